Source: an optimization exercise on an open RTL-to-GDS flow (aim: small area, a short achievable clock period and few clock cycles). Production flows keep margins and buffers that such runs may drop. The RTL was checked by simulation tests, not by an equivalence proof against the original design. Order is by start time. A run may have started before the one above it ended, and the first run may already hold edits. Not every run is shown, and edits may drop behaviour that the tests do not exercise. Power is estimated from default activity; no workload was simulated.

==> flow/design.v <==
module ptwb (
    input  wire        clk,
    input  wire        rst,           
    input  wire        host_we,
    input  wire [3:0]  host_addr,
    input  wire [63:0] host_wdata,
    output reg  [63:0] host_rdata,
    output wire        busy,
    output wire        mem_req,
    output wire        mem_we,
    output wire [63:0] mem_addr,
    output wire [63:0] mem_wdata,
    input  wire        mem_ready,
    input  wire [63:0] mem_rdata,
    output wire        alloc_req,
    input  wire        alloc_ready,
    input  wire        alloc_oom,
    input  wire [63:0] alloc_frame
);
    localparam [3:0] OP_FRAME_TO_PHYS    = 4'h1;
    localparam [3:0] OP_PHYS_TO_FRAME    = 4'h2;
    localparam [3:0] OP_PHYS_TO_ROOT_REG = 4'h3;
    localparam [3:0] OP_VPN              = 4'h4;
    localparam [3:0] OP_INDEX            = 4'h5;
    localparam [3:0] OP_ENTRY_READ       = 4'h6;
    localparam [3:0] OP_ENTRY_WRITE      = 4'h7;
    localparam [3:0] OP_WALK_LOOKUP      = 4'h8;
    localparam [3:0] OP_WALK_ALLOC       = 4'h9;
    localparam [3:0] OP_PAGE_MAP         = 4'hA;
    localparam [2:0] ERR_NONE            = 3'd0;
    localparam [2:0] ERR_OUT_OF_MEMORY   = 3'd1;
    localparam [2:0] ERR_PAGE_FAULT      = 3'd2;
    localparam [2:0] ERR_ALREADY_MAPPED  = 3'd3;
    localparam [2:0] ERR_INVALID_ADDRESS = 3'd4;
    localparam [3:0] FC_NONE             = 4'd0;
    localparam [3:0] FC_ILLEGAL_OP       = 4'd1;
    localparam [3:0] FC_RESERVED_BITS    = 4'd2;
    localparam [3:0] FC_INDEX_OOB        = 4'd3;
    localparam [3:0] FC_ROOT_MISALIGNED  = 4'd4;
    localparam [3:0] FC_SIZE_ZERO        = 4'd5;
    localparam [3:0] FC_FLAGS_NO_RWX     = 4'd6;
    localparam [3:0] FC_WRITE_WHILE_BUSY = 4'd7;
    reg [31:0] r_cmd;
    reg [63:0] r_root, r_va, r_pa, r_size, r_pte, r_idx;
    reg [63:0] r_result;
    reg        s_done, s_fault;
    reg [2:0]  s_err;
    reg [3:0]  s_cause;
    reg [51:0] cv;           
    reg [63:0] cp;           
    reg        s_rd;         
    reg        s_alloc;      
    reg        s_link;       
    reg        s_lrd;        
    reg        s_lwr;        
    reg        s_ard;        
    reg        s_awr;        
    reg        c_map;        
    reg        c_alc;        
    reg        c_l1;         
    reg [63:3] ma;           
    reg [51:0] fr;           
    reg [26:0] lst;          
    reg        lst_hi;       
    assign busy = s_rd | s_alloc | s_link | s_lrd | s_lwr | s_ard | s_awr;
    assign mem_req   = s_rd | s_link | s_lrd | s_lwr | s_ard | s_awr;
    assign mem_we    = s_link | s_lwr | s_awr;
    assign alloc_req = s_alloc;
    assign mem_addr  = {ma, 3'b0};
    assign mem_wdata = s_awr ? r_pte
                             : {2'b00, (s_link ? fr : cp[63:12]), 2'b00,
                                (s_link ? 8'h00 : r_cmd[15:8]) | 8'h01};
    wire [31:0] status = {20'b0, s_cause, 1'b0, 1'b0, s_fault, s_err, s_done, busy};
    always @(*) begin
        case (host_addr)
            4'd0:    host_rdata = {32'b0, r_cmd};
            4'd1:    host_rdata = {32'b0, status};
            4'd2:    host_rdata = r_root;
            4'd3:    host_rdata = r_va;
            4'd4:    host_rdata = r_pa;
            4'd5:    host_rdata = r_size;
            4'd6:    host_rdata = r_pte;
            4'd7:    host_rdata = r_idx;
            4'd8:    host_rdata = r_result;
            4'd9:    host_rdata = {cv, 12'b0};
            4'd10:   host_rdata = cp;
            default: host_rdata = 64'b0;
        endcase
    end
    wire [31:0] w    = host_wdata[31:0];
    wire [3:0]  w_op = w[3:0];
    wire        uses_root = (w_op >= OP_INDEX) && (w_op <= OP_PAGE_MAP);
    wire        uses_idx  = (w_op >= OP_INDEX) && (w_op <= OP_ENTRY_WRITE);
    reg [3:0] issue_cause;
    always @(*) begin
        if (w_op == 4'h0 || w_op > OP_PAGE_MAP)
            issue_cause = FC_ILLEGAL_OP;
        else if (w[7:6] != 2'b0 || w[31:16] != 16'b0)
            issue_cause = FC_RESERVED_BITS;
        else if (uses_root && r_root[11:0] != 12'b0)
            issue_cause = FC_ROOT_MISALIGNED;
        else if (uses_idx && r_idx[63:9] != 55'b0)
            issue_cause = FC_INDEX_OOB;
        else if (w_op == OP_PAGE_MAP && r_size == 64'b0)
            issue_cause = FC_SIZE_ZERO;
        else if (w_op == OP_PAGE_MAP && (w[15:8] & 8'h0E) == 8'b0)
            issue_cause = FC_FLAGS_NO_RWX;
        else
            issue_cause = FC_NONE;
    end
    wire cmd_wr = host_we && !busy && host_addr == 4'd0 && !s_fault;
    wire issue  = cmd_wr && issue_cause == FC_NONE;
    reg [63:0] pure_result;
    always @(*) begin
        case (w_op)
            OP_FRAME_TO_PHYS:    pure_result = {r_pte[61:10], 12'b0};
            OP_PHYS_TO_FRAME:    pure_result = {2'b00, r_pa[63:12], 10'b0};
            OP_PHYS_TO_ROOT_REG: pure_result = {4'b1000, 8'b0, r_pa[63:12]};
            OP_VPN: begin
                case (w[5:4])
                    2'd0:    pure_result = {55'b0, r_va[20:12]};
                    2'd1:    pure_result = {55'b0, r_va[29:21]};
                    2'd2:    pure_result = {55'b0, r_va[38:30]};
                    default: pure_result = {55'b0, r_va[47:39]};
                endcase
            end
            default:             pure_result = {r_root[63:12], r_idx[8:0], 3'b0};   
        endcase
    end
    wire va_bad = r_va[63:39] != 25'b0;
    wire [64:0] map_end = {1'b0, r_va} + {1'b0, r_size} - 65'd1;
    wire [26:0] wv = c_map ? cv[26:0] : r_va[38:12];
    wire [51:0] nt = s_link ? fr : mem_rdata[61:10];
    wire [27:0] cv_inc  = cv[27:0] + 28'd1;
    wire        is_last = !lst_hi && cv[26:0] == lst;
    wire        nxt_bad = cv_inc[27];
    wire rd_ok   = s_rd & mem_ready;
    wire link_ok = s_link & mem_ready;
    wire step    = (rd_ok & mem_rdata[0]) | link_ok;    
    always @(posedge clk) begin
        if (rst) begin
            r_cmd    <= 32'b0;
            r_root   <= 64'b0;
            r_va     <= 64'b0;
            r_pa     <= 64'b0;
            r_size   <= 64'b0;
            r_pte    <= 64'b0;
            r_idx    <= 64'b0;
            r_result <= 64'b0;
            s_done   <= 1'b0;
            s_fault  <= 1'b0;
            s_err    <= ERR_NONE;
            s_cause  <= FC_NONE;
            cv       <= 52'b0;
            cp       <= 64'b0;
            s_rd     <= 1'b0;
            s_alloc  <= 1'b0;
            s_link   <= 1'b0;
            s_lrd    <= 1'b0;
            s_lwr    <= 1'b0;
            s_ard    <= 1'b0;
            s_awr    <= 1'b0;
        end else begin
            if (host_we) begin
                if (busy) begin
                    if (!s_fault) begin
                        s_fault <= 1'b1;
                        s_cause <= FC_WRITE_WHILE_BUSY;
                    end
                end else begin
                    case (host_addr)
                        4'd2: r_root <= host_wdata;
                        4'd3: r_va   <= host_wdata;
                        4'd4: r_pa   <= host_wdata;
                        4'd5: r_size <= host_wdata;
                        4'd6: r_pte  <= host_wdata;
                        4'd7: r_idx  <= host_wdata;
                        default: ;
                    endcase
                end
            end
            if (cmd_wr) begin
                r_cmd  <= w;
                s_done <= 1'b0;
                s_err  <= ERR_NONE;
                if (!issue) begin
                    s_fault <= 1'b1;
                    s_cause <= issue_cause;
                end else begin
                    r_result <= 64'b0;
                    case (w_op)
                        OP_ENTRY_READ:  s_ard <= 1'b1;
                        OP_ENTRY_WRITE: s_awr <= 1'b1;
                        OP_WALK_LOOKUP, OP_WALK_ALLOC, OP_PAGE_MAP: begin
                            if (va_bad) begin
                                s_done <= 1'b1;
                                s_err  <= ERR_INVALID_ADDRESS;
                            end else begin
                                s_rd <= 1'b1;
                            end
                        end
                        default: begin
                            r_result <= pure_result;
                            s_done   <= 1'b1;
                        end
                    endcase
                    if (w_op == OP_PAGE_MAP) begin
                        cv <= r_va[63:12];
                        cp <= r_pa;
                    end
                end
            end
            if (s_ard && mem_ready) begin
                r_result <= mem_rdata;
                s_done   <= 1'b1;
                s_ard    <= 1'b0;
            end
            if (s_awr && mem_ready) begin
                s_done <= 1'b1;
                s_awr  <= 1'b0;
            end
            if (rd_ok && !mem_rdata[0]) begin
                s_rd <= 1'b0;
                if (c_alc) begin
                    s_alloc <= 1'b1;
                end else begin
                    s_err  <= ERR_PAGE_FAULT;
                    s_done <= 1'b1;
                end
            end
            if (s_alloc && alloc_ready) begin
                s_alloc <= 1'b0;
                if (alloc_oom) begin
                    s_err  <= ERR_OUT_OF_MEMORY;
                    s_done <= 1'b1;
                end else begin
                    s_link <= 1'b1;
                end
            end
            if (step) begin
                s_link <= 1'b0;
                if (!c_l1) begin
                    s_rd <= 1'b1;
                end else begin
                    s_rd <= 1'b0;
                    if (c_map) begin
                        s_lrd <= 1'b1;
                    end else begin
                        r_result <= {nt, wv[8:0], 3'b0};
                        s_done   <= 1'b1;
                    end
                end
            end
            if (s_lrd && mem_ready) begin
                s_lrd <= 1'b0;
                if (mem_rdata[0]) begin
                    s_err  <= ERR_ALREADY_MAPPED;
                    s_done <= 1'b1;
                end else begin
                    s_lwr <= 1'b1;
                end
            end
            if (s_lwr && mem_ready) begin
                s_lwr <= 1'b0;
                cv[27:0]  <= cv_inc;
                cp[63:12] <= cp[63:12] + 52'd1;
                if (is_last) begin
                    s_done <= 1'b1;
                end else if (nxt_bad) begin
                    s_err  <= ERR_INVALID_ADDRESS;
                    s_done <= 1'b1;
                end else begin
                    s_rd <= 1'b1;
                end
            end
        end
    end
    always @(posedge clk) begin
        if (issue) begin
            c_map  <= (w_op == OP_PAGE_MAP);
            c_alc  <= (w_op == OP_WALK_ALLOC) || (w_op == OP_PAGE_MAP);
            c_l1   <= 1'b0;
            lst    <= map_end[38:12];
            lst_hi <= map_end[64:39] != 26'b0;
            if (w_op == OP_ENTRY_READ || w_op == OP_ENTRY_WRITE)
                ma <= {r_root[63:12], r_idx[8:0]};
            else
                ma <= {r_root[63:12], r_va[38:30]};
        end
        if (step) begin
            c_l1 <= ~c_l1;
            ma   <= {nt, (c_l1 ? wv[8:0] : wv[17:9])};
        end
        if (s_alloc && alloc_ready)
            fr <= alloc_frame[63:12];
        if (s_lwr && mem_ready) begin
            ma <= {r_root[63:12], cv_inc[26:18]};
        end
    end
endmodule
==> flow/run.sh <==
#!/bin/bash
# synth_recipe.tcl (not shown) runs the flow's synth.tcl, then flattens the netlist and writes it again
# the make line also repeats each setting of config.mk as NAME=value (left out here)
make -C /OpenROAD-flow-scripts/flow DESIGN_CONFIG=/design/flow/config.mk WORK_HOME=/design/flow/orfs CLKGATE_MAP_FILE= SYNTH_SCRIPT=/design/flow/synth_recipe.tcl finish
==> flow/config.mk <==
export PLATFORM = sky130hd
export DESIGN_NAME = ptwb
export DESIGN_NICKNAME = ptwb
export VERILOG_FILES = /design/flow/design.v
export SDC_FILE = /design/flow/constraint.sdc
export NUM_CORES = 4
export LEC_CHECK = 0
export CAP_MARGIN = 20
export CORE_MARGIN = 2
export CORE_UTILIZATION = 40
export PLACE_DENSITY = 0.6
export SLEW_MARGIN = 20
==> flow/constraint.sdc <==
create_clock -name core_clock -period 8.0 [get_ports {clk}]
set_input_delay 1.6000 -clock core_clock [delete_from_list [all_inputs] [get_ports {clk}]]
set_output_delay 1.6000 -clock core_clock [all_outputs]
set_load 0.01 [all_outputs]
==> flow_metrics.tcl, run 1 <==
set metrics [dict create \
    finalWeightedCongestion 0.962 \
    numCtsBuffers 88 \
    fin_nets 5794 \
    fin_worst_skew_ns 0.0338 \
    grt_pass1_wl_um 278000 \
    tns_ns 0 \
    ctsResizeCount 0 \
    drtIter0Drc 5615 \
    die_h_um 328 \
    nFillCells 10100 \
    cts_tree "done" \
    min_to "r_cmd[28]" \
    r2r-start "r_va[18]" \
    core_area_mm2 0.104 \
    worst_ep_required_time_ns 6.40 \
    area_growth_pct 18.2 \
    vias 43000 \
    drv_cap 0 \
    min_period_over_period 0.807 \
    vias_per_cell 6.21 \
    path_class "in2out" \
    grtUsageTotal 0.345 \
    fmax_mhz 155 \
    clock_sinks 756 \
    yosys.area.top_type "dfxtp_1" \
    hold-path-cell-count 2 \
    final_core_util 0.478 \
    overflow 0 \
    syn_inst 5364 \
    vdd_ir_drop_max_mv 0.160 \
    r2r_end "lst_hi" \
    synth_edf_count 144 \
    synth_top_area_share 0.292 \
    cp_max_fo 38 \
    grt_start_max_net_pins 203 \
    drv_slew 0 \
    critical_path_arrival_ns 4.86 \
    synth_commonest_cells "nand2_1, a21oi_1, dfxtp_1" \
    p_leak_uw 0.0169 \
    synthFlopType "dfxtp_1" \
    cts_buffer_depth 3 \
    cts.clk_slew.worst_paths_ns 0.06 \
    place_inst 6755 \
    hold_start "r_cmd[28]" \
    synth_most_common_cell "nand2_1" \
    finalWirelength_um 192000 \
    first_pass_iters 7 \
    first_global_vias 40100 \
    yosysUniqueCellTypes 80 \
    status "complete, no violations" \
    slew_headroom 0.168 \
    cts_setup_buffers 0 \
    netlist_top_cells_area "dfxtp_1, nand2_1, edfxtp_1, a21oi_1, ha_1" \
    period_needed_ns 6.46 \
    grt_antenna_before_repair 10 \
    die_w_um 328 \
    power_per_cell_area_mw_per_mm2 181 \
    holdBufCountCts 0 \
    holdCritPathClass "reg2reg" \
    h-tree-depth 3 \
    drive_gt1_frac 0.0515 \
    insertion_delay_ns 0.69 \
    yosys_warnings 1 \
    rsz0062_at_grt "false" \
    initial_core_util 0.404 \
    cts_root_buffer "clkbuf_16" \
    postRouteAntennaNets 0 \
    ys_seq_area_frac 0.396 \
    rows 118 \
    io-pin-count 398 \
    hpwl_um 133000 \
    drc 0 \
    final_cells 6917 \
    drt-wirelength-per-cell_um 27.8 \
    end_kind "output pin" \
    yosys_register_bits 756 \
    numPortBuffers 382 \
    tightest_slew_ns 1.23 \
    r2r_setup_slack_ns 2.78 \
    startpoint_type "primary input" \
    setup_violations 0 \
    syn-cell-area_mm2 0.0419 \
    finalHoldViolCount 0 \
    reg2reg_depth 15 \
    async_flop_share 0 \
    die-area_mm2 0.107 \
    postSynthAreaPerCell_um2 7.81 \
]
critical path: stages:
cell and delay (ns):
clkdlybuf4s50_1 0.71, nand2b_1 0.32, nor3_2 0.77, buf_12 0.32, a22o_1 0.20, a221oi_1 0.05
nand4_1 0.23, clkdlybuf4s50_1 0.58
registers in the layout, indices dropped and copies added (netlist names), 3 cells and up:
register and flops:
r_cmd 32, s_err 3, r_pte 64, r_root 64
ma 61, s_cause 4, r_pa 64, r_result 64
r_idx 64, cv 52, cp 64, r_size 64
lst 27, r_va 64, fr 52
where the power goes:
part / internal [µW] / switching (µW)
clock network: 2320 / 1730
logic: 336 / 608
registers: 3910 / 46.5
total: 6570 / 2390
cell usage in the layout (no fill, tap or decap), types with 22 or more instances in the layout:
| master | instances |
|---|---|
| nand3_1 | 109 |
| buf_4 | 55 |
| a21oi_1 | 768 |
| mux2i_1 | 115 |
| clkbuf_16 | 92 |
| a222oi_1 | 91 |
| xor2_1 | 35 |
| dfxtp_1 | 610 |
| a221oi_1 | 84 |
| edfxtp_1 | 144 |
| a22oi_1 | 138 |
| clkdlybuf4s50_1 | 380 |
| nand4_1 | 71 |
| nor2_1 | 231 |
| o211ai_1 | 63 |
| ha_1 | 127 |
| a211oi_1 | 69 |
| a21o_1 | 26 |
| o21ai_0 | 167 |
| xnor2_1 | 40 |
| nor3_1 | 55 |
| nand2_1 | 1178 |
| nand2b_1 | 71 |
| a211o_1 | 47 |
| inv_1 | 287 |
| a22o_1 | 69 |
| a31oi_1 | 30 |
| clkbuf_1 | 22 |
| nor4_1 | 62 |
metal layers:
| metal | vias to the layer above | track usage | share of wire |
|---|---|---|---|
| li1 | 19400 | - | - |
| met1 | 20700 | 0.458 | 0.40 |
| met2 | 2486 | 0.545 | 0.45 |
| met3 | 446 | 0.0641 | 0.094 |
| met4 | 4 | 0.158 | 0.049 |
| met5 | - | 0 | 0.00011 |
per-stage QoR:
step	hold WS, ns	setup slack (ns)	total power, µW	area, µm²
final	0.454	1.54	8950	49500
after global routing	0.471	1.45	9190	49500
after CTS	0.453	1.60	8950	49500
after detailed placement	0.446	1.60	4960	46700
after global placement	0.441	1.60	4970	46700
after floorplan	0.436	2.22	4560	41900
cell families after synthesis:
family                   share of synthesized area
AND/OR/NAND/NOR                              0.197
AO/OA/AOI/OAI                                0.249
flip-flops                                   0.396
buffers and inverters                       0.0683
multiplexers                                0.0366
adder cells (fa/ha/maj)                     0.0379
XOR/XNOR                                    0.0157
other                                    0.0000895
worst max path at each step:
stage	start	to	slack [ns]	depth (start not counted)
2_1_floorplan	host_wdata[0]	ma[10]	2.22	12
3_3_place_gp	host_addr[1]	host_rdata[27]	1.60	8
3_5_place_dp	host_addr[1]	host_rdata[29]	1.60	8
4_1_cts	host_addr[1]	host_rdata[29]	1.60	8
5_1_grt	host_addr[1]	host_rdata[29]	1.45	8
6_report	host_addr[1]	host_rdata[27]	1.54	8
final cells by class:
cell class / instances / area [µm²] / share of cell area
antenna: 5 / 12.5 / 0.000253
clock buffer: 130 / 2600 / 0.0525
clock inverter: 27 / 240 / 0.00485
inverter: 288 / 1080 / 0.0218
multi-input combinational: 3876 / 22700 / 0.458
sequential: 756 / 16600 / 0.335
tap: 1380 / 1730 / 0.0349
timing repair buffer: 455 / 4600 / 0.0928
Testbench counts, summed over its fixed seeds: cycles 34,859.
==> run 2, diff against run 1 <==
--- a/flow/design.v
+++ b/flow/design.v
@@ -59,7 +59,6 @@
     reg        c_alc;        
     reg        c_l1;         
     reg [63:3] ma;           
-    reg [51:0] fr;           
     reg [26:0] lst;          
     reg        lst_hi;       
     assign busy = s_rd | s_alloc | s_link | s_lrd | s_lwr | s_ard | s_awr;
@@ -68,7 +67,7 @@
     assign alloc_req = s_alloc;
     assign mem_addr  = {ma, 3'b0};
     assign mem_wdata = s_awr ? r_pte
-                             : {2'b00, (s_link ? fr : cp[63:12]), 2'b00,
+                             : {2'b00, (s_link ? r_result[63:12] : cp[63:12]), 2'b00,
                                 (s_link ? 8'h00 : r_cmd[15:8]) | 8'h01};
     wire [31:0] status = {20'b0, s_cause, 1'b0, 1'b0, s_fault, s_err, s_done, busy};
     always @(*) begin
@@ -81,7 +80,7 @@
             4'd5:    host_rdata = r_size;
             4'd6:    host_rdata = r_pte;
             4'd7:    host_rdata = r_idx;
-            4'd8:    host_rdata = r_result;
+            4'd8:    host_rdata = busy ? 64'b0 : r_result;    
             4'd9:    host_rdata = {cv, 12'b0};
             4'd10:   host_rdata = cp;
             default: host_rdata = 64'b0;
@@ -130,7 +129,7 @@
     wire va_bad = r_va[63:39] != 25'b0;
     wire [64:0] map_end = {1'b0, r_va} + {1'b0, r_size} - 65'd1;
     wire [26:0] wv = c_map ? cv[26:0] : r_va[38:12];
-    wire [51:0] nt = s_link ? fr : mem_rdata[61:10];
+    wire [51:0] nt = s_link ? r_result[63:12] : mem_rdata[61:10];
     wire [27:0] cv_inc  = cv[27:0] + 28'd1;
     wire        is_last = !lst_hi && cv[26:0] == lst;
     wire        nxt_bad = cv_inc[27];
@@ -234,9 +233,12 @@
                     s_err  <= ERR_OUT_OF_MEMORY;
                     s_done <= 1'b1;
                 end else begin
-                    s_link <= 1'b1;
+                    s_link   <= 1'b1;
+                    r_result <= {alloc_frame[63:12], 12'b0};
                 end
             end
+            if (link_ok)
+                r_result <= 64'b0;
             if (step) begin
                 s_link <= 1'b0;
                 if (!c_l1) begin
@@ -291,8 +293,6 @@
             c_l1 <= ~c_l1;
             ma   <= {nt, (c_l1 ? wv[8:0] : wv[17:9])};
         end
-        if (s_alloc && alloc_ready)
-            fr <= alloc_frame[63:12];
         if (s_lwr && mem_ready) begin
             ma <= {r_root[63:12], cv_inc[26:18]};
         end
==> flow/flow/run.sh (new file) <==
#!/bin/bash
# Standard ORFS layout (standard.sh, standard synthesis unchanged), with the port
# buffers made from plain sky130 buffers instead of the delay buffer buffer_ports picks by
# default. The make output goes to standard_make.log; ORFS keeps each step's log under orfs/logs.
set -euo pipefail
bash standard.sh "BUFFER_PORTS_ARGS=-buffer_cell sky130_fd_sc_hd__buf_1" finish > standard_make.log 2>&1
==> flow/standard.sh (new file) <==
#!/bin/bash
# synth_recipe.tcl (not shown) runs the flow's synth.tcl, then flattens the netlist and writes it again
# the make line also repeats each setting of config.mk as NAME=value (left out here)
make -C /OpenROAD-flow-scripts/flow DESIGN_CONFIG=/design/flow/config.mk WORK_HOME=/design/flow/orfs CLKGATE_MAP_FILE= SYNTH_SCRIPT=/design/flow/synth_recipe.tcl "${@:-finish}"
--- a/flow/config.mk
+++ b/flow/config.mk
@@ -9,4 +9,5 @@
 export CORE_MARGIN = 2
 export CORE_UTILIZATION = 40
 export PLACE_DENSITY = 0.6
+export SETUP_SLACK_MARGIN = 3.5
 export SLEW_MARGIN = 20
removed: flow/run.sh
==> run 2 against run 1 <==
Net effect: still clean on timing, DRC and antenna; synthesized cell count rose by 1.2%; cell count increased by 3.1%; clock power is essentially flat; utilization grew 0.96 points; setup slack better by 1.4 ns; design area fell by 0.15%; maximum frequency grew 28%; critical path type unchanged.
==> flow_metrics.tcl, run 2 <==
set metrics [dict create \
    status "complete, no violations" \
    grt_pass1_wl_um 300000 \
    grtUsageTotal 0.394 \
    hpwl_um 142000 \
    drt-wirelength-per-cell_um 30.8 \
    area_growth_pct 21.4 \
    grt_start_max_net_pins 198 \
    nFillCells 10000 \
    die_w_um 323 \
    path_class "in2out" \
    synth_most_common_cell "nand2_1" \
    yosysUniqueCellTypes 91 \
    overflow 0 \
    ys_seq_area_frac 0.369 \
    yosys.area.top_type "dfxtp_1" \
    end_kind "output pin" \
    mostFrequentLayoutCell "nand2_1" \
    numCtsBuffers 83 \
    startpoint_type "primary input" \
    drv_slew 0 \
    drtIter0Drc 8175 \
    tightest_slew_ns 1.21 \
    crit_family "buffers and inverters" \
    first_pass_iters 9 \
    crit_chain "buf_12 > clkinvlp_4 > nand2_8 > buf_6 > nor2_4 > buf_12 > buf_12 > a22o_1 > a221oi_2 > nand4_1 > buf_2" \
    async_flop_share 0 \
    cts_buffer_depth 3 \
    io-pin-count 398 \
    min_period_over_period 0.633 \
    slowest_stage "nand4_1" \
    tns_ns 0 \
    die_h_um 323 \
    finalWeightedCongestion 0.995 \
    h-tree-depth 3 \
    cp_common_cell "buf_12" \
    synth_top_area_share 0.301 \
    holdBufCountCts 0 \
    synth_edf_count 92 \
    yosys_register_bits 704 \
    slew_headroom 0.189 \
    syn_inst 5428 \
    numPortBuffers 382 \
    slowest_delay_ns 0.41 \
    core_area_mm2 0.101 \
    p_leak_uw 0.0177 \
    power.total_uw 8790 \
    postRouteAntennaNets 0 \
    syn-cell-area_mm2 0.0407 \
    setup_violations 0 \
    period_needed_ns 5.06 \
    fin_nets 6016 \
    grt_antenna_before_repair 18 \
    first_global_vias 41500 \
    rsz0062_at_grt "true" \
    rows 117 \
    drc 0 \
    synthFlopType "dfxtp_1" \
    netlist_top_cells_area "dfxtp_1, nand2_1, a21oi_1, edfxtp_1, ha_1" \
    cts_root_buffer "clkbuf_16" \
    clock_sinks 704 \
    power_per_cell_area_mw_per_mm2 178 \
    vdd_ir_drop_max_mv 0.144 \
    initial_core_util 0.402 \
    cp_max_fo 7 \
    insertion_delay_ns 0.69 \
    synth_commonest_cells "nand2_1, a21oi_1, dfxtp_1" \
    postSynthAreaPerCell_um2 7.51 \
    drv_cap 0 \
    critical_path_arrival_ns 3.46 \
    die-area_mm2 0.104 \
    fin_worst_skew_ns 0.0371 \
    fmax_mhz 198 \
    finalHoldViolCount 0 \
    drive_gt1_frac 0.115 \
    mostFrequentLayoutCells "nand2_1, a21oi_1, dfxtp_1, buf_1, inv_1" \
    cts.clk_slew.worst_paths_ns 0.06 \
    vias_per_cell 6.50 \
    finalWirelength_um 220000 \
    worst_ep_required_time_ns 6.40 \
    vias 46400 \
    cts_tree "done" \
    yosys_warnings 1 \
    crit_buf_inv 6 \
    holdCritPathClass "reg2reg" \
]
run 2: layout make-up:
type / count / area [µm²] / area share
Inverter: 286 / 1080 / 0.0218
Timing Repair Buffer: 623 / 4740 / 0.0958
Multi-Input combinational cell: 3989 / 24100 / 0.487
Tap cell: 1368 / 1710 / 0.0346
Sequential cell: 704 / 15000 / 0.304
Antenna cell: 11 / 27.5 / 0.000556
Clock buffer: 112 / 2380 / 0.0481
Clock inverter: 40 / 425 / 0.00860
run 2: cell families (layout without fill, tap and decap cells):
kind of cell             Yosys count  count (layout)  synth area share
other                              1              14         0.0000920
XOR/XNOR                          70              70            0.0150
flip-flops                       704             704             0.369
AND/OR/NAND/NOR                 2064            2068             0.218
multiplexers                     131             131            0.0366
buffers and inverters            741            1061            0.0707
adder cells (fa/ha/maj)          127             127            0.0390
AO/OA/AOI/OAI                   1590            1590             0.252
run 2: final timing paths:
check / start / to / slack [ns] / depth (start not counted)
max reg2reg: r_size[20] / lst_hi / 3.51 / 15
min reg2reg: cv[44] / cv[44] / 0.45 / 2
max: host_addr[3] / host_rdata[13] / 2.94 / 11
min: cv[44] / cv[44] / 0.45 / 2
run 2: tightest hold or removal path, stage by stage (launching register included):
cell	delay (ns)
dfxtp_1	0.30
nand2_1	0.05
a21oi_1	0.05
run 2: metal layers:
metal,global-route usage,part of all wire,vias to the layer above,wire length (µm)
met5,0,0.00065,-,144
met4,0.201,0.057,24,12500
met3,0.110,0.14,638,31600
met2,0.576,0.41,3564,91000
met1,0.527,0.39,22200,84800
li1,-,-,20000,-
run 2: what timing repair did:
item / CTS / global route
endpoints found under the setup margin: 332 / 246
pin swaps: 69 / 88
resized for setup: 233 / 134
setup buffers: 78 / 38
gates cloned: 17 / 16
run 2: report_power, final:
| part | switching [µW] | internal (µW) | total (µW) |
|---|---|---|---|
| registers | 50.3 | 3610 | 3660 |
| logic | 731 | 362 | 1090 |
| clock network | 1710 | 2320 | 4030 |
| total | 2490 | 6300 | 8790 |
run 2: stage by stage:
step / instances / cell area [µm²] / utilization / setup WS, ns / hold WS (ns)
floorplan: 5430 / 40900 / - / 3.50 / 0.436
global placement: 6821 / 43200 / 0.426 / 1.94 / 0.441
detailed placement: 6821 / 43200 / 0.426 / 1.87 / 0.446
CTS: 7068 / 48100 / 0.474 / 3.08 / 0.454
global route: 7128 / 49500 / 0.487 / 3.00 / 0.469
finish: 7133 / 49500 / 0.488 / 2.94 / 0.454
Testbench counts for the RTL of run 2, summed over its fixed seeds: cycles 34,859.
==> run 3, diff against run 2 <==
--- a/flow/design.v
+++ b/flow/design.v
@@ -138,20 +138,10 @@
     wire step    = (rd_ok & mem_rdata[0]) | link_ok;    
     always @(posedge clk) begin
         if (rst) begin
-            r_cmd    <= 32'b0;
-            r_root   <= 64'b0;
-            r_va     <= 64'b0;
-            r_pa     <= 64'b0;
-            r_size   <= 64'b0;
-            r_pte    <= 64'b0;
-            r_idx    <= 64'b0;
-            r_result <= 64'b0;
             s_done   <= 1'b0;
             s_fault  <= 1'b0;
             s_err    <= ERR_NONE;
             s_cause  <= FC_NONE;
-            cv       <= 52'b0;
-            cp       <= 64'b0;
             s_rd     <= 1'b0;
             s_alloc  <= 1'b0;
             s_link   <= 1'b0;
@@ -160,33 +150,17 @@
             s_ard    <= 1'b0;
             s_awr    <= 1'b0;
         end else begin
-            if (host_we) begin
-                if (busy) begin
-                    if (!s_fault) begin
-                        s_fault <= 1'b1;
-                        s_cause <= FC_WRITE_WHILE_BUSY;
-                    end
-                end else begin
-                    case (host_addr)
-                        4'd2: r_root <= host_wdata;
-                        4'd3: r_va   <= host_wdata;
-                        4'd4: r_pa   <= host_wdata;
-                        4'd5: r_size <= host_wdata;
-                        4'd6: r_pte  <= host_wdata;
-                        4'd7: r_idx  <= host_wdata;
-                        default: ;
-                    endcase
-                end
+            if (host_we && busy && !s_fault) begin
+                s_fault <= 1'b1;
+                s_cause <= FC_WRITE_WHILE_BUSY;
             end
             if (cmd_wr) begin
-                r_cmd  <= w;
                 s_done <= 1'b0;
                 s_err  <= ERR_NONE;
                 if (!issue) begin
                     s_fault <= 1'b1;
                     s_cause <= issue_cause;
                 end else begin
-                    r_result <= 64'b0;
                     case (w_op)
                         OP_ENTRY_READ:  s_ard <= 1'b1;
                         OP_ENTRY_WRITE: s_awr <= 1'b1;
@@ -198,19 +172,11 @@
                                 s_rd <= 1'b1;
                             end
                         end
-                        default: begin
-                            r_result <= pure_result;
-                            s_done   <= 1'b1;
-                        end
+                        default: s_done <= 1'b1;
                     endcase
-                    if (w_op == OP_PAGE_MAP) begin
-                        cv <= r_va[63:12];
-                        cp <= r_pa;
-                    end
                 end
             end
             if (s_ard && mem_ready) begin
-                r_result <= mem_rdata;
                 s_done   <= 1'b1;
                 s_ard    <= 1'b0;
             end
@@ -234,11 +200,8 @@
                     s_done <= 1'b1;
                 end else begin
                     s_link   <= 1'b1;
-                    r_result <= {alloc_frame[63:12], 12'b0};
                 end
             end
-            if (link_ok)
-                r_result <= 64'b0;
             if (step) begin
                 s_link <= 1'b0;
                 if (!c_l1) begin
@@ -248,7 +211,6 @@
                     if (c_map) begin
                         s_lrd <= 1'b1;
                     end else begin
-                        r_result <= {nt, wv[8:0], 3'b0};
                         s_done   <= 1'b1;
                     end
                 end
@@ -264,8 +226,6 @@
             end
             if (s_lwr && mem_ready) begin
                 s_lwr <= 1'b0;
-                cv[27:0]  <= cv_inc;
-                cp[63:12] <= cp[63:12] + 52'd1;
                 if (is_last) begin
                     s_done <= 1'b1;
                 end else if (nxt_bad) begin
@@ -284,17 +244,60 @@
             c_l1   <= 1'b0;
             lst    <= map_end[38:12];
             lst_hi <= map_end[64:39] != 26'b0;
-            if (w_op == OP_ENTRY_READ || w_op == OP_ENTRY_WRITE)
-                ma <= {r_root[63:12], r_idx[8:0]};
-            else
-                ma <= {r_root[63:12], r_va[38:30]};
         end
-        if (step) begin
+        if (step)
             c_l1 <= ~c_l1;
-            ma   <= {nt, (c_l1 ? wv[8:0] : wv[17:9])};
-        end
-        if (s_lwr && mem_ready) begin
-            ma <= {r_root[63:12], cv_inc[26:18]};
-        end
+    end
+    wire nrst   = ~rst;
+    wire we_idl = host_we & ~busy & nrst;
+    wire ld_cmd  = cmd_wr & nrst;
+    wire ld_root = we_idl & (host_addr == 4'd2);
+    wire ld_va   = we_idl & (host_addr == 4'd3);
+    wire ld_pa   = we_idl & (host_addr == 4'd4);
+    wire ld_size = we_idl & (host_addr == 4'd5);
+    wire ld_pte  = we_idl & (host_addr == 4'd6);
+    wire ld_idx  = we_idl & (host_addr == 4'd7);
+    always @(posedge clk) begin
+        r_cmd  <= (w          & {32{ld_cmd}})  | (r_cmd  & {32{nrst & ~ld_cmd}});
+        r_root <= (host_wdata & {64{ld_root}}) | (r_root & {64{nrst & ~ld_root}});
+        r_va   <= (host_wdata & {64{ld_va}})   | (r_va   & {64{nrst & ~ld_va}});
+        r_pa   <= (host_wdata & {64{ld_pa}})   | (r_pa   & {64{nrst & ~ld_pa}});
+        r_size <= (host_wdata & {64{ld_size}}) | (r_size & {64{nrst & ~ld_size}});
+        r_pte  <= (host_wdata & {64{ld_pte}})  | (r_pte  & {64{nrst & ~ld_pte}});
+        r_idx  <= (host_wdata & {64{ld_idx}})  | (r_idx  & {64{nrst & ~ld_idx}});
+    end
+    wire iss     = issue & nrst;
+    wire is_pure = (w_op == OP_FRAME_TO_PHYS) || (w_op == OP_PHYS_TO_FRAME) ||
+                   (w_op == OP_PHYS_TO_ROOT_REG) || (w_op == OP_VPN) || (w_op == OP_INDEX);
+    wire e_pure  = iss & is_pure;
+    wire e_rd    = s_ard & mem_ready & nrst;
+    wire e_fr    = s_alloc & alloc_ready & ~alloc_oom & nrst;
+    wire e_leaf  = step & c_l1 & ~c_map & nrst;
+    wire h_res   = nrst & ~issue & ~(s_ard & mem_ready) & ~(s_alloc & alloc_ready) & ~link_ok & ~e_leaf;
+    always @(posedge clk) begin
+        r_result <= (pure_result                 & {64{e_pure}}) |
+                    (mem_rdata                   & {64{e_rd}})   |
+                    ({alloc_frame[63:12], 12'b0} & {64{e_fr}})   |
+                    ({nt, wv[8:0], 3'b0}         & {64{e_leaf}}) |
+                    (r_result                    & {64{h_res}});
+    end
+    wire e_mld = iss & (w_op == OP_PAGE_MAP);
+    wire e_inc = s_lwr & mem_ready & nrst;
+    wire h_cur = nrst & ~e_mld & ~(s_lwr & mem_ready);
+    always @(posedge clk) begin
+        cv[27:0]  <= (r_va[39:12] & {28{e_mld}}) | (cv_inc & {28{e_inc}}) | (cv[27:0] & {28{h_cur}});
+        cv[51:28] <= (r_va[63:40] & {24{e_mld}}) | (cv[51:28] & {24{h_cur | e_inc}});
+        cp[11:0]  <= (r_pa[11:0]  & {12{e_mld}}) | (cp[11:0]  & {12{h_cur | e_inc}});
+        cp[63:12] <= (r_pa[63:12] & {52{e_mld}}) | ((cp[63:12] + 52'd1) & {52{e_inc}}) |
+                     (cp[63:12] & {52{h_cur}});
+    end
+    wire acc    = (w_op == OP_ENTRY_READ) || (w_op == OP_ENTRY_WRITE);
+    wire a_rt   = issue | (s_lwr & mem_ready);
+    wire h_ma   = ~a_rt & ~step;
+    wire [8:0] idx_a = issue ? (acc ? r_idx[8:0] : r_va[38:30]) : cv_inc[26:18];
+    always @(posedge clk) begin
+        ma[63:12] <= (r_root[63:12] & {52{a_rt}}) | (nt & {52{step}}) | (ma[63:12] & {52{h_ma}});
+        ma[11:3]  <= (idx_a & {9{a_rt}}) | ((c_l1 ? wv[8:0] : wv[17:9]) & {9{step}}) |
+                     (ma[11:3] & {9{h_ma}});
     end
 endmodule
==> flow/flow/run.sh (replaced) <==
#!/bin/bash
# Layout flow: the standard synthesis (standard.sh synth, unchanged), then the combinational
# cells re-mapped for area by Yosys/ABC with every flip-flop kept as the standard synthesis made
# and named it, then the standard ORFS layout (standard.sh) from floorplan to finish, with the
# port buffers made from plain buffers (buf_1) instead of the delay buffer buffer_ports picks.
# Each tool's output goes to a log file of its own in this folder; ORFS keeps its step logs
# under orfs/logs.
set -euo pipefail
W=$PWD
RES=$W/orfs/results/$FLOW_PLATFORM/ptwb/base
LIB=$FLOW_HOME/platforms/$FLOW_PLATFORM/lib/sky130_fd_sc_hd__tt_025C_1v80.lib
BP="BUFFER_PORTS_ARGS=-buffer_cell sky130_fd_sc_hd__buf_1"

bash standard.sh "$BP" synth > make_synth.log 2>&1
cp "$RES/1_2_yosys.v" "$W/standard_synth.v"

python3 flow/libfunc.py "$LIB" "$RES/1_2_yosys.v" "$W/cells_func.v" > libfunc.log 2>&1
sed -e "s|@WORK@|$W|g" -e "s|@LIB@|$LIB|g" -e "s|@NETLIST@|$RES/1_2_yosys.v|g" \
    -e "s|@TOP@|$FLOW_TOP|g" flow/remap.ys.in > "$W/remap.ys"
yosys -s "$W/remap.ys" > yosys_remap.log 2>&1

# rebuild the synthesis database from the re-mapped netlist, then lay it out
rm -f "$RES/1_synth.odb" "$RES/1_synth.sdc"
touch "$RES/1_2_yosys.v"
bash standard.sh "$BP" finish > make_finish.log 2>&1
==> flow/flow/libfunc.py (new file) <==
# Write Verilog models (assign from the liberty "function") of the combinational cells used in a netlist.
import re, sys
lib = open(sys.argv[1]).read()
used = set(re.findall(r'(sky130_fd_sc_hd__\w+)\s+\S+\s*\(', open(sys.argv[2]).read()))
out = []
for m in re.finditer(r'\n\s*cell \("(sky130_fd_sc_hd__\w+)"\) \{', lib):
    name = m.group(1)
    if name not in used: continue
    # cell body: up to next top-level cell
    start = m.end(); nxt = lib.find('\n    cell (', start)
    body = lib[start: nxt if nxt > 0 else len(lib)]
    if re.search(r'\b(ff|latch|statetable)\s*\(', body): continue
    pins = re.findall(r'(?<!pg_)pin \("(\w+)"\) \{(.*?)\n        \}', body, re.S)
    ins, outs = [], []
    for p, pb in pins:
        d = re.search(r'direction\s*:\s*"?(\w+)', pb).group(1)
        if d == 'input': ins.append(p)
        elif d == 'output':
            f = re.search(r'function\s*:\s*"([^"]+)"', pb)
            outs.append((p, f.group(1) if f else None))
    if not outs or any(f is None for _, f in outs): 
        sys.stderr.write('skip %s\n' % name); continue
    def conv(f):
        f = f.replace('!', '~').replace('+', '|').replace('*', '&')
        f = re.sub(r'(\w)\s+(?=[\w(~])', r'\1 & ', f)   # implicit and
        f = re.sub(r'\)\s+(?=[\w(~])', ') & ', f)
        return f
    ports = ins + [p for p, _ in outs]
    s = 'module %s(%s);\n' % (name, ', '.join(ports))
    for p in ins: s += '  input %s;\n' % p
    for p, f in outs: s += '  output %s;\n  assign %s = %s;\n' % (p, p, conv(f))
    s += 'endmodule\n'
    out.append(s)
open(sys.argv[3], 'w').write('\n'.join(out))
==> flow/flow/remap.ys.in (new file) <==
# Re-map the combinational cells of the standard synthesis for area. The flip-flops (and the
# netlist's names for them) are kept as they are: only cells without state are replaced.
read_verilog @WORK@/cells_func.v
read_liberty -lib -ignore_redef @LIB@
read_verilog @NETLIST@
hierarchy -top @TOP@
flatten
hierarchy -top @TOP@
read_liberty -lib -ignore_redef @LIB@
opt -purge
techmap
opt -fast
abc -liberty @LIB@ -dont_use sky130_fd_sc_hd__probe_p_8 -dont_use sky130_fd_sc_hd__probec_p_8 -dont_use sky130_fd_sc_hd__lpflow_bleeder_1 -dont_use sky130_fd_sc_hd__lpflow_clkbufkapwr_1 -dont_use sky130_fd_sc_hd__lpflow_clkbufkapwr_16 -dont_use sky130_fd_sc_hd__lpflow_clkbufkapwr_2 -dont_use sky130_fd_sc_hd__lpflow_clkbufkapwr_4 -dont_use sky130_fd_sc_hd__lpflow_clkbufkapwr_8 -dont_use sky130_fd_sc_hd__lpflow_clkinvkapwr_1 -dont_use sky130_fd_sc_hd__lpflow_clkinvkapwr_16 -dont_use sky130_fd_sc_hd__lpflow_clkinvkapwr_2 -dont_use sky130_fd_sc_hd__lpflow_clkinvkapwr_4 -dont_use sky130_fd_sc_hd__lpflow_clkinvkapwr_8 -dont_use sky130_fd_sc_hd__lpflow_decapkapwr_12 -dont_use sky130_fd_sc_hd__lpflow_decapkapwr_3 -dont_use sky130_fd_sc_hd__lpflow_decapkapwr_4 -dont_use sky130_fd_sc_hd__lpflow_decapkapwr_6 -dont_use sky130_fd_sc_hd__lpflow_decapkapwr_8 -dont_use sky130_fd_sc_hd__lpflow_inputiso0n_1 -dont_use sky130_fd_sc_hd__lpflow_inputiso0p_1 -dont_use sky130_fd_sc_hd__lpflow_inputiso1n_1 -dont_use sky130_fd_sc_hd__lpflow_inputiso1p_1 -dont_use sky130_fd_sc_hd__lpflow_inputisolatch_1 -dont_use sky130_fd_sc_hd__lpflow_isobufsrc_1 -dont_use sky130_fd_sc_hd__lpflow_isobufsrc_16 -dont_use sky130_fd_sc_hd__lpflow_isobufsrc_2 -dont_use sky130_fd_sc_hd__lpflow_isobufsrc_4 -dont_use sky130_fd_sc_hd__lpflow_isobufsrc_8 -dont_use sky130_fd_sc_hd__lpflow_isobufsrckapwr_16 -dont_use sky130_fd_sc_hd__lpflow_lsbuf_lh_hl_isowell_tap_1 -dont_use sky130_fd_sc_hd__lpflow_lsbuf_lh_hl_isowell_tap_2 -dont_use sky130_fd_sc_hd__lpflow_lsbuf_lh_hl_isowell_tap_4 -dont_use sky130_fd_sc_hd__lpflow_lsbuf_lh_isowell_4 -dont_use sky130_fd_sc_hd__lpflow_lsbuf_lh_isowell_tap_1 -dont_use sky130_fd_sc_hd__lpflow_lsbuf_lh_isowell_tap_2 -dont_use sky130_fd_sc_hd__lpflow_lsbuf_lh_isowell_tap_4 
opt_clean -purge
setundef -zero
hilomap -singleton -hicell sky130_fd_sc_hd__conb_1 HI -locell sky130_fd_sc_hd__conb_1 LO
insbuf -buf sky130_fd_sc_hd__buf_4 A X
splitnets
opt_clean -purge
rename -enumerate -pattern _rm%_
check -assert -mapped
stat -liberty @LIB@
write_verilog -noattr -nohex -nodec @NETLIST@
==> run 3 against run 2 <==
Net effect: hold slack worse by 0.014 ns; critical path depth is the same; sequential share of layout area increased by 2.0 points; non-clock buffer count down 27; sequential cell count did not move; maximum frequency shrank 1.4%; total power is 0.62% lower; global-route usage increased by 0.20 points; register-to-register slack worse by 0.07 ns; combinational power about the same; largest cell class unchanged; largest power group unchanged.
==> flow_metrics.tcl, run 3 <==
set metrics [dict create \
    drv_cap 0 \
    register_area_mm2 0.0145 \
    reg2reg_depth 15 \
    area_growth_pct 23.1 \
    clock_sinks 704 \
    syn-cell-area_mm2 0.0363 \
    vias 41200 \
    vdd_ir_drop_max_mv 0.141 \
    route.met3.wl_um 25000 \
    fin_nets 4929 \
    crit_chain "buf_8 > buf_12 > nand2b_4 > buf_6 > nor2_4 > buf_6 > buf_16 > a22oi_1 > nand4_1 > a221o_1 > buf_6" \
    overflow 0 \
    first_pass_iters 9 \
    crit_family "buffers and inverters" \
    mostFrequentLayoutCells "dfxtp_1, nor2_1, nand2_1, a22o_1, buf_1" \
    core_area_mm2 0.0900 \
    highest_layer "met5" \
    numCtsBuffers 80 \
    rsz0062_at_grt "true" \
    power.total_uw 8740 \
    first_global_vias 37100 \
    slowest_delay_ns 0.29 \
    vias_per_cell 6.89 \
    die-area_mm2 0.0933 \
    holdBufCountCts 0 \
    drv_slew 0 \
    grt_pass1_wl_um 272000 \
    crit_buf_inv 6 \
    postSynthAreaPerCell_um2 8.58 \
    insertion_delay_ns 0.66 \
    finalHoldWorstSlack_ns 0.440 \
    drt-wirelength-per-cell_um 33.3 \
    die_w_um 305 \
    numPortBuffers 382 \
    final_core_util 0.497 \
    finalHoldViolCount 0 \
    slew_headroom 0.172 \
    tightest_slew_ns 1.24 \
    drt-met1-wl_um 75800 \
    wl_met2_um 83800 \
    period_needed_ns 5.14 \
    p_leak_uw 0.0170 \
    mostFrequentLayoutCell "dfxtp_1" \
    die_h_um 305 \
    h-tree-depth 3 \
    cp_max_fo 9 \
    worst_ep_required_time_ns 6.40 \
    status "complete, no violations" \
    power_per_cell_area_mw_per_mm2 195 \
    place_inst 5680 \
    postRouteAntennaNets 0 \
    yosys_warnings 1 \
    drc 0 \
    nFillCells 8781 \
    final_cells 5975 \
    grtUsageTotal 0.396 \
    rows 110 \
    io-pin-count 398 \
    drive_gt1_frac 0.125 \
    initial_core_util 0.404 \
    min_period_over_period 0.642 \
    grt_antenna_before_repair 9 \
    holdCritPathClass "reg2reg" \
    path_class "in2out" \
    hold-path-cell-count 2 \
    cts.clk_slew.worst_paths_ns 0.06 \
    cp_common_cell "buf_6" \
    drtIter0Drc 6741 \
    grt_start_max_net_pins 137 \
    fmax_mhz 195 \
    finalWeightedCongestion 1.04 \
    cts_root_buffer "clkbuf_16" \
    syn_inst 4234 \
    slowest_stage "nor2_4" \
    fin_worst_skew_ns 0.0382 \
    hpwl_um 126000 \
    tns_ns 0 \
    end_kind "output pin" \
    crit_cells 11 \
    critical_path_arrival_ns 3.54 \
    finalWirelength_um 199000 \
    setup_violations 0 \
    cts_buffer_depth 3 \
    multiInputGateArea_mm2 0.0215 \
    startpoint_type "primary input" \
    cts_tree "done" \
]
[run 3: changes by cell type in the layout (fill, tap and decap cells not counted), moves of 58 or more]
cell      change
mux2i_1      -96
a22o_1      +296
o22ai_1      +60
nand2_1    -1014
inv_1       -284
ha_1        -127
a21oi_1     -341
a222oi_1     +58
nor2_1      +337
o21ai_0      -60
nand2b_1    +180
edfxtp_1     -61
[run 3: per-stage QoR]
| stage | cell area (µm²) | setup WS [ns] |
|---|---|---|
| 3_5_place_dp | 38800 | 1.59 |
| 5_1_grt | 44700 | 2.84 |
| 3_3_place_gp | 38800 | 1.60 |
| 2_1_floorplan | 36500 | 1.76 |
| 4_1_cts | 43700 | 2.93 |
| 6_report | 44700 | 2.86 |
[run 3: final timing paths]
| check | startpoint | to | slack, ns |
|---|---|---|---|
| worst max-delay path | host_addr[0] | host_rdata[9] | 2.86 |
| worst max register to register | r_size[14] | lst_hi | 3.44 |
| worst min register to register | r_result[1] | r_result[1] | 0.44 |
| worst min-delay path | r_result[1] | r_result[1] | 0.44 |
[run 3: layout make-up]
type	instances	area share
multi-input cells	3305	0.480
flip-flops and latches	704	0.324
repair buffers	596	0.0971
clock buffers	121	0.0541
well taps	1176	0.0329
clock inverters	27	0.00817
inverters	40	0.00364
diodes	6	0.000336
[run 3: metal layers]
| metal | vias up | track usage |
|---|---|---|
| met5 | - | 0 |
| met4 | 4 | 0.233 |
| met3 | 651 | 0.0964 |
| met2 | 3083 | 0.593 |
| met1 | 20100 | 0.516 |
| li1 | 17300 | - |
[run 3: repair_timing]
item / CTS / global route
pin swaps: 92 / 67
resized for setup: 255 / 105
gates cloned: 20 / 8
setup buffers: 70 / 42
endpoints found under the setup margin: 344 / 180
[run 3: power by group]
| part | switching [µW] | total, µW | internal, µW |
|---|---|---|---|
| sequential | 74.3 | 3650 | 3580 |
| combinational | 723 | 1110 | 388 |
| clock | 1640 | 3970 | 2330 |
| total | 2440 | 8740 | 6300 |
[run 3: tightest hold or removal path, delay by kind of cell (launching register included)]
family	cells	cell delay, ns
flops	1	0.31
simple gates	2	0.09
Testbench counts for the RTL of run 3, summed over its fixed seeds: cycles 34,859.
==> run 4, diff against run 3 <==
--- a/flow/design.v
+++ b/flow/design.v
@@ -238,7 +238,7 @@
         end
     end
     always @(posedge clk) begin
-        if (issue) begin
+        if (!busy) begin
             c_map  <= (w_op == OP_PAGE_MAP);
             c_alc  <= (w_op == OP_WALK_ALLOC) || (w_op == OP_PAGE_MAP);
             c_l1   <= 1'b0;
@@ -292,9 +292,9 @@
                      (cp[63:12] & {52{h_cur}});
     end
     wire acc    = (w_op == OP_ENTRY_READ) || (w_op == OP_ENTRY_WRITE);
-    wire a_rt   = issue | (s_lwr & mem_ready);
+    wire a_rt   = ~busy | (s_lwr & mem_ready);
     wire h_ma   = ~a_rt & ~step;
-    wire [8:0] idx_a = issue ? (acc ? r_idx[8:0] : r_va[38:30]) : cv_inc[26:18];
+    wire [8:0] idx_a = ~busy ? (acc ? r_idx[8:0] : r_va[38:30]) : cv_inc[26:18];
     always @(posedge clk) begin
         ma[63:12] <= (r_root[63:12] & {52{a_rt}}) | (nt & {52{step}}) | (ma[63:12] & {52{h_ma}});
         ma[11:3]  <= (idx_a & {9{a_rt}}) | ((c_l1 ? wv[8:0] : wv[17:9]) & {9{step}}) |
--- a/flow/flow/run.sh
+++ b/flow/flow/run.sh
@@ -2,7 +2,8 @@
 # Layout flow: the standard synthesis (standard.sh synth, unchanged), then the combinational
 # cells re-mapped for area by Yosys/ABC with every flip-flop kept as the standard synthesis made
 # and named it, then the standard ORFS layout (standard.sh) from floorplan to finish, with the
-# port buffers made from plain buffers (buf_1) instead of the delay buffer buffer_ports picks.
+# port buffers made from plain buffers (buf_1) instead of the delay buffer buffer_ports picks,
+# and a clock tree with larger sink clusters and no dummy loads.
 # Each tool's output goes to a log file of its own in this folder; ORFS keeps its step logs
 # under orfs/logs.
 set -euo pipefail
@@ -10,6 +11,8 @@
 RES=$W/orfs/results/$FLOW_PLATFORM/ptwb/base
 LIB=$FLOW_HOME/platforms/$FLOW_PLATFORM/lib/sky130_fd_sc_hd__tt_025C_1v80.lib
 BP="BUFFER_PORTS_ARGS=-buffer_cell sky130_fd_sc_hd__buf_1"
+# clock tree: larger sink clusters and no dummy loads (fewer, fully used clock buffers)
+CTS="CTS_ARGS=-sink_clustering_enable -repair_clock_nets -dont_use_dummy_load -sink_clustering_size 24 -sink_clustering_max_diameter 120"
 
 bash standard.sh "$BP" synth > make_synth.log 2>&1
 cp "$RES/1_2_yosys.v" "$W/standard_synth.v"
@@ -22,4 +25,4 @@
 # rebuild the synthesis database from the re-mapped netlist, then lay it out
 rm -f "$RES/1_synth.odb" "$RES/1_synth.sdc"
 touch "$RES/1_2_yosys.v"
-bash standard.sh "$BP" finish > make_finish.log 2>&1
+bash standard.sh "$BP" "$CTS" finish > make_finish.log 2>&1
==> flow/flow/remap.ys.in (replaced) <==
# Re-map the combinational cells of the standard synthesis for area. The flip-flops (and the
# netlist's names for them) are kept as they are: only cells without state are replaced.
read_verilog @WORK@/cells_func.v
read_liberty -lib -ignore_redef @LIB@
read_verilog @NETLIST@
hierarchy -top @TOP@
flatten
hierarchy -top @TOP@
read_liberty -lib -ignore_redef @LIB@
opt -purge
techmap
opt -fast
abc -liberty @LIB@ -dont_use sky130_fd_sc_hd__a222oi_1 -dont_use sky130_fd_sc_hd__probe_p_8 -dont_use sky130_fd_sc_hd__probec_p_8 -dont_use sky130_fd_sc_hd__lpflow_bleeder_1 -dont_use sky130_fd_sc_hd__lpflow_clkbufkapwr_1 -dont_use sky130_fd_sc_hd__lpflow_clkbufkapwr_16 -dont_use sky130_fd_sc_hd__lpflow_clkbufkapwr_2 -dont_use sky130_fd_sc_hd__lpflow_clkbufkapwr_4 -dont_use sky130_fd_sc_hd__lpflow_clkbufkapwr_8 -dont_use sky130_fd_sc_hd__lpflow_clkinvkapwr_1 -dont_use sky130_fd_sc_hd__lpflow_clkinvkapwr_16 -dont_use sky130_fd_sc_hd__lpflow_clkinvkapwr_2 -dont_use sky130_fd_sc_hd__lpflow_clkinvkapwr_4 -dont_use sky130_fd_sc_hd__lpflow_clkinvkapwr_8 -dont_use sky130_fd_sc_hd__lpflow_decapkapwr_12 -dont_use sky130_fd_sc_hd__lpflow_decapkapwr_3 -dont_use sky130_fd_sc_hd__lpflow_decapkapwr_4 -dont_use sky130_fd_sc_hd__lpflow_decapkapwr_6 -dont_use sky130_fd_sc_hd__lpflow_decapkapwr_8 -dont_use sky130_fd_sc_hd__lpflow_inputiso0n_1 -dont_use sky130_fd_sc_hd__lpflow_inputiso0p_1 -dont_use sky130_fd_sc_hd__lpflow_inputiso1n_1 -dont_use sky130_fd_sc_hd__lpflow_inputiso1p_1 -dont_use sky130_fd_sc_hd__lpflow_inputisolatch_1 -dont_use sky130_fd_sc_hd__lpflow_isobufsrc_1 -dont_use sky130_fd_sc_hd__lpflow_isobufsrc_16 -dont_use sky130_fd_sc_hd__lpflow_isobufsrc_2 -dont_use sky130_fd_sc_hd__lpflow_isobufsrc_4 -dont_use sky130_fd_sc_hd__lpflow_isobufsrc_8 -dont_use sky130_fd_sc_hd__lpflow_isobufsrckapwr_16 -dont_use sky130_fd_sc_hd__lpflow_lsbuf_lh_hl_isowell_tap_1 -dont_use sky130_fd_sc_hd__lpflow_lsbuf_lh_hl_isowell_tap_2 -dont_use sky130_fd_sc_hd__lpflow_lsbuf_lh_hl_isowell_tap_4 -dont_use sky130_fd_sc_hd__lpflow_lsbuf_lh_isowell_4 -dont_use sky130_fd_sc_hd__lpflow_lsbuf_lh_isowell_tap_1 -dont_use sky130_fd_sc_hd__lpflow_lsbuf_lh_isowell_tap_2 -dont_use sky130_fd_sc_hd__lpflow_lsbuf_lh_isowell_tap_4 
opt_clean -purge
setundef -zero
hilomap -singleton -hicell sky130_fd_sc_hd__conb_1 HI -locell sky130_fd_sc_hd__conb_1 LO
insbuf -buf sky130_fd_sc_hd__buf_4 A X
splitnets
opt_clean -purge
rename -enumerate -pattern _rm%_
check -assert -mapped
stat -liberty @LIB@
write_verilog -noattr -nohex -nodec @NETLIST@
==> run 4 against run 3 <==
Net effect: cell count is 0.47% lower; via count is 1.4% lower; routed wire length is 2.8% lower; global-route usage is 0.79 points lower; largest power group is now sequential cells; synthesized cell count is 1.1% higher; still clean on timing, DRC and antenna; clock skew is 0.012 ns higher; setup slack better by 0.078 ns.
==> flow_metrics.tcl, run 4 <==
set metrics [dict create \
    slowest_stage "a221o_1" \
    io-pin-count 398 \
    setup_violations 0 \
    fmax_mhz 198 \
    cts_buffer_depth 3 \
    cts.clk_slew.worst_paths_ns 0.05 \
    finalWeightedCongestion 0.996 \
    fin_worst_skew_ns 0.0499 \
    hpwl_um 121000 \
    grt_antenna_before_repair 11 \
    r2r_setup_slack_ns 3.10 \
    postSynthAreaPerCell_um2 8.59 \
    die-area_mm2 0.0943 \
    drv_slew 0 \
    crit_family "buffers and inverters" \
    grtUsageTotal 0.388 \
    r2r_end "lst_hi" \
    fin_nets 4959 \
    cp_max_fo 17 \
    reg2reg_depth 18 \
    power.total_uw 6780 \
    mostFrequentLayoutCell "dfxtp_1" \
    vias_per_cell 6.82 \
    drive_gt1_frac 0.125 \
    drtIter0Drc 6274 \
    cts_root_buffer "clkbuf_16" \
    syn_inst 4279 \
    path_class "in2out" \
    rsz0062_at_grt "true" \
    startpoint_type "primary input" \
    crit_buf_inv 6 \
    drt-wirelength-per-cell_um 32.5 \
    die_h_um 307 \
    tightest_slew_ns 1.30 \
    finalHoldViolCount 0 \
    first_pass_iters 7 \
    clock_sinks 704 \
    yosys_warnings 1 \
    setup.worst_path.start "host_addr[3]" \
    cts_tree "done" \
    first_global_vias 36700 \
    min_to "cp[8]" \
    initial_core_util 0.402 \
    drc 0 \
    p_leak_uw 0.0162 \
    drv_cap 0 \
    min_period_over_period 0.632 \
    holdCritPathClass "reg2reg" \
    power_per_cell_area_mw_per_mm2 154 \
    period_needed_ns 5.06 \
    status "complete, no violations" \
    numCtsBuffers 35 \
    grt_start_max_net_pins 93 \
    area_growth_pct 20.2 \
    syn-cell-area_mm2 0.0368 \
    die_w_um 307 \
    core_area_mm2 0.0914 \
    worst_ep_required_time_ns 6.40 \
    slew_headroom 0.134 \
    overflow 0 \
    crit_chain "buf_1 > buf_6 > nand2b_4 > nor3b_4 > buf_6 > buf_12 > buf_4 > a22oi_2 > nand4_1 > a221o_1 > buf_2" \
    tns_ns 0 \
    hold-path-cell-count 1 \
    finalWirelength_um 193000 \
    holdBufCountCts 0 \
    postRouteAntennaNets 0 \
    slowest_delay_ns 0.33 \
    vias 40600 \
    critical_path_arrival_ns 3.46 \
    mostFrequentLayoutCells "dfxtp_1, a22o_1, nand2_1, o21ai_0, buf_1" \
    crit_cells 11 \
    grt_pass1_wl_um 268000 \
    hold_start "cp[8]" \
    rows 111 \
    r2r-start "r_va[6]" \
    h-tree-depth 2 \
    insertion_delay_ns 0.64 \
    cp_common_cell "buf_6" \
    vdd_ir_drop_max_mv 0.129 \
    end_kind "output pin" \
    numPortBuffers 382 \
]
run 4: worst max-delay path by stage:
stage	end	slack, ns
floorplan	cp[63]	-0.61
global placement	lst_hi	2.00
detailed placement	lst_hi	1.94
CTS	host_rdata[40]	3.00
global route	host_rdata[2]	2.93
finish	host_rdata[62]	2.94
run 4: area by class of cell:
class | count | area [µm²]
fill | 8899 | 47200
inverter | 52 | 209
antenna | 6 | 15.0
clock buffer | 35 | 876
multi-input combinational | 3334 | 22300
tap | 1186 | 1480
timing repair buffer | 629 | 4860
timing repair inverter | 1 | 8.76
sequential | 704 | 14400
run 4: repair_timing:
action,in CTS,in global routing
pin swaps,85,77
setup buffers,97,37
setup endpoints to repair,306,114
resized for setup,299,133
gates cloned,28,8
run 4: power breakdown:
| part | leakage [µW] | switching, µW | total [µW] | internal (µW) |
|---|---|---|---|---|
| Sequential | 0.00575 | 87.7 | 3710 | 3620 |
| Combinational | 0.0100 | 656 | 1030 | 371 |
| Clock | 0.000431 | 1250 | 2050 | 792 |
run 4: per-stage QoR:
stage / instance area (µm²) / cells / util / setup slack [ns] / hold WS, ns
3_3_place_gp: 39200 / 5734 / 0.429 / 2.00 / 0.438
2_1_floorplan: 37000 / 4281 / - / -0.608 / 0.409
4_1_cts: 43100 / 5895 / 0.472 / 3.00 / 0.451
3_5_place_dp: 39300 / 5735 / 0.430 / 1.94 / 0.435
5_1_grt: 44200 / 5943 / 0.483 / 2.93 / 0.497
6_report: 44200 / 5947 / 0.483 / 2.94 / 0.470
run 4: routing by layer:
metal,routed length [µm],vias up,global-route usage
li1,-,17300,-
met1,74500,19700,0.506
met2,81200,2920,0.572
met3,24000,644,0.105
met4,13500,14,0.227
met5,95,-,0
Testbench counts for the RTL of run 4, summed over its fixed seeds: cycles 34,859.
==> run 5, diff against run 4 <==
--- a/flow/config.mk
+++ b/flow/config.mk
@@ -9,5 +9,5 @@
 export CORE_MARGIN = 2
 export CORE_UTILIZATION = 40
 export PLACE_DENSITY = 0.6
-export SETUP_SLACK_MARGIN = 3.5
+export SETUP_SLACK_MARGIN = 3.0
 export SLEW_MARGIN = 20
==> run 5 against run 4 <==
Net effect: clock power about the same; cell count shrank 1.8%; critical path depth is the same; count of clock-buffer cells in the layout unchanged; total power is 1.6% lower; largest cell class unchanged; largest power group unchanged.
==> flow_metrics.tcl, run 5 <==
set metrics [dict create \
    status "complete, no violations" \
    grt_antenna_before_repair 15 \
    clock_sinks 704 \
    worst_ep_required_time_ns 6.40 \
    grt_pass1_wl_um 253000 \
    hpwl_um 121000 \
    yosys_warnings 1 \
    drtIter0Drc 5833 \
    numPortBuffers 382 \
    grt_start_max_net_pins 93 \
    drv_slew 0 \
    mostFrequentLayoutCell "dfxtp_1" \
    vdd_ir_drop_max_mv 0.117 \
    startpoint_type "primary input" \
    place_ws_ns 1.79 \
    insertion_delay_ns 0.61 \
    period_needed_ns 5.09 \
    slew_headroom 0.213 \
    grtUsageTotal 0.358 \
    syn-cell-area_mm2 0.0368 \
    numCtsBuffers 35 \
    finalWirelength_um 180000 \
    h-tree-depth 2 \
    io-pin-count 398 \
    power_per_cell_area_mw_per_mm2 160 \
    cts_tree "done" \
    vias_per_cell 6.71 \
    area_growth_pct 13.1 \
    postRouteAntennaNets 0 \
    rows 111 \
    cts_buffer_depth 3 \
    setup_violations 0 \
    die_w_um 307 \
    drv_cap 0 \
    power.total_uw 6670 \
    mostFrequentLayoutCells "dfxtp_1, a22o_1, nand2_1, o21ai_0, buf_1" \
    fin_worst_skew_ns 0.0475 \
    first_pass_iters 6 \
    core_area_mm2 0.0914 \
    tightest_slew_ns 1.18 \
    finalWeightedCongestion 0.980 \
    finalHoldViolCount 0 \
    die_h_um 307 \
    drt-wirelength-per-cell_um 30.8 \
    final_core_util 0.455 \
    min_period_over_period 0.636 \
    p_leak_uw 0.0149 \
    end_kind "output pin" \
    syn_inst 4279 \
    drc 0 \
    cp_max_fo 20 \
    fin_nets 4854 \
    cts_root_buffer "clkbuf_16" \
    cts.clk_slew.worst_paths_ns 0.10 \
    vias 39200 \
    critical_path_arrival_ns 3.49 \
    postSynthAreaPerCell_um2 8.59 \
    drive_gt1_frac 0.0688 \
    path_class "in2out" \
    timing.final.ws_setup_ns 2.91 \
    overflow 0 \
    fmax_mhz 197 \
    rsz0062_at_grt "true" \
    initial_core_util 0.402 \
    die-area_mm2 0.0943 \
    holdCritPathClass "reg2reg" \
    first_global_vias 35600 \
]
[run 5: report_power, final]
part | switching [µW] | internal [µW] | total [µW]
Clock | 1240 | 793 | 2030
Combinational | 611 | 322 | 933
Sequential | 85.4 | 3620 | 3710
[run 5: path summary, 6_finish.rpt]
check	start	endpoint	slack, ns	cells past startpoint
max reg2reg	r_size[6]	lst_hi	2.93	18
min reg2reg	s_cause[3]	s_cause[3]	0.46	2
min	s_cause[3]	s_cause[3]	0.46	2
max	host_addr[3]	host_rdata[5]	2.91	11
[run 5: worst max-delay path, stage by stage]
cell and delay, ns:
buf_6 0.07, buf_12 0.14, nand2b_4 0.19, nor3b_4 0.06
buf_4 0.16, clkbuf_16 0.20, a22o_1 0.23, a221o_1 0.28
a221oi_2 0.22, nand2_1 0.15, buf_1 0.16
[run 5: timing repair]
item                                   CTS  global route
gates cloned                             5             6
setup buffers                           27            24
pin swaps                               28            19
resized for setup                      102            68
setup endpoints to repair               75            85
hold buffers                             0             0
endpoints found under the hold margin    0             0
[run 5: per-stage QoR]
stage	instance area (µm²)	TNS, ns	hold slack, ns	std cells
floorplan	37000	-43.28	0.409	4281
global placement	39200	0	0.422	5737
detailed placement	39200	0	0.423	5737
CTS	40900	0	0.438	5804
global route	41600	0	0.478	5838
finish	41600	0	0.455	5841
[run 5: area by class of cell]
class / count / area [µm²]
fillers: 9222 / 49800
multi-input cells: 3335 / 21500
flip-flops and latches: 704 / 14400
inverters: 52 / 221
clock buffers: 35 / 876
diodes: 5 / 12.5
repair buffers: 524 / 3070
well taps: 1186 / 1480
[run 5: layer usage]
layer,part of all wire,track usage,vias to the layer above
li1,-,-,17100
met1,0.40,0.477,19100
met5,0.00038,0,-
met4,0.058,0.169,10
met2,0.43,0.545,2455
met3,0.11,0.0849,516
==> run 6, diff against run 5 <==
==> flow/flow/run.sh (replaced) <==
#!/bin/bash
# Layout flow:
# 1. the standard synthesis (standard.sh synth, unchanged);
# 2. its combinational cells re-mapped for area by Yosys/ABC, every flip-flop kept as the
#    standard synthesis made and named it (remap.ys.in);
# 3. the host read mux (host_addr -> host_rdata) rebuilt from cells as a one-level decode and an
#    and-or-invert layer plus one nand per bit (rdmux.py);
# 4. Yosys proves the result equal to the standard synthesis's netlist (equiv.ys.in); if the
#    proof fails, the flow falls back to step 2's netlist, then to the standard netlist;
# 5. the standard ORFS layout (standard.sh) from floorplan to finish, with the port buffers made
#    from plain buffers (buf_1) instead of the delay buffer buffer_ports picks, and a clock tree
#    with larger sink clusters and no dummy loads.
# Each tool's output goes to a log file of its own in this folder; ORFS keeps its step logs
# under orfs/logs.
set -euo pipefail
W=$PWD
RES=$W/orfs/results/$FLOW_PLATFORM/ptwb/base
LIB=$FLOW_HOME/platforms/$FLOW_PLATFORM/lib/sky130_fd_sc_hd__tt_025C_1v80.lib
BP="BUFFER_PORTS_ARGS=-buffer_cell sky130_fd_sc_hd__buf_1"
CTS="CTS_ARGS=-sink_clustering_enable -repair_clock_nets -dont_use_dummy_load -sink_clustering_size 24 -sink_clustering_max_diameter 120"

subst() {  # subst TEMPLATE OUT NETLIST
  sed -e "s|@WORK@|$W|g" -e "s|@LIB@|$LIB|g" -e "s|@NETLIST@|$3|g" -e "s|@TOP@|$FLOW_TOP|g" "$1" > "$2"
}

bash standard.sh "$BP" synth > make_synth.log 2>&1
cp "$RES/1_2_yosys.v" "$W/standard_synth.v"

# 2. area re-map
cp "$W/standard_synth.v" "$W/remapped.v"
python3 flow/libfunc.py "$LIB" "$W/remapped.v" "$W/cells_func.v" > libfunc.log 2>&1
subst flow/remap.ys.in "$W/remap.ys" "$W/remapped.v"
yosys -s "$W/remap.ys" > yosys_remap.log 2>&1

# 3. cell-built read mux
cp "$W/remapped.v" "$W/rdmux.v"
python3 flow/rdmux.py add "$W/rdmux.v" > rdmux.log 2>&1
subst flow/check.ys.in "$W/check.ys" "$W/rdmux.v"

# 4. proofs; the first candidate proven equal is laid out
prove() {  # prove NETLIST LOG
  sed 's/^module '"$FLOW_TOP"'(/module gold(/' "$W/standard_synth.v" > "$W/eq_gold.v"
  sed 's/^module '"$FLOW_TOP"'(/module gate(/' "$1" > "$W/eq_gate.v"
  cat "$W/standard_synth.v" "$1" > "$W/eq_both.v"
  python3 flow/libfunc.py "$LIB" "$W/eq_both.v" "$W/eq_cells.v" >> libfunc.log 2>&1
  subst flow/equiv.ys.in "$W/equiv.ys" "$1"
  yosys -s "$W/equiv.ys" > "$2" 2>&1
}
CHOSEN="$W/standard_synth.v"
if yosys -s "$W/check.ys" > yosys_check_rdmux.log 2>&1 && prove "$W/rdmux.v" yosys_equiv_rdmux.log; then
  CHOSEN="$W/rdmux.v"
elif prove "$W/remapped.v" yosys_equiv_remapped.log; then
  CHOSEN="$W/remapped.v"
fi
echo "laid out: $CHOSEN" > chosen.log
cp "$CHOSEN" "$RES/1_2_yosys.v"

# 5. rebuild the synthesis database from the chosen netlist, then lay it out
rm -f "$RES/1_synth.odb" "$RES/1_synth.sdc"
touch "$RES/1_2_yosys.v"
bash standard.sh "$BP" "$CTS" finish > make_finish.log 2>&1
==> flow/flow/check.ys.in (new file) <==
read_liberty -lib @LIB@
read_verilog @NETLIST@
hierarchy -top @TOP@
check -assert -mapped
stat -liberty @LIB@
==> flow/flow/equiv.ys.in (new file) <==
# Prove the re-mapped netlist equal to the standard synthesis's (same flip-flops, by name).
read_verilog @WORK@/eq_cells.v @WORK@/flow/flops.v
read_verilog @WORK@/eq_gold.v @WORK@/eq_gate.v
hierarchy -check
proc
flatten gold gate
opt_clean
equiv_make gold gate eq
hierarchy -top eq
equiv_simple -seq 1
equiv_induct
equiv_status -assert
==> flow/flow/flops.v (new file) <==
module sky130_fd_sc_hd__dfxtp_1(CLK, D, Q); input CLK, D; output reg Q; always @(posedge CLK) Q <= D; endmodule
module sky130_fd_sc_hd__edfxtp_1(CLK, D, DE, Q); input CLK, D, DE; output reg Q; always @(posedge CLK) if (DE) Q <= D; endmodule
==> flow/flow/rdmux.py (new file) <==
# Host read mux built from cells: host_rdata[b] = OR over the registers k of (sel_k & src_k[b]),
# with sel_k = (host_addr == k) decoded by one 4-input gate each, the RESULT term also gated by
# !busy, and each bit an and-or-invert layer (a222oi / a32oi / a22oi / nand2) and one nand.
#   rdmux.py add NETLIST : disconnect the synthesized drivers of host_rdata, add the cell-built
#                          read mux driving host_rdata, and delete the cells left driving nothing
import re, sys

P = 'sky130_fd_sc_hd__'

OUTPINS = ('X', 'Y', 'Q', 'Q_N', 'COUT', 'SUM', 'HI', 'LO')
INST = re.compile(r'  (sky130_fd_sc_hd__\w+) (\S+)\s+\((.*?)\);\n', re.S)

def prune(s):
    # delete combinational cells none of whose outputs is used, until none is left
    head, body = s.split(');', 1)
    ports = set()
    for m in re.finditer(r'(?:output|inout)\s+(?:\[(\d+):(\d+)\]\s+)?(\w+);', body):
        if m.group(1):
            for i in range(int(m.group(2)), int(m.group(1)) + 1):
                ports.add('%s[%d]' % (m.group(3), i))
        else:
            ports.add(m.group(3))
    removed = 0
    while True:
        insts = [(m, dict((p, v.strip()) for p, v in re.findall(r'\.(\w+)\(([^()]*)\)', m.group(3))))
                 for m in INST.finditer(body)]
        used = set(ports)
        for m, pins in insts:
            for p, v in pins.items():
                if p not in OUTPINS:
                    used.add(v)
        dead = [m for m, pins in insts
                if 'df' not in m.group(1) and 'conb' not in m.group(1)
                and all(v not in used for p, v in pins.items() if p in OUTPINS)]
        if not dead:
            break
        for m in reversed(dead):
            body = body[:m.start()] + body[m.end():]
        removed += len(dead)
    sys.stderr.write('pruned %d cells\n' % removed)
    return head + ');' + body

def add(path):
    s = open(path).read()
    n = 0
    def sub(m):
        nonlocal n
        n += 1
        return '.%s(_rdold_%s_)' % (m.group(1), m.group(2))
    s = re.sub(r'\.(X|Y)\(host_rdata\[(\d+)\]\)', sub, s)
    assert n == 64, n
    assert '(host_rdata[' not in s
    cells, wires = [], []
    def w(name):
        wires.append(name)
        return name
    def cell(typ, name, **pins):
        cells.append('  %s%s %s (%s);\n' % (P, typ, name,
                     ', '.join('.%s(%s)' % (p, v) for p, v in pins.items())))
    a = ['host_addr[%d]' % i for i in range(4)]
    # one select per register number 0..10
    sel = [w('_rdsel%d_' % k) for k in range(11)]
    for k in range(11):
        bits = [(k >> i) & 1 for i in range(4)]
        ones = [a[i] for i in range(4) if bits[i]]
        zeros = [a[i] for i in range(4) if not bits[i]]
        if len(ones) == 0:
            cell('nor4_2', '_rddec%d_' % k, A=zeros[0], B=zeros[1], C=zeros[2], D=zeros[3], Y=sel[k])
        elif len(ones) == 1:
            cell('nor4b_2', '_rddec%d_' % k, A=zeros[0], B=zeros[1], C=zeros[2], D_N=ones[0], Y=sel[k])
        elif len(ones) == 2:
            cell('and4bb_2', '_rddec%d_' % k, A_N=zeros[0], B_N=zeros[1], C=ones[0], D=ones[1], X=sel[k])
        elif len(ones) == 3:
            cell('and4b_2', '_rddec%d_' % k, A_N=zeros[0], B=ones[0], C=ones[1], D=ones[2], X=sel[k])
        else:
            raise ValueError(k)
    nbusy = w('_rdnbusy_')
    cell('inv_2', '_rdnb_', A='busy', Y=nbusy)
    # the net on each register bit's Q pin, by the register's name
    q = {}
    for m in INST.finditer(s):
        if 'dfxtp' not in m.group(1):
            continue
        r = re.match(r'\\([A-Za-z_]\w*(?:\[\d+\])?)\$', m.group(2))
        pins = dict((p, v.strip()) for p, v in re.findall(r'\.(\w+)\(([^()]*)\)', m.group(3)))
        if r and 'Q' in pins:
            net = pins['Q']
            q[r.group(1)] = net + ' ' if net.startswith('\\') else net
    def Q(name):
        return q[name]
    status = {0: 'busy', 1: Q('s_done'), 2: Q('s_err[0]'), 3: Q('s_err[1]'), 4: Q('s_err[2]'),
              5: Q('s_fault'), 8: Q('s_cause[0]'), 9: Q('s_cause[1]'), 10: Q('s_cause[2]'),
              11: Q('s_cause[3]')}
    regs = ['r_root', 'r_va', 'r_pa', 'r_size', 'r_pte', 'r_idx']
    for b in range(64):
        terms = []
        if b < 32:
            terms.append((sel[0], Q('r_cmd[%d]' % b)))
        if b in status:
            terms.append((sel[1], status[b]))
        for i, r in enumerate(regs):
            terms.append((sel[2 + i], Q('%s[%d]' % (r, b))))
        if b >= 12:
            terms.append((sel[9], Q('cv[%d]' % (b - 12))))
        terms.append((sel[10], Q('cp[%d]' % b)))
        groups = []
        # RESULT (register 8, read as 0 while busy) with one more term
        g = w('_rdg%d_0_' % b)
        t = terms.pop()
        cell('a32oi_1', '_rda%d_0_' % b, A1=sel[8], A2=nbusy, A3=Q('r_result[%d]' % b),
             B1=t[0], B2=t[1], Y=g)
        groups.append(g)
        j = 1
        while terms:
            g = w('_rdg%d_%d_' % (b, j))
            if len(terms) >= 3 and not (len(terms) == 4 and len(groups) == 3):
                t1, t2, t3 = terms.pop(), terms.pop(), terms.pop()
                cell('a222oi_1', '_rda%d_%d_' % (b, j), A1=t1[0], A2=t1[1], B1=t2[0], B2=t2[1],
                     C1=t3[0], C2=t3[1], Y=g)
            elif len(terms) >= 2:
                t1, t2 = terms.pop(), terms.pop()
                cell('a22oi_1', '_rda%d_%d_' % (b, j), A1=t1[0], A2=t1[1], B1=t2[0], B2=t2[1], Y=g)
            else:
                t1 = terms.pop()
                cell('nand2_1', '_rda%d_%d_' % (b, j), A=t1[0], B=t1[1], Y=g)
            groups.append(g)
            j += 1
        assert 2 <= len(groups) <= 4, (b, len(groups))
        out = 'host_rdata[%d]' % b
        if len(groups) == 4:
            cell('nand4_1', '_rdo%d_' % b, A=groups[0], B=groups[1], C=groups[2], D=groups[3], Y=out)
        elif len(groups) == 3:
            cell('nand3_1', '_rdo%d_' % b, A=groups[0], B=groups[1], C=groups[2], Y=out)
        else:
            cell('nand2_1', '_rdo%d_' % b, A=groups[0], B=groups[1], Y=out)
    text = ''.join('  wire %s;\n' % x for x in wires) + ''.join(cells)
    k = s.rindex('endmodule')
    s = s[:k] + text + s[k:]
    open(path, 'w').write(prune(s))

if __name__ == '__main__':
    {'add': add}[sys.argv[1]](sys.argv[2])
==> run 6 against run 5 <==
Net effect: sequential cell count unchanged; critical path depth up 7; sequential power about the same; setup slack better by 0.079 ns; largest power group unchanged; clock power grew 2%; combinational power down 2%; count of clock-buffer cells in the layout up 2; die area decreased by 2.3%.
==> flow_metrics.tcl, run 6 <==
set metrics [dict create \
    yosys_warnings 1 \
    nFillCells 8949 \
    crit_buf_inv 0 \
    tightest_slew_ns 1.13 \
    period_needed_ns 5.01 \
    numPortBuffers 382 \
    critical_path_arrival_ns 5.35 \
    fin_nets 4696 \
    finalHoldViolCount 0 \
    rsz0062_at_grt "true" \
    grtUsageTotal 0.356 \
    cp_max_fo 8 \
    power_frac_seq 0.553 \
    p_leak_uw 0.0139 \
    path_class "reg2reg" \
    syn-cell-area_mm2 0.0359 \
    core_area_mm2 0.0886 \
    grt_antenna_before_repair 17 \
    cts_tree "done" \
    h-tree-depth 2 \
    hpwl_um 120000 \
    register_area_mm2 0.0144 \
    first_global_vias 34400 \
    postRouteAntennaNets 0 \
    fmax_mhz 200 \
    drt-wirelength-per-cell_um 30.5 \
    holdBufCountCts 0 \
    post_dp_cell_area_mm2 0.0388 \
    grt_start_max_net_pins 82 \
    grt_pass1_wl_um 248000 \
    area_growth_pct 12.6 \
    status "complete, no violations" \
    mostFrequentLayoutCell "dfxtp_1" \
    syn_inst 4094 \
    postSynthAreaPerCell_um2 8.77 \
    final_area_mm2 0.0404 \
    timing.final.ws_setup_ns 2.99 \
    rows 109 \
    clock_sinks 704 \
    finalWirelength_um 173000 \
    fin_worst_skew_ns 0.0670 \
    die_w_um 304 \
    p_clk_frac 0.310 \
    first_pass_iters 9 \
    finalWeightedCongestion 1.00 \
    slowest_delay_ns 0.43 \
    slowest_stage "a2111o_1" \
    min_period_over_period 0.626 \
    drive_gt1_frac 0.0568 \
    insertion_delay_ns 0.61 \
    power.total_uw 6690 \
    vias_per_cell 6.74 \
    crit_family "compound AO/OA/AOI/OAI gates" \
    power_per_cell_area_mw_per_mm2 166 \
    drc 0 \
    die_h_um 304 \
    vias 38200 \
    cts.clk_slew.worst_paths_ns 0.11 \
    place_ws_ns 1.94 \
    vdd_ir_drop_max_mv 0.118 \
    startpoint_type "register" \
    cts_root_buffer "clkbuf_16" \
    die-area_mm2 0.0922 \
    p_sw_uw 1920 \
    drv_cap 0 \
    numCtsBuffers 37 \
    slew_headroom 0.241 \
    tns_ns 0 \
    multiInputGateArea_mm2 0.0210 \
    overflow 0 \
    switching_share 0.287 \
    worst_ep_required_time_ns 8.34 \
    internal-power_uw 4770 \
    mostFrequentLayoutCells "dfxtp_1, nand2_1, o21ai_0, a22o_1, buf_1" \
    drtIter0Drc 5628 \
    drv_slew 0 \
    setup_violations 0 \
    crit_chain "xor2_1 > o22a_1 > a211o_1 > o211a_1 > o21a_1 > o311a_1 > o311ai_2 > a221o_1 > nand2_2 > o21a_4 > o31ai_4 > a31oi_4 > o2111ai_4 > mux2_4 > nand4_1 > a2111o_1 > nor4_2 > o2111ai_1" \
    p_comb_frac 0.137 \
    end_kind "register" \
    io-pin-count 398 \
    initial_core_util 0.405 \
    cts_buffer_depth 3 \
    holdCritPathClass "reg2reg" \
]
-- run 6: area by class of cell --
type                       count  share of cell area
antenna                        3            0.000186
clock buffer                  37              0.0229
inverter                      53             0.00554
multi-input combinational   3217               0.520
sequential                   704               0.357
tap                         1165              0.0361
timing repair buffer         481              0.0587
-- run 6: stage by stage --
step	instances	utilization	hold WS (ns)
after detailed placement	5589	0.437	0.434
final	5660	0.456	0.450
after floorplan	4096	-	0.410
after global routing	5658	0.456	0.472
after global placement	5589	0.437	0.433
after CTS	5643	0.452	0.450
-- run 6: layer usage --
layer  vias up  part of all wire  global-route usage
li1      16800                 -                   -
met1     18600              0.42               0.495
met2      2371              0.43               0.546
met3       346              0.11              0.0722
met4        20             0.040               0.126
met5         -           0.00068                   0
-- run 6: worst paths after layout --
check,start,endpoint,slack [ns],depth (start not counted)
hold / removal,r_result[1],r_result[1],0.45,2
setup / recovery,r_size[3],lst_hi,2.99,18
setup reg to reg,r_size[3],lst_hi,2.99,18
hold reg to reg,r_result[1],r_result[1],0.45,2
-- run 6: what timing repair did --
item,CTS,global route
setup endpoints to repair,103,76
resized for setup,68,42
setup buffers,12,13
cloned,5,1
pin swaps,13,18
-- run 6: power by group through the flow --
stage	sequential, µW	combinational [µW]	clock [µW]
after CTS	3700	859	2070
after detailed placement	3780	808	0
final	3700	918	2070
after global placement	3780	812	0
after floorplan	3750	464	0
after global routing	3710	969	2190
-- run 6: worst min-delay path, delay by kind of cell, from the launching register on --
family,cells,cell delay (ns)
flops,1,0.32
simple gates,2,0.09
==> run 7, diff against run 6 <==
--- a/flow/design.v
+++ b/flow/design.v
@@ -127,7 +127,8 @@
         endcase
     end
     wire va_bad = r_va[63:39] != 25'b0;
-    wire [64:0] map_end = {1'b0, r_va} + {1'b0, r_size} - 65'd1;
+    wire [40:0] map_end = {2'b0, r_va[38:0]} + {1'b0, r_size[39:0]} - 41'd1;
+    wire        map_hi  = (r_va[63:39] != 25'b0) || (r_size[63:40] != 24'b0) || (map_end[40:39] != 2'b0);
     wire [26:0] wv = c_map ? cv[26:0] : r_va[38:12];
     wire [51:0] nt = s_link ? r_result[63:12] : mem_rdata[61:10];
     wire [27:0] cv_inc  = cv[27:0] + 28'd1;
@@ -243,7 +244,7 @@
             c_alc  <= (w_op == OP_WALK_ALLOC) || (w_op == OP_PAGE_MAP);
             c_l1   <= 1'b0;
             lst    <= map_end[38:12];
-            lst_hi <= map_end[64:39] != 26'b0;
+            lst_hi <= map_hi;
         end
         if (step)
             c_l1 <= ~c_l1;
--- a/flow/config.mk
+++ b/flow/config.mk
@@ -9,5 +9,5 @@
 export CORE_MARGIN = 2
 export CORE_UTILIZATION = 40
 export PLACE_DENSITY = 0.6
-export SETUP_SLACK_MARGIN = 3.0
+export SETUP_SLACK_MARGIN = 3.6
 export SLEW_MARGIN = 20
==> run 7 against run 6 <==
Net effect: still clean; via count rose by 0.16%; utilization grew 2.7 points; hold slack got worse by 0.0021 ns; global-route usage increased by 6.4 points; sequential share of layout area grew 0.56 points; maximum frequency is 0.39% lower; critical path type is now in2out; largest cell class unchanged.
==> flow_metrics.tcl, run 7 <==
set metrics [dict create \
    status "complete, no violations" \
    min_to "s_cause[3]" \
    min_period_over_period 0.628 \
    multiInputGateArea_mm2 0.0188 \
    grtUsageTotal 0.420 \
    cts_buffer_depth 3 \
    rsz0062_at_grt "true" \
    first_pass_iters 9 \
    postSynthAreaPerCell_um2 9.38 \
    syn_inst 3558 \
    numCtsBuffers 35 \
    fmax_mhz 199 \
    p_comb_frac 0.125 \
    grt_start_max_net_pins 80 \
    end_kind "output pin" \
    postRouteAntennaNets 0 \
    r2r_end "cv[8]" \
    r2r_setup_slack_ns 3.61 \
    fin_nets 4277 \
    hpwl_um 117000 \
    switching_share 0.286 \
    die-area_mm2 0.0858 \
    die_h_um 293 \
    final_core_util 0.483 \
    holdBufCountCts 0 \
    internal-power_uw 4690 \
    rows 105 \
    area_growth_pct 19.2 \
    syn-cell-area_mm2 0.0334 \
    grt_antenna_before_repair 12 \
    crit_family "compound AO/OA/AOI/OAI gates" \
    power_per_cell_area_mw_per_mm2 165 \
    vias_per_cell 7.42 \
    cts_root_buffer "clkbuf_16" \
    numPortBuffers 382 \
    reg2reg_depth 12 \
    final_area_mm2 0.0398 \
    crit_buf_inv 3 \
    hold_start "s_cause[3]" \
    power_frac_seq 0.564 \
    cts_tree "done" \
    drc 0 \
    path_class "in2out" \
    setup_violations 0 \
    slowest_stage "a222oi_1" \
    insertion_delay_ns 0.64 \
    mostFrequentLayoutCell "dfxtp_1" \
    period_needed_ns 5.03 \
    tightest_slew_ns 1.22 \
    worst_ep_required_time_ns 6.40 \
    finalWeightedCongestion 1.04 \
    p_sw_uw 1880 \
    yosys_warnings 1 \
    finalWirelength_um 190000 \
    grt_pass1_wl_um 262000 \
    die_w_um 293 \
    crit_chain "clkbuf_16 > and4b_4 > buf_12 > a222oi_1 > nand4_1 > buf_2" \
    finalHoldViolCount 0 \
    drt-wirelength-per-cell_um 36.9 \
    drtIter0Drc 7331 \
    hold-path-cell-count 2 \
    slowest_delay_ns 0.70 \
    drive_gt1_frac 0.101 \
    first_global_vias 34800 \
    h-tree-depth 2 \
    io-pin-count 398 \
    startpoint_type "primary input" \
    cp_max_fo 23 \
    fin_worst_skew_ns 0.0855 \
    finalHoldWorstSlack_ns 0.448 \
    critical_path_arrival_ns 3.43 \
    holdCritPathClass "reg2reg" \
    vias 38200 \
    drv_cap 0 \
    p_clk_frac 0.311 \
    core_area_mm2 0.0824 \
    mostFrequentLayoutCells "dfxtp_1, a22o_1, buf_1, nor2_1, nand2_1" \
    nFillCells 7996 \
    overflow 0 \
    vdd_ir_drop_max_mv 0.159 \
    post_dp_cell_area_mm2 0.0363 \
    tns_ns 0 \
    slew_headroom 0.183 \
    cts.clk_slew.worst_paths_ns 0.09 \
    clock_sinks 704 \
    register_area_mm2 0.0144 \
    drv_slew 0 \
    initial_core_util 0.405 \
    r2r-start "r_size[60]" \
    p_leak_uw 0.0143 \
]
==> run 7: per-layer routing <==
layer,routed length (µm),track usage
met5,162,0
met4,15500,0.277
met3,29900,0.144
met2,75700,0.588
met1,69000,0.544
==> run 7: worst max-delay path by stage <==
stage                      to            from  cells past startpoint
3_5_place_dp           cp[31]  host_wdata[19]                     11
5_1_grt        host_rdata[19]    host_addr[3]                      6
3_3_place_gp           cp[31]  host_wdata[19]                     11
2_1_floorplan           cv[8]   host_wdata[7]                      7
4_1_cts        host_rdata[19]    host_addr[3]                      6
6_report       host_rdata[19]    host_addr[1]                      6
==> run 7: power by group through the flow <==
stage	Combinational (µW)	Clock [µW]	Sequential, µW
5_1_grt	830	2120	3710
2_1_floorplan	324	0	3740
3_5_place_dp	632	0	3780
6_report	822	2040	3710
3_3_place_gp	634	0	3780
4_1_cts	736	2010	3700
==> run 7: cell type report <==
class / count / area share
inverters: 35 / 0.00402
clock buffers: 35 / 0.0220
repair inverters: 3 / 0.000911
repair buffers: 583 / 0.105
well taps: 1070 / 0.0336
diodes: 10 / 0.000629
flip-flops and latches: 704 / 0.363
multi-input cells: 2713 / 0.471
==> run 7: worst min-delay path, stage by stage, from the launching register on <==
cell and delay (ns):
dfxtp_1 0.33, nand2_1 0.05, nor2_1 0.03
==> run 7: stage by stage <==
| step | cells | setup WS, ns | power (µW) |
|---|---|---|---|
| after floorplan | 3560 | 1.98 | 4070 |
| after detailed placement | 4972 | 1.99 | 4410 |
| after global placement | 4972 | 2.05 | 4420 |
| after global routing | 5145 | 3.11 | 6660 |
| final | 5153 | 2.97 | 6570 |
| after CTS | 5118 | 3.20 | 6440 |
==> run 7: timing repair <==
item,in CTS,in global routing
resized for setup,182,84
setup buffers,71,18
endpoints found under the setup margin,291,266
cloned,40,7
pin swaps,74,58
Testbench counts for the RTL of run 7, summed over its fixed seeds: cycles 34,859.
==> run 8, diff against run 7 <==
--- a/flow/flow/rdmux.py
+++ b/flow/flow/rdmux.py
@@ -1,6 +1,6 @@
 # Host read mux built from cells: host_rdata[b] = OR over the registers k of (sel_k & src_k[b]),
 # with sel_k = (host_addr == k) decoded by one 4-input gate each, the RESULT term also gated by
-# !busy, and each bit an and-or-invert layer (a222oi / a32oi / a22oi / nand2) and one nand.
+# !busy, and each bit an and-or-invert layer (a32oi / a22oi / nand2) and a nand (or two nands and an or).
 #   rdmux.py add NETLIST : disconnect the synthesized drivers of host_rdata, add the cell-built
 #                          read mux driving host_rdata, and delete the cells left driving nothing
 import re, sys
@@ -113,11 +113,7 @@
         j = 1
         while terms:
             g = w('_rdg%d_%d_' % (b, j))
-            if len(terms) >= 3 and not (len(terms) == 4 and len(groups) == 3):
-                t1, t2, t3 = terms.pop(), terms.pop(), terms.pop()
-                cell('a222oi_1', '_rda%d_%d_' % (b, j), A1=t1[0], A2=t1[1], B1=t2[0], B2=t2[1],
-                     C1=t3[0], C2=t3[1], Y=g)
-            elif len(terms) >= 2:
+            if len(terms) >= 2:
                 t1, t2 = terms.pop(), terms.pop()
                 cell('a22oi_1', '_rda%d_%d_' % (b, j), A1=t1[0], A2=t1[1], B1=t2[0], B2=t2[1], Y=g)
             else:
@@ -125,14 +121,18 @@
                 cell('nand2_1', '_rda%d_%d_' % (b, j), A=t1[0], B=t1[1], Y=g)
             groups.append(g)
             j += 1
-        assert 2 <= len(groups) <= 4, (b, len(groups))
+        assert 2 <= len(groups) <= 6, (b, len(groups))
         out = 'host_rdata[%d]' % b
-        if len(groups) == 4:
-            cell('nand4_1', '_rdo%d_' % b, A=groups[0], B=groups[1], C=groups[2], D=groups[3], Y=out)
-        elif len(groups) == 3:
-            cell('nand3_1', '_rdo%d_' % b, A=groups[0], B=groups[1], C=groups[2], Y=out)
+        if len(groups) <= 4:
+            typ = {2: 'nand2_1', 3: 'nand3_1', 4: 'nand4_1'}[len(groups)]
+            cell(typ, '_rdo%d_' % b, **dict(zip('ABCD', groups)), Y=out)
         else:
-            cell('nand2_1', '_rdo%d_' % b, A=groups[0], B=groups[1], Y=out)
+            h0, h1 = w('_rdh%d_0_' % b), w('_rdh%d_1_' % b)
+            cell('nand3_1', '_rdn%d_0_' % b, A=groups[0], B=groups[1], C=groups[2], Y=h0)
+            rest = groups[3:]
+            typ = {2: 'nand2_1', 3: 'nand3_1'}[len(rest)]
+            cell(typ, '_rdn%d_1_' % b, **dict(zip('ABC', rest)), Y=h1)
+            cell('or2_1', '_rdo%d_' % b, A=h0, B=h1, X=out)
     text = ''.join('  wire %s;\n' % x for x in wires) + ''.join(cells)
     k = s.rindex('endmodule')
     s = s[:k] + text + s[k:]
--- a/flow/config.mk
+++ b/flow/config.mk
@@ -9,5 +9,5 @@
 export CORE_MARGIN = 2
 export CORE_UTILIZATION = 40
 export PLACE_DENSITY = 0.6
-export SETUP_SLACK_MARGIN = 3.6
+export SETUP_SLACK_MARGIN = 3.8
 export SLEW_MARGIN = 20
==> run 8 against run 7 <==
Net effect: synthesized area up 2.2%; hold slack better by 0.015 ns; sequential cell count unchanged; cell count up 6.0%; maximum frequency up 6.4%; highest routed layer unchanged; first-iteration DRC count down 7.0%; critical path depth up 3; largest cell class unchanged; global-route usage up 0.66 points; non-clock buffer count up 51; setup slack better by 0.30 ns; count of clock-buffer cells in the layout unchanged.
==> flow_metrics.tcl, run 8 <==
set metrics [dict create \
    cts_buffer_depth 3 \
    drtIter0Drc 6817 \
    drv_cap 0 \
    min_period_over_period 0.590 \
    insertion_delay_ns 0.64 \
    yosys_warnings 1 \
    die_h_um 296 \
    reg2reg_depth 14 \
    nFillCells 8155 \
    finalWirelength_um 199000 \
    slew_headroom 0.156 \
    grt_pass1_wl_um 268000 \
    slowest_delay_ns 0.47 \
    holdCritPathClass "reg2reg" \
    drt-wirelength-per-cell_um 36.4 \
    drc 0 \
    finalHoldWorstSlack_ns 0.463 \
    cts_tree "done" \
    startpoint_type "primary input" \
    vdd_ir_drop_max_mv 0.114 \
    rsz0062_at_grt "true" \
    first_pass_iters 9 \
    overflow 0 \
    cts.clk_slew.worst_paths_ns 0.10 \
    fin_nets 4512 \
    cp_max_fo 8 \
    core_area_mm2 0.0849 \
    hpwl_um 118000 \
    h-tree-depth 2 \
    r2r-start "r_size[61]" \
    slowest_stage "and4b_4" \
    die-area_mm2 0.0876 \
    numPortBuffers 382 \
    numCtsBuffers 35 \
    mostFrequentLayoutCell "dfxtp_1" \
    critical_path_arrival_ns 3.12 \
    fin_worst_skew_ns 0.0539 \
    power_per_cell_area_mw_per_mm2 156 \
    crit_chain "buf_16 > and4b_4 > buf_12 > buf_12 > buf_16 > a22oi_2 > nand3_1 > or2_1 > buf_2" \
    grt_antenna_before_repair 16 \
    r2r_end "r_result[37]" \
    drive_gt1_frac 0.147 \
    io-pin-count 398 \
    vias 39400 \
    vias_per_cell 7.21 \
    holdBufCountCts 0 \
    tns_ns 0 \
    setup.worst_path.start "host_addr[3]" \
    finalHoldViolCount 0 \
    path_class "in2out" \
    tightest_slew_ns 1.26 \
    period_needed_ns 4.72 \
    grtUsageTotal 0.426 \
    first_global_vias 35300 \
    cts_root_buffer "clkbuf_16" \
    worst_ep_required_time_ns 6.40 \
    r2r_setup_slack_ns 3.60 \
    initial_core_util 0.402 \
    mostFrequentLayoutCells "dfxtp_1, a22o_1, nand2_1, buf_1, nor2_1" \
    postRouteAntennaNets 0 \
    setup_violations 0 \
    p_leak_uw 0.0159 \
    syn_inst 3750 \
    postSynthAreaPerCell_um2 9.09 \
    status "complete, no violations" \
    finalWeightedCongestion 1.03 \
    die_w_um 296 \
    syn-cell-area_mm2 0.0341 \
    grt_start_max_net_pins 87 \
    rows 107 \
    end_kind "output pin" \
    area_growth_pct 24.5 \
    clock_sinks 704 \
    fmax_mhz 212 \
    endpoint "host_rdata[63]" \
    drv_slew 0 \
]
[run 8: changes by cell type in the layout (fill, tap and decap cells not counted), moves of 18 or more]
| cell | previous run | this run |
|---|---|---|
| or2_1 | 1 | 48 |
| nand4_1 | 88 | 24 |
| buf_1 | 343 | 312 |
| nand3_1 | 32 | 88 |
| a22oi_2 | 2 | 102 |
| a22oi_1 | 98 | 190 |
| or2_4 | 2 | 20 |
| a222oi_1 | 128 | 0 |
| buf_16 | 26 | 51 |
| nand2_1 | 248 | 312 |
[run 8: what timing repair did]
| item | 4_1_cts | 5_1_grt |
|---|---|---|
| gates cloned | 54 | 9 |
| endpoints found under the hold margin | 0 | 0 |
| setup endpoints to repair | 378 | 430 |
| pin swaps | 108 | 95 |
| setup buffers | 90 | 19 |
| gates resized for setup | 377 | 152 |
[run 8: cell type report]
cell class                      instances  area [µm²]  area share
Antenna cell                            8        20.0    0.000471
Clock buffer                           35         876      0.0206
Inverter                               35         163     0.00383
Multi-Input combinational cell       2897       20100       0.473
Sequential cell                       704       14400       0.340
Tap cell                             1144        1430      0.0337
Timing Repair Buffer                  634        5390       0.127
Timing Repair inverter                  3        48.8     0.00115
[run 8: worst max-delay path: cells and delay by family]
kind | cells | cell delay [ns]
simple gates | 3 | 0.70
buf+inv | 5 | 0.76
compound gates | 1 | 0.05
[run 8: per-layer routing]
| layer | part of all wire | track usage | up-vias |
|---|---|---|---|
| met5 | 0.0020 | 0.0283 | - |
| met1 | 0.35 | 0.532 | 18800 |
| met3 | 0.16 | 0.171 | 948 |
| li1 | - | - | 15900 |
| met4 | 0.084 | 0.271 | 18 |
| met2 | 0.40 | 0.604 | 3662 |
[run 8: worst min path at each step]
stage / depth (start not counted) / start / end
final: 2 / r_result[8] / r_result[8]
after global routing: 2 / r_result[8] / r_result[8]
after CTS: 2 / r_result[8] / r_result[8]
after floorplan: 2 / s_cause[3] / s_cause[3]
after detailed placement: 2 / r_result[8] / r_result[8]
after global placement: 2 / r_result[8] / r_result[8]
[run 8: through the flow]
stage	util	std cells	setup WS [ns]	area [µm²]	power [µW]
floorplan	-	3752	1.98	34300	4070
global placement	0.438	5245	1.98	37100	4430
detailed placement	0.438	5245	1.98	37100	4430
CTS	0.490	5424	3.31	41600	6510
global route	0.500	5453	3.28	42500	6720
finish	0.500	5460	3.28	42500	6630
[run 8: where the power goes]
group | switching (µW) | internal, µW
registers | 88.0 | 3620
logic | 568 | 301
clock network | 1260 | 792
total | 1910 | 4720
==> run 9, diff against run 8 <==
--- a/flow/config.mk
+++ b/flow/config.mk
@@ -9,5 +9,5 @@
 export CORE_MARGIN = 2
 export CORE_UTILIZATION = 40
 export PLACE_DENSITY = 0.6
-export SETUP_SLACK_MARGIN = 3.8
+export SETUP_SLACK_MARGIN = 3.6
 export SLEW_MARGIN = 20
==> run 9 against run 8 <==
Net effect: sequential share of layout area up 0.80 points; design area down 2.4%; via count down 1.5%; maximum frequency down 1.5%; clock power about the same; setup slack worse by 0.073 ns; total power down 0.32%; sequential power about the same; first-iteration DRC count up 2.7%; synthesized area unchanged; critical path type unchanged.
==> flow_metrics.tcl, run 9 <==
set metrics [dict create \
    grtUsageTotal 0.418 \
    finalWirelength_um 196000 \
    core_area_mm2 0.0849 \
    power.total_uw 6610 \
    area_growth_pct 21.6 \
    path_class "in2out" \
    final_area_mm2 0.0415 \
    cts.clk_slew.worst_paths_ns 0.10 \
    grt_antenna_before_repair 20 \
    drv_slew 0 \
    first_global_vias 34500 \
    fin_worst_skew_ns 0.0595 \
    io-pin-count 398 \
    min_to "r_result[8]" \
    numPortBuffers 382 \
    numCtsBuffers 35 \
    vias_per_cell 7.17 \
    drtIter0Drc 7002 \
    period_needed_ns 4.80 \
    holdBufCountCts 0 \
    overflow 0 \
    yosys_warnings 1 \
    r2r_end "lst[23]" \
    p_clk_frac 0.310 \
    reg2reg_depth 18 \
    tns_ns 0 \
    finalWeightedCongestion 1.03 \
    vdd_ir_drop_max_mv 0.123 \
    finalHoldWorstSlack_ns 0.459 \
    setup_violations 0 \
    r2r-start "r_va[7]" \
    cp_max_fo 11 \
    critical_path_arrival_ns 3.20 \
    postSynthAreaPerCell_um2 9.09 \
    drive_gt1_frac 0.128 \
    postRouteAntennaNets 0 \
    internal-power_uw 4700 \
    die_w_um 296 \
    hold_start "r_result[8]" \
    drt-wirelength-per-cell_um 36.3 \
    holdCritPathClass "reg2reg" \
    end_kind "output pin" \
    die-area_mm2 0.0876 \
    vias 38800 \
    power_frac_seq 0.561 \
    switching_share 0.289 \
    fin_nets 4464 \
    post_dp_cell_area_mm2 0.0371 \
    clock_sinks 704 \
    tightest_slew_ns 1.32 \
    syn_inst 3750 \
    nFillCells 8248 \
    mostFrequentLayoutCells "dfxtp_1, a22o_1, buf_1, nand2_1, nor2_1" \
    initial_core_util 0.402 \
    power_per_cell_area_mw_per_mm2 159 \
    die_h_um 296 \
    fmax_mhz 209 \
    cts_buffer_depth 3 \
    drv_cap 0 \
    hpwl_um 120000 \
    rows 107 \
    grt_start_max_net_pins 87 \
    timing.final.ws_setup_ns 3.20 \
    syn-cell-area_mm2 0.0341 \
    cts_root_buffer "clkbuf_16" \
    mostFrequentLayoutCell "dfxtp_1" \
    p_sw_uw 1910 \
    worst_ep_required_time_ns 6.40 \
    p_leak_uw 0.0155 \
    grt_pass1_wl_um 263000 \
    first_pass_iters 10 \
    slew_headroom 0.119 \
    p_comb_frac 0.129 \
    rsz0062_at_grt "true" \
    hold-path-cell-count 2 \
    finalHoldViolCount 0 \
    insertion_delay_ns 0.62 \
    cts_tree "done" \
    setup.worst_path.start "host_addr[2]" \
    startpoint_type "primary input" \
    drc 0 \
    place_ws_ns 1.95 \
    min_period_over_period 0.599 \
    r2r_setup_slack_ns 3.47 \
    h-tree-depth 2 \
    status "complete, no violations" \
]
run 9: cell type report:
cell class	instances	area, µm²	share of cell area
diodes	7	17.5	0.000422
clock buffers	35	876	0.0211
inverters	35	163	0.00392
multi-input cells	2895	19900	0.480
flip-flops and latches	704	14400	0.348
well taps	1144	1430	0.0345
repair buffers	589	4590	0.111
repair inverters	2	31.3	0.000754
run 9: power by group through the flow:
stage	registers, µW	logic, µW	clock network, µW
CTS	3700	753	2010
global route	3710	861	2120
global placement	3780	652	0
detailed placement	3780	651	0
floorplan	3740	326	0
finish	3700	855	2050
run 9: timing repair:
item                                    in CTS  in global routing
setup buffers                               52                 28
endpoints found under the setup margin     308                219
gates cloned                                37                 12
pin swaps                                   57                 67
resized for setup                          274                137
run 9: per-layer routing:
layer	up-vias	wire, µm	part of all wire	GRT usage
met5	-	278	0.0014	0.00776
met4	25	16200	0.083	0.257
met3	902	31200	0.16	0.161
met2	3546	77100	0.39	0.591
met1	18500	71300	0.36	0.533
li1	15800	-	-	-
run 9: worst max path at each step:
| stage | endpoint | slack (ns) | cells past startpoint |
|---|---|---|---|
| after floorplan | cv[8] | 1.98 | 7 |
| after detailed placement | host_rdata[31] | 1.95 | 7 |
| after CTS | host_rdata[23] | 3.31 | 8 |
| after global routing | host_rdata[32] | 3.27 | 9 |
| after global placement | host_rdata[23] | 1.96 | 7 |
| final | host_rdata[18] | 3.20 | 7 |
run 9: worst max-delay path, cell delays in order:
cell and delay [ns]:
buf_16 0.12, and4bb_4 0.45, buf_4 0.32, a22oi_1 0.16
nand3_1 0.19, or2_4 0.19, clkbuf_2 0.14
run 9: per-stage QoR:
step	cells	util
2_1_floorplan	3752	-
3_3_place_gp	5239	0.437
3_5_place_dp	5240	0.437
4_1_cts	5364	0.476
5_1_grt	5405	0.488
6_report	5411	0.489
==> run 10, diff against run 9 <==
--- a/flow/flow/run.sh
+++ b/flow/flow/run.sh
@@ -17,7 +17,7 @@
 RES=$W/orfs/results/$FLOW_PLATFORM/ptwb/base
 LIB=$FLOW_HOME/platforms/$FLOW_PLATFORM/lib/sky130_fd_sc_hd__tt_025C_1v80.lib
 BP="BUFFER_PORTS_ARGS=-buffer_cell sky130_fd_sc_hd__buf_1"
-CTS="CTS_ARGS=-sink_clustering_enable -repair_clock_nets -dont_use_dummy_load -sink_clustering_size 24 -sink_clustering_max_diameter 120"
+CTS="CTS_ARGS=-sink_clustering_enable -repair_clock_nets -dont_use_dummy_load -sink_clustering_size 18 -sink_clustering_max_diameter 100"
 
 subst() {  # subst TEMPLATE OUT NETLIST
   sed -e "s|@WORK@|$W|g" -e "s|@LIB@|$LIB|g" -e "s|@NETLIST@|$3|g" -e "s|@TOP@|$FLOW_TOP|g" "$1" > "$2"
==> run 10 against run 9 <==
Net effect: via count grew 0.75%; design area up 1.5%; synthesized cell count did not move; sequential share of layout area decreased by 0.53 points; sequential cell count did not move; synthesized area unchanged; non-clock buffer count increased by 13; largest cell class unchanged; register-to-register slack worse by 0.03 ns; clock power increased by 13%; critical path type unchanged.
==> flow_metrics.tcl, run 10 <==
set metrics [dict create \
    status "complete, no violations" \
    overflow 0 \
    numCtsBuffers 45 \
    die-area_mm2 0.0876 \
    first_global_vias 34600 \
    min_period_over_period 0.592 \
    syn-cell-area_mm2 0.0341 \
    crit_family "buffers and inverters" \
    cp_max_fo 10 \
    fin_nets 4486 \
    power_per_cell_area_mw_per_mm2 163 \
    finalHoldViolCount 0 \
    slew_headroom 0.109 \
    gr-usage-met3 0.157 \
    hpwl_um 120000 \
    vias_per_cell 7.19 \
    met2_usage 0.595 \
    tns_ns 0 \
    clock_sinks 704 \
    drc 0 \
    p_leak_uw 0.0157 \
    crit_buf_inv 5 \
    fmax_mhz 211 \
    slowest_stage "and4bb_4" \
    initial_core_util 0.402 \
    drv_slew 0 \
    h-tree-depth 2 \
    mostFrequentLayoutCell "dfxtp_1" \
    grt_pass1_wl_um 265000 \
    die_w_um 296 \
    fin_worst_skew_ns 0.0651 \
    period_needed_ns 4.74 \
    holdBufCountCts 0 \
    grtUsageTotal 0.421 \
    cts.clk_slew.worst_paths_ns 0.09 \
    io-pin-count 398 \
    syn_inst 3750 \
    mostFrequentLayoutCells "dfxtp_1, a22o_1, buf_1, nand2_1, nor2_1" \
    vdd_ir_drop_max_mv 0.156 \
    drv_cap 0 \
    first_pass_iters 8 \
    worst_ep_required_time_ns 6.40 \
    grt_antenna_before_repair 15 \
    met1_usage 0.539 \
    finalHoldWorstSlack_ns 0.449 \
    postSynthAreaPerCell_um2 9.09 \
    postRouteAntennaNets 0 \
    drtIter0Drc 7038 \
    core_area_mm2 0.0849 \
    insertion_delay_ns 0.66 \
    startpoint_type "primary input" \
    critical_path_arrival_ns 3.14 \
    area_growth_pct 23.4 \
    cts_tree "done" \
    drive_gt1_frac 0.137 \
    vias 39100 \
    holdCritPathClass "reg2reg" \
    path_class "in2out" \
    end_kind "output pin" \
    numPortBuffers 382 \
    power.total_uw 6880 \
    crit_chain "buf_16 > and4bb_4 > buf_12 > buf_12 > buf_16 > a22oi_1 > nand2_1 > or2_4 > buf_1" \
    yosys_warnings 1 \
    drt-wirelength-per-cell_um 36.2 \
    grt_start_max_net_pins 87 \
    cts_root_buffer "clkbuf_16" \
    tightest_slew_ns 1.33 \
    slowest_delay_ns 0.34 \
    cts_buffer_depth 3 \
    rsz0062_at_grt "true" \
    rows 107 \
    finalWeightedCongestion 1.03 \
    die_h_um 296 \
    finalWirelength_um 197000 \
    setup_violations 0 \
    busiest_layer "met2" \
]
==> run 10: area by class of cell <==
| class | count | area (µm²) |
|---|---|---|
| repair buffers | 602 | 4860 |
| fillers | 8187 | 42800 |
| well taps | 1144 | 1430 |
| multi-input cells | 2894 | 20000 |
| clock buffers | 45 | 1130 |
| flip-flops and latches | 704 | 14400 |
| repair inverters | 2 | 46.3 |
| inverters | 35 | 163 |
| diodes | 12 | 30.0 |
==> run 10: per-layer routing <==
layer / vias up / wire, µm
li1: 15800 / -
met1: 18800 / 72000
met2: 3526 / 78200
met3: 922 / 30400
met4: 14 / 15900
met5: - / 247
==> run 10: timing repair <==
action	4_1_cts	5_1_grt
gates cloned	38	13
endpoints found under the hold margin	0	0
pin swaps	49	91
gates resized for setup	270	194
setup buffers	56	34
setup endpoints to repair	307	224
==> run 10: through the flow <==
step | cells | worst slack, ns | util | cell area, µm²
floorplan | 3752 | 1.98 | - | 34300
global placement | 5239 | 1.96 | 0.437 | 37100
detailed placement | 5240 | 1.95 | 0.437 | 37100
CTS | 5379 | 3.30 | 0.480 | 40700
global route | 5428 | 3.27 | 0.496 | 42100
finish | 5438 | 3.26 | 0.496 | 42100
==> run 10: power breakdown <==
| part | switching, µW | internal (µW) | leakage (µW) |
|---|---|---|---|
| Clock | 1300 | 1000 | 0.000555 |
| Sequential | 82.2 | 3620 | 0.00575 |
| Combinational | 570 | 297 | 0.00939 |
==> run 10: path summary, 6_finish.rpt <==
kind                      from              to  slack, ns  cells after the start
hold reg to reg    r_result[8]     r_result[8]       0.45                      2
hold / removal     r_result[8]     r_result[8]       0.45                      2
setup reg to reg     r_idx[29]          cv[26]       3.44                     11
setup / recovery  host_addr[2]  host_rdata[16]       3.26                      9
==> run 10: worst min-delay path: stages (launching register included) <==
cell,delay (ns)
dfxtp_1,0.32
nand2_1,0.05
nand2_1,0.04
==> run 11, diff against run 10 <==
--- a/flow/config.mk
+++ b/flow/config.mk
@@ -9,5 +9,5 @@
 export CORE_MARGIN = 2
 export CORE_UTILIZATION = 40
 export PLACE_DENSITY = 0.6
-export SETUP_SLACK_MARGIN = 3.6
+export SETUP_SLACK_MARGIN = 3.7
 export SLEW_MARGIN = 20
==> run 11 against run 10 <==
Net effect: still clean; non-clock buffer count is 3 higher; count of clock-buffer cells in the layout unchanged; clock power about the same; critical endpoint is now host_rdata[19]; largest cell class unchanged; largest power group unchanged.
==> flow_metrics.tcl, run 11 <==
set metrics [dict create \
    die_h_um 296 \
    postRouteAntennaNets 0 \
    cts_buffer_depth 3 \
    finalWirelength_um 196000 \
    fmax_mhz 211 \
    mostFrequentLayoutCell "dfxtp_1" \
    finalHoldWorstSlack_ns 0.462 \
    grtUsageTotal 0.412 \
    register_area_mm2 0.0144 \
    h-tree-depth 2 \
    grt_antenna_before_repair 12 \
    tightest_slew_ns 1.23 \
    syn_inst 3750 \
    power_per_cell_area_mw_per_mm2 163 \
    postSynthAreaPerCell_um2 9.09 \
    finalHoldViolCount 0 \
    slowest_stage "and4bb_4" \
    holdBufCountCts 0 \
    grt_pass1_wl_um 260000 \
    path_class "in2out" \
    holdCritPathClass "reg2reg" \
    overflow 0 \
    rows 107 \
    power.total_uw 6850 \
    clock_sinks 704 \
    yosys_warnings 1 \
    die-area_mm2 0.0876 \
    drt-wirelength-per-cell_um 36.0 \
    min_period_over_period 0.592 \
    nFillCells 8219 \
    mostFrequentLayoutCells "dfxtp_1, a22o_1, nand2_1, buf_1, nor2_1" \
    critical_path_arrival_ns 3.14 \
    hpwl_um 119000 \
    cts_tree "done" \
    die_w_um 296 \
    startpoint_type "primary input" \
    multiInputGateArea_mm2 0.0200 \
    grt_start_max_net_pins 87 \
    first_global_vias 34600 \
    numPortBuffers 382 \
    end_kind "output pin" \
    setup_violations 0 \
    io-pin-count 398 \
    drc 0 \
    first_pass_iters 10 \
    status "complete, no violations" \
    insertion_delay_ns 0.64 \
    drtIter0Drc 6289 \
    area_growth_pct 23.1 \
    slowest_delay_ns 0.56 \
    numCtsBuffers 45 \
    slew_headroom 0.176 \
    vias 38900 \
    tns_ns 0 \
    core_area_mm2 0.0849 \
    rsz0062_at_grt "true" \
    drive_gt1_frac 0.140 \
    cts.clk_slew.worst_paths_ns 0.07 \
    syn-cell-area_mm2 0.0341 \
    cp_max_fo 6 \
    drv_slew 0 \
    vias_per_cell 7.15 \
    period_needed_ns 4.74 \
    crit_chain "buf_16 > and4bb_4 > buf_4 > a22oi_1 > nand3_1 > or2_4 > buf_6" \
    worst_ep_required_time_ns 6.40 \
    vdd_ir_drop_max_mv 0.153 \
    fin_nets 4492 \
    initial_core_util 0.402 \
    drv_cap 0 \
    p_leak_uw 0.0157 \
    finalWeightedCongestion 1.01 \
    fin_worst_skew_ns 0.0550 \
    cts_root_buffer "clkbuf_16" \
]
## run 11: cell type report
| class | instances | share of cell area |
|---|---|---|
| Antenna cell | 7 | 0.000417 |
| Clock buffer | 45 | 0.0268 |
| Inverter | 35 | 0.00387 |
| Multi-Input combinational cell | 2897 | 0.477 |
| Sequential cell | 704 | 0.344 |
| Tap cell | 1144 | 0.0341 |
| Timing Repair Buffer | 605 | 0.113 |
| Timing Repair inverter | 2 | 0.000655 |
## run 11: final timing paths
| path | start | to | slack, ns | cells past startpoint |
|---|---|---|---|---|
| max | host_addr[3] | host_rdata[19] | 3.26 | 7 |
| min | s_cause[3] | s_cause[3] | 0.46 | 2 |
| min reg2reg | s_cause[3] | s_cause[3] | 0.46 | 2 |
| max reg2reg | s_lwr | r_pte[31] | 3.72 | 13 |
## run 11: timing repair
item                       CTS  global route
setup endpoints to repair  372           267
gates resized for setup    216           270
cloned                      25            24
setup buffers               59            33
pin swaps                   27           135
## run 11: metal layers
layer	part of all wire	global-route usage	wire length, µm
met5	0.0016	0	313
met4	0.079	0.254	15500
met3	0.16	0.143	31000
met2	0.40	0.593	78900
met1	0.36	0.527	69900
## run 11: metrics by stage
stage | worst slack (ns) | cell area, µm² | std cells | utilization
finish | 3.26 | 42000 | 5439 | 0.495
global route | 3.24 | 42000 | 5435 | 0.495
CTS | 3.30 | 40200 | 5375 | 0.473
detailed placement | 1.91 | 37200 | 5246 | 0.438
global placement | 2.01 | 37100 | 5245 | 0.437
floorplan | 1.98 | 34300 | 3752 | -
## run 11: power breakdown
group,switching (µW),internal [µW]
Sequential,85.0,3620
Clock,1310,1000
Combinational,546,285
Total,1940,4910
## run 11: worst max-delay path: cells and delay by family
kind / cells / cell delay [ns]
simple gates: 3 / 0.89
buf+inv: 3 / 0.50
compound gates: 1 / 0.12
==> run 12, diff against run 11 <==
--- a/flow/config.mk
+++ b/flow/config.mk
@@ -8,6 +8,6 @@
 export CAP_MARGIN = 20
 export CORE_MARGIN = 2
 export CORE_UTILIZATION = 40
-export PLACE_DENSITY = 0.6
-export SETUP_SLACK_MARGIN = 3.7
+export PLACE_DENSITY = 0.7
+export SETUP_SLACK_MARGIN = 3.6
 export SLEW_MARGIN = 20
==> run 12 against run 11 <==
Net effect: utilization down 0.22 points; maximum frequency down 0.87%; critical path type unchanged; cell count down 0.15%; setup slack worse by 0.042 ns; sequential cell count unchanged; critical endpoint is now host_rdata[25]; synthesized area unchanged; global-route usage up 1.0 points; combinational power up 4.0%; via count up 2.9%; still clean; hold slack better by 0.0059 ns; total power up 0.40%.
==> flow_metrics.tcl, run 12 <==
set metrics [dict create \
    status "complete, no violations" \
    drive_gt1_frac 0.132 \
    postRouteAntennaNets 0 \
    first_pass_iters 9 \
    period_needed_ns 4.78 \
    syn-cell-area_mm2 0.0341 \
    fin_nets 4478 \
    cts.clk_slew.worst_paths_ns 0.09 \
    r2r_setup_slack_ns 3.36 \
    final_core_util 0.493 \
    place_inst 5238 \
    rsz0062_at_grt "true" \
    grt_start_max_net_pins 65 \
    critical_path_arrival_ns 3.18 \
    cp_max_fo 8 \
    cts_root_buffer "clkbuf_16" \
    drt-wirelength-per-cell_um 36.3 \
    power_per_cell_area_mw_per_mm2 164 \
    holdBufCountCts 0 \
    grt_antenna_before_repair 17 \
    crit_cells 9 \
    crit_chain "buf_16 > nor4b_4 > buf_6 > buf_12 > buf_16 > a22oi_2 > nand2_1 > or2_4 > buf_6" \
    drtIter0Drc 7568 \
    met1_usage 0.514 \
    gr-usage-met3 0.201 \
    slew_headroom 0.135 \
    holdCritPathClass "reg2reg" \
    mostFrequentLayoutCells "dfxtp_1, a22o_1, buf_1, nor2_1, nand2_1" \
    fmax_mhz 209 \
    final_cells 5431 \
    insertion_delay_ns 0.66 \
    fin_worst_skew_ns 0.0503 \
    endpoint "host_rdata[25]" \
    yosys_warnings 1 \
    reg2reg_depth 12 \
    finalWirelength_um 197000 \
    numCtsBuffers 45 \
    startpoint_type "primary input" \
    slowest_stage "nor4b_4" \
    die_w_um 296 \
    r2r_end "r_result[43]" \
    path_class "in2out" \
    cts_buffer_depth 3 \
    worst_ep_required_time_ns 6.40 \
    postSynthAreaPerCell_um2 9.09 \
    crit_family "buffers and inverters" \
    crit_buf_inv 5 \
    slowest_delay_ns 0.34 \
    busiest_layer "met2" \
    min_period_over_period 0.597 \
    hpwl_um 118000 \
    drv_cap 0 \
    core_area_mm2 0.0849 \
    setup_violations 0 \
    hold_start "s_cause[3]" \
    mostFrequentLayoutCell "dfxtp_1" \
    overflow 0 \
    finalWeightedCongestion 1.03 \
    die-area_mm2 0.0876 \
    area_growth_pct 22.6 \
    grtUsageTotal 0.422 \
    vias_per_cell 7.37 \
    grt_pass1_wl_um 266000 \
    io-pin-count 398 \
    p_leak_uw 0.0156 \
    initial_core_util 0.402 \
    syn_inst 3750 \
    tightest_slew_ns 1.29 \
    nFillCells 8041 \
    r2r-start "r_idx[29]" \
    die_h_um 296 \
    cts_tree "done" \
    drv_slew 0 \
    clock_sinks 704 \
    first_global_vias 35600 \
    setup.worst_path.start "host_addr[3]" \
    rows 107 \
    end_kind "output pin" \
    vias 40000 \
    vdd_ir_drop_max_mv 0.144 \
    finalHoldViolCount 0 \
    numPortBuffers 382 \
    met2_usage 0.586 \
    drc 0 \
    tns_ns 0 \
    h-tree-depth 2 \
    finalHoldWorstSlack_ns 0.468 \
]
-- run 12: how the worst min path moves through the flow --
stage	to	slack [ns]	cells past startpoint
final	s_cause[3]	0.47	2
after global placement	s_cause[3]	0.44	2
after CTS	s_cause[3]	0.45	2
after global routing	s_cause[3]	0.46	2
after detailed placement	s_cause[3]	0.44	2
after floorplan	s_cause[3]	0.41	2
-- run 12: layer usage --
metal	up-vias	routed length, µm
met2	4037	76700
li1	15900	-
met4	18	17400
met1	19000	68000
met3	1110	34800
met5	-	506
-- run 12: layout make-up --
class / instances / area [µm²] / share of cell area
sequential: 704 / 14400 / 0.345
timing repair buffer: 587 / 4590 / 0.110
inverter: 35 / 159 / 0.00380
tap: 1144 / 1430 / 0.0342
antenna: 13 / 32.5 / 0.000778
multi-input combinational: 2902 / 20000 / 0.479
clock buffer: 45 / 1130 / 0.0269
timing repair inverter: 1 / 8.76 / 0.000209
-- run 12: what timing repair did --
action,4_1_cts,5_1_grt
gates cloned,44,10
resized for setup,336,104
pin swaps,107,74
setup buffers,68,13
endpoints found under the setup margin,274,197
-- run 12: through the flow --
step / power, µW / instance area [µm²] / setup slack (ns)
6_report: 6880 / 41800 / 3.22
3_5_place_dp: 4420 / 37100 / 2.09
2_1_floorplan: 4070 / 34300 / 1.98
4_1_cts: 6710 / 41000 / 3.35
5_1_grt: 6950 / 41800 / 3.25
3_3_place_gp: 4420 / 37000 / 2.12
-- run 12: power breakdown --
part	leakage [µW]	switching [µW]	internal [µW]
registers	0.00575	82.8	3620
logic	0.00931	576	287
clock network	0.000555	1310	1000
total	0.0156	1970	4910
-- run 12: worst register-to-register path, delay by kind of cell (launching register included) --
family | cells | cell delay [ns]
flops | 1 | 0.33
compound gates | 2 | 0.75
buf+inv | 3 | 0.60
simple gates | 7 | 2.85

[port drivers added, routing unchanged]
The flow's constraints put no driver on any port. The routed layouts listed below were extracted and timed again, unchanged, in two steps. Step 1: set_driving_cell puts a clkbuf_16 on clk and a buf_2 on each other input, an assumption about the parent block. Step 2 also shifts input and output timing later by t, the mid clock arrival at the registers, as if the neighbouring blocks saw the same clock. a / b / c = ideal / step 1 / step 2; a / b = the first two.
run | t, ns | slack for setup (ns) | pins driven straight from the clock port
run 1 | 0.751 | 1.541 / 1.518 / 1.518 | 1
run 2 | 0.748 | 2.937 / 2.846 / 2.846 | 1
run 3 | 0.716 | 2.864 / 2.817 / 2.817 | 1
run 4 | 0.680 | 2.942 / 2.920 / 2.881 | 1
run 5 | 0.665 | 2.914 / 2.871 / 2.506 | 1
run 6 | 0.646 | 2.993 / 2.937 / 2.632 | 1
run 7 | 0.664 | 2.974 / 2.748 / 2.748 | 1
run 8 | 0.698 | 3.278 / 3.039 / 3.039 | 1
run 9 | 0.668 | 3.205 / 2.997 / 2.909 | 1
run 10 | 0.703 | 3.260 / 3.014 / 2.953 | 1
run 11 | 0.691 | 3.262 / 3.079 / 3.050 | 1
run 12 | 0.712 | 3.220 / 2.954 / 2.885 | 1
After both steps setup and hold are still met in every run listed. The setup slack of run 5, which loses most, moves by -0.043 ns with the drivers and by -0.408 ns with both steps.
